Background: an optimization exercise with open tools, aiming at small area, a short achievable clock period and few clock cycles per item. Do not read the settings as production practice. RTL that was checked went through simulation tests only; none was proved equivalent to the original. Order is by start time. A run may have started before the one above it ended, and the first run may already hold edits. Some runs may be left out. An edit can pass the tests and still lose a function that they never use. Only the layout flow was run in runs 2 to 5; the RTL was not checked for function there.

File: flow/design.v
module dict_decoder (
    input  wire        clk,
    input  wire        rst,
    input  wire        dict_we,
    input  wire [3:0]  dict_waddr,
    input  wire [31:0] dict_wdata,
    input  wire [4:0]  dict_size,
    input  wire        start,
    input  wire        in_valid,
    output wire        in_ready,
    input  wire [31:0] in_data,
    input  wire        in_last,
    output reg         out_valid,
    output reg  [31:0] out_data,
    output reg         done,
    output reg  [2:0]  fault_code
);
    localparam [2:0] TAG_LIT = 3'd0, TAG_RLE = 3'd1, TAG_DIR = 3'd2, TAG_BMD = 3'd3,
                     TAG_FM1 = 3'd4, TAG_FM2 = 3'd5, TAG_FM4 = 3'd6, TAG_PMM = 3'd7;
    localparam [2:0] F_NONE = 3'd0, F_OUT_OF_RANGE = 3'd2, F_STREAM = 3'd4,
                     F_BAD_FIELD = 3'd5, F_NO_PRIOR = 3'd6;
    localparam [2:0] S_IDLE = 3'd0,
                     S_FILL = 3'd1,    
                     S_DEC  = 3'd2,    
                     S_REP  = 3'd3,    
                     S_DONE = 3'd4;
    reg [31:0] dict [0:15];
    always @(posedge clk)
        if (dict_we)
            dict[dict_waddr] <= dict_wdata;
    reg [2:0]  state;
    reg [66:0] buf_q;       
    reg [6:0]  fill;        
    reg        eoi;         
    reg [31:0] last_line;   
    reg        has_line;
    reg [2:0]  rep_left;    
    reg [2:0]  fault_q;
    wire [2:0] tag = buf_q[66:64];
    reg [5:0] plen;
    always @(*) begin
        case (tag)
        TAG_LIT: plen = 6'd32;
        TAG_RLE: plen = 6'd3;
        TAG_DIR: plen = 6'd4;
        TAG_BMD: plen = 6'd13;
        TAG_PMM: plen = 6'd14;
        default: plen = 6'd9;    
        endcase
    end
    wire [6:0] need = 7'd3 + {1'b0, plen};
    wire [31:0] f_lit   = buf_q[63:32];
    wire [2:0]  f_count = buf_q[63:61];
    wire [3:0]  f_dir_j = buf_q[63:60];
    wire [4:0]  f_s     = buf_q[63:59];          
    wire [3:0]  f_mask  = buf_q[58:55];          
    wire [3:0]  f_bmd_j = buf_q[54:51];
    wire [3:0]  f_fm_j  = buf_q[58:55];
    wire [4:0]  f_p2    = buf_q[58:54];          
    wire [3:0]  f_pmm_j = buf_q[53:50];
    reg  [3:0]  j;
    always @(*) begin
        case (tag)
        TAG_DIR: j = f_dir_j;
        TAG_BMD: j = f_bmd_j;
        TAG_PMM: j = f_pmm_j;
        default: j = f_fm_j;
        endcase
    end
    wire [31:0] entry = dict[j];
    wire [31:0] msb = 32'h8000_0000;
    reg  [31:0] line;
    reg  [2:0]  fault;
    always @(*) begin
        line  = 32'd0;
        fault = F_NONE;
        case (tag)
        TAG_LIT: line = f_lit;
        TAG_RLE: begin
            line = last_line;
            if (!has_line) fault = F_NO_PRIOR;
        end
        TAG_DIR: line = entry;
        TAG_BMD: begin
            line = entry ^ ({f_mask, 28'd0} >> f_s);
            if (f_s > 5'd28) fault = F_BAD_FIELD;
        end
        TAG_FM1: line = entry ^ (msb >> f_s);
        TAG_FM2: begin
            line = entry ^ ({2'b11, 30'd0} >> f_s);
            if (f_s > 5'd30) fault = F_BAD_FIELD;
        end
        TAG_FM4: begin
            line = entry ^ ({4'b1111, 28'd0} >> f_s);
            if (f_s > 5'd28) fault = F_BAD_FIELD;
        end
        default: line = entry ^ (msb >> f_s) ^ (msb >> f_p2);    
        endcase
        if (fault == F_NONE && tag != TAG_LIT && tag != TAG_RLE && {1'b0, j} >= dict_size)
            fault = F_OUT_OF_RANGE;
    end
    assign in_ready = (state == S_FILL) && !eoi && (fill < 7'd35) &&
                      !((fill >= 7'd3) && (fill >= need));
    wire take_in = in_valid && in_ready;
    always @(posedge clk) begin
        out_valid <= 1'b0;
        done      <= 1'b0;
        if (rst) begin
            state      <= S_IDLE;
            fault_code <= F_NONE;
        end else begin
            case (state)
            S_IDLE: begin
                if (start) begin
                    buf_q    <= 67'd0;
                    fill     <= 7'd0;
                    eoi      <= 1'b0;
                    has_line <= 1'b0;
                    fault_q  <= F_NONE;
                    state    <= S_FILL;
                end
            end
            S_FILL: begin
                if (fill >= 7'd3 && fill >= need) begin
                    state <= S_DEC;
                end else if (eoi) begin
                    if (fill >= 7'd3 && tag != TAG_LIT)
                        fault_q <= F_STREAM;
                    state <= S_DONE;
                end else if (take_in) begin
                    buf_q <= buf_q | ({in_data, 35'd0} >> fill);
                    fill  <= fill + 7'd32;
                    eoi   <= in_last;
                end
            end
            S_DEC: begin
                if (fault != F_NONE) begin
                    fault_q <= fault;
                    state   <= S_DONE;
                end else begin
                    out_valid <= 1'b1;
                    out_data  <= line;
                    last_line <= line;
                    has_line  <= 1'b1;
                    buf_q     <= buf_q << need;
                    fill      <= fill - need;
                    if (tag == TAG_RLE && f_count != 3'd0) begin
                        rep_left <= f_count;
                        state    <= S_REP;
                    end else begin
                        state    <= S_FILL;
                    end
                end
            end
            S_REP: begin
                out_valid <= 1'b1;
                out_data  <= last_line;
                rep_left  <= rep_left - 3'd1;
                if (rep_left == 3'd1)
                    state <= S_FILL;
            end
            S_DONE: begin
                done       <= 1'b1;
                fault_code <= fault_q;
                state      <= S_IDLE;
            end
            default: state <= S_IDLE;
            endcase
        end
    end
endmodule
File: flow/run.sh
#!/bin/bash
# synth_recipe.tcl (not shown) runs the flow's synth.tcl, then flattens the netlist and writes it again
# the make line also repeats each setting of config.mk as NAME=value (left out here)
make -C /OpenROAD-flow-scripts/flow DESIGN_CONFIG=/design/flow/config.mk WORK_HOME=/design/flow/orfs CLKGATE_MAP_FILE= SYNTH_SCRIPT=/design/flow/synth_recipe.tcl finish
File: flow/config.mk
export PLATFORM = sky130hd
export DESIGN_NAME = dict_decoder
export DESIGN_NICKNAME = dict_decoder
export VERILOG_FILES = /design/flow/design.v
export SDC_FILE = /design/flow/constraint.sdc
export NUM_CORES = 4
export LEC_CHECK = 0
export CAP_MARGIN = 20
export CORE_MARGIN = 2
export CORE_UTILIZATION = 40
export SLEW_MARGIN = 20
File: flow/constraint.sdc
create_clock -name core_clock -period 12.0 [get_ports {clk}]
set_input_delay 2.4000 -clock core_clock [delete_from_list [all_inputs] [get_ports {clk}]]
set_output_delay 2.4000 -clock core_clock [all_outputs]
set_load 0.01 [all_outputs]
==> results by group, run 1 <==
Synth
  – Post-synthesis register bit count: 666
  – Cell variety after synth: 101
  – Async SR Flop Fraction: 0%
  – Synth area leader: edfxtp_1
  – Cells after Synth: 3387
  – Count leader, synth: edfxtp_1
  – Yosys Warn Count: 1
  – Ranking of synthesized cells by instance count: edfxtp_1 (658), nand2_1 (318), o21ai_0 (240)
  – Main synth FF type: edfxtp_1
  – Share of the synthesized area in the top cell type: 52.35%
  – Seq/Total Area, Yosys: 52.77%
  – Complex-gate fraction of the synthesized area: 19.59%
  – Post-synthesis adder-cell area fraction: 0.5171%
  – Synthesized net count: between 3000 and 4000
  – Post-synth EDFFs: around 660
  – Top post-synthesis cells by area: edfxtp_1 (52%), mux2i_1 (4.8%), o21ai_0 (3.2%)
  – Simple-gate share of the synthesized area: 11.39%
  – Mapped Area: 0.03774 sq mm
  – Syn_area_per_cell: 11.14 sq um
  – XOR/XNOR share of the synthesized area: 2.377%
  – Mux cell area share after synthesis: a little under a tenth
  – Largest family of logic cells by synthesized area: compound AO/OA/AOI/OAI gates

Timing
  – Slew headroom: between 10% and 20%
  – Final number of max-transition violations: 0
  – Fmax: 123.2 MHz
  – Fin crit period: 8.114 ns
  – Setup Viol. Count Final: 0
  – Fin. Hold Viols: 0
  – Clock Skew: 0.04287 ns
  – Fin crit share: 67.62%
  – Setup TNS: 0 ns
  – Worst-margin pin slew: 1.220 ns
  – RSZ-0062 raised after global routing: false

Worst hold path
  – Type of the worst min-delay path: reg2reg
  – Hold EP: fault_code[1]
  – Hold path cells: 2
  – Hold wc startpoint: fault_q[1]

Drt
  – DR pass1 iterations: 9
  – Initial DRC Count: 3860
  – Routed wire per std cell: between 20 and 30 um
  – DR vias/cell: 6.479
  – Remaining antenna violation count: 0
  – DRC violations left: 0
  – Routed vias: around 30000
  – Post-Route WL: 139400 um

Setup path
  – CP Class: reg2out
  – Worst Path Max Fanout: 45
  – Critical Path Max Stage Delay: 0.54 ns
  – WP data arrival: around 5.7 ns
  – Worst EP required: ~9.6 ns
  – CP Depth: 17
  – R2r startpoint: buf_q[66]
  – R2R Path End: buf_q[46]
  – Largest delay share family, worst path: buffers and inverters
  – Worst Setup Start Kind: register
  – Worst r2r path cells: 16
  – Crit-path cells: buf_4 > buf_4 > and3_1 > nor2_4 > buf_4 > inv_1 > ha_1 > inv_1 > a21o_1 > a21oi_1 > o21ai_0 > a21oi_1 > nor2b_1 > o41a_1 > nor3_1 > and2_1 > clkdlybuf4s50_1
  – Setup crit start: buf_q[66]
  – Worst Path Buf+Inv: 6
  – Critical path capture point type: primary output
  – Flop-to-flop setup slack: 4.87 ns
  – Critical path's slowest cell: buf_4
  – Most used cell, CP: buf_4

Clocking
  – H-Tree Depth: 3
  – Worst-case clock buffer depth: 3
  – Hold-fix buffers, CTS: 0
  – Post_cts resized: 0
  – Reg clk slew, reported paths: approximately 0.060 ns
  – CTS tree: done
  – CTS Buf Count: 75
  – Post-CTS Setup Bufs: 0
  – Total clock sinks: 666
  – Clock latency (worst-skew pair): 0.66 ns
  – Clock Tree Root: clkbuf_16

Placed design
  – Gpl congestion: 1.019
  – IO buf count: 116
  – Post-DP HPWL: 89350 um

Floorplan
  – Die H: about 310 um
  – Die footprint: a little under 0.1 sq mm
  – Ports: 117
  – DIE WIDTH: 311.2 um
  – Row count: 112
  – Initial Utilization: 40.38%
  – Core ar.: 0.09347 sq mm

Global route
  – Largest net degree at the start of global routing: 100
  – Initial antenna violation count: 2
  – Number of global-route vias before repair: 28970
  – GRT Overall Usage: 27.96%
  – First-pass GRT wire length: around 200000 um
  – Grt ovf: 0

Flow run
  – Max Cap Viol: 0

Cells and area
  – Layout area overhead: 12.65%
  – Fill count: 8722
  – Fin nets: 3478
  – Layout cell share with drive strength beyond 1: between 10% and 20%
  – Diodes inserted: 0

Outcome
  – Status: complete, no violations
-- layout by cell type (no fill, tap or decap), types with 14 or more instances in the layout --
| cell type | synthesis | layout |
|---|---|---|
| a221oi_1 | 54 | 54 |
| xnor2_1 | 71 | 71 |
| a221o_1 | 15 | 15 |
| a21oi_1 | 206 | 206 |
| o21ai_0 | 240 | 240 |
| nor2_4 | 2 | 15 |
| a211o_1 | 19 | 19 |
| o211ai_1 | 29 | 29 |
| o31ai_1 | 16 | 15 |
| ha_1 | 14 | 14 |
| edfxtp_1 | 658 | 658 |
| nand2b_1 | 33 | 33 |
| nor2_1 | 215 | 199 |
| a22o_1 | 15 | 15 |
| clkinv_1 | 3 | 23 |
| mux2_2 | 67 | 67 |
| a22oi_1 | 34 | 34 |
| o221ai_1 | 34 | 34 |
| nand3_1 | 87 | 86 |
| nand2_1 | 318 | 318 |
| clkbuf_16 | 0 | 76 |
| a2bb2oi_1 | 18 | 18 |
| a31oi_1 | 24 | 24 |
| a211oi_1 | 90 | 90 |
| clkdlybuf4s50_1 | 0 | 116 |
| nor3_1 | 48 | 41 |
| buf_4 | 22 | 87 |
| a32oi_1 | 21 | 21 |
| inv_1 | 36 | 36 |
| o22ai_1 | 79 | 78 |
| nor2b_1 | 21 | 20 |
| and3_1 | 107 | 107 |
| mux2i_1 | 180 | 180 |
| xor2_1 | 27 | 27 |
| mux4_2 | 36 | 36 |
| a2111oi_0 | 37 | 37 |
-- cell families after synthesis --
family	count (synthesis)
AOI/OAI and AO/OA	1073
xor gates and xnor gates	100
adders and majority gates	15
buffers and inverters	331
DFF	666
muxes	293
and+or+nand+nor	909
-- worst reg2reg max path: cells and delay by family (launching register included) --
family,cells,cell delay (ns)
buffers and inverters,6,2.92
AOI/OAI and AO/OA,4,1.09
and+or+nand+nor,4,1.02
muxes,1,0.80
adders and majority gates,1,0.45
DFF,1,0.35
-- registers in the layout (all words and copies together) (netlist names), 7 cells and up --
name / count
out_data: 32
buf_q: 67
dict: 512
last_line: 32
fill: 7
-- stage by stage --
stage / instances / cell area (sq um) / hold WS [ns] / setup slack [ns] / util (%)
CTS: 4695 / 42510 / 0.4937 / 3.940 / 45.48
global placement: 4560 / 40040 / 0.4784 / 4.712 / 42.84
floorplan: 3387 / 37740 / 0.4563 / 4.487 / -
finish: 4696 / 42520 / 0.4912 / 3.886 / 45.49
global route: 4696 / 42520 / 0.5288 / 3.555 / 45.49
detailed placement: 4560 / 40040 / 0.4800 / 4.668 / 42.84
-- worst max-delay path by stage --
stage	endpoint	slack [ns]
floorplan	buf_q[0]	4.49
global placement	in_ready	4.71
detailed placement	in_ready	4.67
CTS	in_ready	3.94
global route	in_ready	3.55
finish	in_ready	3.89
-- cell type report --
class,count,area [sq um],share of cell area [%]
Clock inverter,52,540.5,1.271
Multi-Input combinational cell,2390,16540,38.90
Inverter,46,183.9,0.4326
Tap cell,1254,1569,3.690
Timing Repair Buffer,205,1839,4.326
Sequential cell,666,19920,46.85
Clock buffer,83,1928,4.535
-- metal layers --
metal | vias up | routed length, um | track usage (%)
met4 | 4 | 8346 | 15.29
met3 | 449 | 12300 | 5.165
met1 | 14910 | 55000 | 36.61
met5 | - | 27 | 0
met2 | 1787 | 63690 | 43.92
li1 | 13270 | - | -
Testbench counts, summed over its fixed seeds: cycles 10,249, lines 4,015.
Power of run 1 is not shown: the default activity estimate is doubtful for this run.
==> run 2: changes to the inputs <==
==> flow/design.v (replaced) <==
module dict_decoder (
    input  wire        clk,
    input  wire        rst,
    input  wire        dict_we,
    input  wire [3:0]  dict_waddr,
    input  wire [31:0] dict_wdata,
    input  wire [4:0]  dict_size,
    input  wire        start,
    input  wire        in_valid,
    output wire        in_ready,
    input  wire [31:0] in_data,
    input  wire        in_last,
    output reg         out_valid,
    output reg  [31:0] out_data,
    output reg         done,
    output reg  [2:0]  fault_code
);
    localparam [2:0] TAG_LIT = 3'd0, TAG_RLE = 3'd1, TAG_DIR = 3'd2, TAG_BMD = 3'd3,
                     TAG_FM1 = 3'd4, TAG_FM2 = 3'd5, TAG_FM4 = 3'd6, TAG_PMM = 3'd7;
    localparam [2:0] F_NONE = 3'd0, F_OUT_OF_RANGE = 3'd2, F_STREAM = 3'd4,
                     F_BAD_FIELD = 3'd5, F_NO_PRIOR = 3'd6;
    reg [31:0] dict [0:15];
    always @(posedge clk)
        if (dict_we)
            dict[dict_waddr] <= dict_wdata;
    reg        run;         
    reg [66:0] buf_q;       
    reg [6:0]  fill;        
    reg [31:0] row_q;       
    reg        row_v;
    reg        eoi;         
    reg        has_line;
    reg [2:0]  rep;         
    wire [2:0] tag = buf_q[66:64];
    reg [6:0] need;
    always @(*) begin
        case (tag)
        TAG_LIT: need = 7'd35;
        TAG_RLE: need = 7'd6;
        TAG_DIR: need = 7'd7;
        TAG_BMD: need = 7'd16;
        TAG_PMM: need = 7'd17;
        default: need = 7'd12;   
        endcase
    end
    wire [31:0] f_lit   = buf_q[63:32];
    wire [2:0]  f_count = buf_q[63:61];
    wire [3:0]  f_dir_j = buf_q[63:60];
    wire [4:0]  f_s     = buf_q[63:59];          
    wire [3:0]  f_mask  = buf_q[58:55];          
    wire [3:0]  f_bmd_j = buf_q[54:51];
    wire [3:0]  f_fm_j  = buf_q[58:55];
    wire [4:0]  f_p2    = buf_q[58:54];          
    wire [3:0]  f_pmm_j = buf_q[53:50];
    reg  [3:0]  j;
    always @(*) begin
        case (tag)
        TAG_DIR: j = f_dir_j;
        TAG_BMD: j = f_bmd_j;
        TAG_PMM: j = f_pmm_j;
        default: j = f_fm_j;
        endcase
    end
    wire [31:0] entry = dict[j];
    reg  [3:0]  pat;
    always @(*) begin
        case (tag)
        TAG_BMD: pat = f_mask;
        TAG_FM1: pat = 4'b1000;
        TAG_FM2: pat = 4'b1100;
        TAG_FM4: pat = 4'b1111;
        TAG_PMM: pat = 4'b1000;
        default: pat = 4'b0000;
        endcase
    end
    wire [31:0] msb   = 32'h8000_0000;
    wire [31:0] flip1 = {pat, 28'd0} >> f_s;
    wire [31:0] flip2 = (tag == TAG_PMM) ? (msb >> f_p2) : 32'd0;
    wire [31:0] line  = (tag == TAG_LIT) ? f_lit : (entry ^ flip1 ^ flip2);
    reg  [2:0]  fault;
    always @(*) begin
        fault = F_NONE;
        case (tag)
        TAG_RLE: if (!has_line) fault = F_NO_PRIOR;
        TAG_BMD: if (f_s > 5'd28) fault = F_BAD_FIELD;
        TAG_FM2: if (f_s > 5'd30) fault = F_BAD_FIELD;
        TAG_FM4: if (f_s > 5'd28) fault = F_BAD_FIELD;
        default: ;
        endcase
        if (fault == F_NONE && tag != TAG_LIT && tag != TAG_RLE && {1'b0, j} >= dict_size)
            fault = F_OUT_OF_RANGE;
    end
    wire hold = (rep != 3'd0);
    wire ge   = (fill >= need);
    wire adv  = run && ge && !hold;                  
    wire fin  = run && !ge && !hold && eoi && !row_v;   
    wire app  = row_v && (fill <= 7'd35);            
    assign in_ready = run ? (!row_v || fill <= 7'd35) : !done;
    wire take = in_valid && in_ready;
    wire [66:0] buf_a = buf_q | (app ? ({row_q, 35'd0} >> fill) : 67'd0);
    reg  [66:0] buf_n;
    always @(*) begin
        if (!adv)
            buf_n = buf_a;
        else case (tag)
            TAG_LIT: buf_n = buf_a << 35;
            TAG_RLE: buf_n = buf_a << 6;
            TAG_DIR: buf_n = buf_a << 7;
            TAG_BMD: buf_n = buf_a << 16;
            TAG_PMM: buf_n = buf_a << 17;
            default: buf_n = buf_a << 12;
        endcase
    end
    wire [6:0] fill_n = fill - (adv ? need : 7'd0) + (app ? 7'd32 : 7'd0);
    always @(posedge clk) begin
        if (run) begin
            buf_q <= buf_n;
            fill  <= fill_n;
            if (take) begin
                row_q <= in_data;
                eoi   <= in_last;
            end
            row_v <= take || (row_v && !app);
        end else if (start) begin
            buf_q <= {in_valid ? in_data : 32'd0, 35'd0};
            fill  <= in_valid ? 7'd32 : 7'd0;
            eoi   <= in_valid && in_last;
            row_v <= 1'b0;
        end
    end
    always @(posedge clk) begin
        out_valid <= 1'b0;
        done      <= 1'b0;
        if (rst) begin
            run        <= 1'b0;
            fault_code <= F_NONE;
        end else if (!run) begin
            if (start) begin
                run      <= 1'b1;
                rep      <= 3'd0;
                has_line <= 1'b0;
            end
        end else begin
            if (hold) begin
                out_valid <= 1'b1;
                rep       <= rep - 3'd1;
            end
            if (adv) begin
                if (fault != F_NONE) begin
                    run        <= 1'b0;
                    done       <= 1'b1;
                    fault_code <= fault;
                end else begin
                    out_valid <= 1'b1;
                    has_line  <= 1'b1;
                    if (tag == TAG_RLE)
                        rep <= f_count;
                    else
                        out_data <= line;
                end
            end
            if (fin) begin
                run        <= 1'b0;
                done       <= 1'b1;
                fault_code <= (fill >= 7'd3 && tag != TAG_LIT) ? F_STREAM : F_NONE;
            end
        end
    end
endmodule
==> results by group, run 2 <==
Timing
  – Fin. Hold Viols: 0
  – Fin crit share: 49.85%
  – Fmax: 167.2 MHz
  – Slew headroom: between 10% and 20%
  – Final number of max-transition violations: 0
  – Setup Viol. Count Final: 0
  – Fin crit period: 5.982 ns
  – Clock Skew: 0.03767 ns
  – Setup TNS: 0 ns
  – Worst-margin pin slew: roughly 1.3 ns
  – RSZ-0062 raised after global routing: false

Setup path
  – Critical Path Max Stage Delay: around 0.62 ns
  – CP Class: reg2reg
  – Largest delay share family, worst path: buffers and inverters
  – Crit-path cells: buf_4 > and2_1 > inv_1 > o22ai_1 > a221oi_4 > buf_4 > inv_4 > ha_1 > nand2b_1 > a21o_1 > a21o_1 > a21oi_1 > o31ai_1 > nand2_1 > nand2_1 > nor4_2 > buf_4
  – Worst Path Max Fanout: 53
  – Flop-to-flop setup slack: 6.02 ns
  – R2r startpoint: buf_q[65]
  – Worst Path Buf+Inv: 5
  – CP Depth: 17
  – Most used cell, CP: buf_4
  – Worst Setup Start Kind: register
  – Critical path capture point type: register
  – Setup crit start: buf_q[65]
  – Critical path's slowest cell: and2_1
  – Worst r2r path cells: 17
  – R2R Path End: out_data[13]
  – Worst EP required: 12.27 ns
  – WP data arrival: 6.25 ns
  – Crit path to: out_data[13]

Synth
  – Complex-gate fraction of the synthesized area: a little over an eighth
  – Ranking of synthesized cells by instance count: edfxtp_1 (656), nand2_1 (272), mux2i_1 (267)
  – Top post-synthesis cells by area: edfxtp_1 (59%), mux2i_1 (8.0%), nand2_1 (3.0%)
  – Post-synthesis adder-cell area fraction: 0.9388%
  – Share of the synthesized area in the top cell type: 58.65%
  – Seq/Total Area, Yosys: between 50% and 60%
  – Simple-gate share of the synthesized area: under 10%
  – Yosys Warn Count: 1
  – Count leader, synth: edfxtp_1
  – Synth area leader: edfxtp_1
  – Cell variety after synth: 85
  – Syn_area_per_cell: 12.47 sq um
  – XOR/XNOR share of the synthesized area: 1.747%
  – Cells after Synth: around 2700
  – Post-synth EDFFs: 656
  – Synthesized net count: 2796
  – Mapped Area: 0.03359 sq mm
  – Mux cell area share after synthesis: 13.50%
  – Main synth FF type: edfxtp_1
  – Post-synthesis register bit count: 662
  – Largest family of logic cells by synthesized area: multiplexers
  – Async SR Flop Fraction: 0%

Floorplan
  – Die footprint: between 0.08 and 0.09 sq mm
  – Die H: 293.8 um
  – DIE WIDTH: about 290 um
  – Ports: 117
  – Initial Utilization: 40.26%
  – Core ar.: 0.08342 sq mm
  – Row count: 106

Placed design
  – Gpl congestion: a little under 1
  – Post-DP HPWL: roughly 80000 um
  – IO buf count: 116

Clocking
  – H-Tree Depth: 3
  – Reg clk slew, reported paths: 0.06 ns
  – Worst-case clock buffer depth: 3
  – Clock latency (worst-skew pair): 0.65 ns
  – CTS Buf Count: 76
  – Hold-fix buffers, CTS: 0
  – Post-CTS Setup Bufs: 0
  – Total clock sinks: 662
  – Post_cts resized: 0
  – Clock Tree Root: clkbuf_16
  – CTS tree: done

Drt
  – DRC violations left: 0
  – Initial DRC Count: 2782
  – Routed wire per std cell: 31.14 um
  – Remaining antenna violation count: 0
  – DR pass1 iterations: 6
  – Routed vias: 24540
  – DR vias/cell: 6.276
  – Post-Route WL: 121800 um

Cells and area
  – Fill count: 7457
  – Fin nets: 2876
  – Largest registers: dict: 512 flops, buf_q: 67 flops
  – Most frequent cells in the layout: edfxtp_1 (656), nand2_1 (272), mux2i_1 (267)
  – Layout cell share with drive strength beyond 1: 13.01%
  – Largest reg by FF count: dict
  – Layout area overhead: 14.70%
  – Most common cell after layout, fill and taps aside: edfxtp_1
  – Max FFs per register: 512

Global route
  – Largest net degree at the start of global routing: 72
  – GRT Overall Usage: 27.73%
  – Initial antenna violation count: 2
  – Grt ovf: 0
  – First-pass GRT wire length: 172500 um
  – Number of global-route vias before repair: 23560

Outcome
  – Status: complete, no violations

Worst hold path
  – Hold path cells: 2
  – Hold wc startpoint: fault_code[0]
  – Type of the worst min-delay path: reg2reg

Flow run
  – Max Cap Viol: 0
[run 2: cell types whose count changed after synthesis, sizes merged, moves of 29 or more]
cell     previous run  this run
o2111ai             4        62
mux2i             188       269
buf               113        63
and3              107        11
nand3              87        58
o21ai             246       118
o22ai              79        22
a211oi             99        27
a21oi             207       157
clkbuf            172       138
nand2             318       273
[run 2: worst min-delay path, stage by stage, from the launching register on]
cell and delay (ns):
dfxtp_1 0.32, a21oi_1 0.06, nor2_1 0.08
[run 2: layout make-up]
type	count	area, sq um	area share [%]
multi-input cells	1793	12990	33.71
inverters	37	141.4	0.3670
well taps	1080	1351	3.508
flip-flops and latches	662	19820	51.45
repair buffers	203	1814	4.710
clock buffers	91	1979	5.138
clock inverters	43	429.2	1.114
diodes	1	2.502	0.006496
[run 2: how the worst min path moves through the flow]
stage	endpoint
4_1_cts	fault_code[0]
3_5_place_dp	fault_code[0]
3_3_place_gp	fault_code[0]
5_1_grt	fault_code[0]
6_report	fault_code[0]
2_1_floorplan	has_line
[run 2: stage by stage]
step / utilization (%) / instance area, sq um / hold slack, ns / setup WS (ns) / cells
6_report: 46.18 / 38520 / 0.5031 / 6.018 / 3910
5_1_grt: 46.17 / 38520 / 0.5396 / 5.821 / 3909
4_1_cts: 46.17 / 38520 / 0.5147 / 6.111 / 3909
3_5_place_dp: 43.29 / 36110 / 0.5013 / 6.135 / 3775
3_3_place_gp: 43.28 / 36110 / 0.4849 / 6.225 / 3775
2_1_floorplan: - / 33590 / 0.4064 / 4.845 / 2693
[run 2: cells by family after synthesis]
group,Yosys count
simple gates,674
fa+ha+maj,24
flops,662
mux,395
xor+xnor,67
compound gates,633
buf+inv,238
[run 2: per-layer routing]
layer	GRT usage [%]	up-vias	share of wire [%]
li1	-	10610	-
met1	35.80	12360	39
met2	45.01	1245	48
met3	4.600	328	7.1
met4	14.45	0	5.8
met5	0	-	0
Power of run 2 is not shown: the default activity estimate is doubtful for this run.
==> run 3: changes to the inputs <==
--- a/flow/design.v
+++ b/flow/design.v
@@ -75,5 +75,7 @@
     end
-    wire [31:0] msb   = 32'h8000_0000;
-    wire [31:0] flip1 = {pat, 28'd0} >> f_s;
-    wire [31:0] flip2 = (tag == TAG_PMM) ? (msb >> f_p2) : 32'd0;
+    wire [31:0] oh_s  = 32'h8000_0000 >> f_s;
+    wire [31:0] oh_p2 = 32'h8000_0000 >> f_p2;
+    wire [31:0] flip1 = ({32{pat[3]}} & oh_s) | ({32{pat[2]}} & (oh_s >> 1)) |
+                        ({32{pat[1]}} & (oh_s >> 2)) | ({32{pat[0]}} & (oh_s >> 3));
+    wire [31:0] flip2 = {32{tag == TAG_PMM}} & oh_p2;
     wire [31:0] line  = (tag == TAG_LIT) ? f_lit : (entry ^ flip1 ^ flip2);
@@ -96,20 +98,61 @@
     wire fin  = run && !ge && !hold && eoi && !row_v;   
-    wire app  = row_v && (fill <= 7'd35);            
+    reg [2:0] tag2;
+    always @(*) begin
+        case (tag)
+        TAG_LIT: tag2 = buf_q[31:29];
+        TAG_RLE: tag2 = buf_q[60:58];
+        TAG_DIR: tag2 = buf_q[59:57];
+        TAG_BMD: tag2 = buf_q[50:48];
+        TAG_PMM: tag2 = buf_q[49:47];
+        default: tag2 = buf_q[54:52];
+        endcase
+    end
+    reg [6:0] need2;
+    always @(*) begin
+        case (tag2)
+        TAG_LIT: need2 = 7'd35;
+        TAG_RLE: need2 = 7'd6;
+        TAG_DIR: need2 = 7'd7;
+        TAG_BMD: need2 = 7'd16;
+        TAG_PMM: need2 = 7'd17;
+        default: need2 = 7'd12;
+        endcase
+    end
+    wire [6:0] left_lit = fill - 7'd35;
+    wire [6:0] left_rle = fill - 7'd6;
+    wire [6:0] left_dir = fill - 7'd7;
+    wire [6:0] left_bmd = fill - 7'd16;
+    wire [6:0] left_pmm = fill - 7'd17;
+    wire [6:0] left_fm  = fill - 7'd12;
+    reg  [6:0] left;
+    always @(*) begin
+        if (!adv)
+            left = fill;
+        else case (tag)
+            TAG_LIT: left = left_lit;
+            TAG_RLE: left = left_rle;
+            TAG_DIR: left = left_dir;
+            TAG_BMD: left = left_bmd;
+            TAG_PMM: left = left_pmm;
+            default: left = left_fm;
+        endcase
+    end
+    wire app  = row_v && (left <= 7'd35);
     assign in_ready = run ? (!row_v || fill <= 7'd35) : !done;
     wire take = in_valid && in_ready;
-    wire [66:0] buf_a = buf_q | (app ? ({row_q, 35'd0} >> fill) : 67'd0);
-    reg  [66:0] buf_n;
+    reg  [66:0] buf_s;
     always @(*) begin
         if (!adv)
-            buf_n = buf_a;
+            buf_s = buf_q;
         else case (tag)
-            TAG_LIT: buf_n = buf_a << 35;
-            TAG_RLE: buf_n = buf_a << 6;
-            TAG_DIR: buf_n = buf_a << 7;
-            TAG_BMD: buf_n = buf_a << 16;
-            TAG_PMM: buf_n = buf_a << 17;
-            default: buf_n = buf_a << 12;
-        endcase
-    end
-    wire [6:0] fill_n = fill - (adv ? need : 7'd0) + (app ? 7'd32 : 7'd0);
+            TAG_LIT: buf_s = buf_q << 35;
+            TAG_RLE: buf_s = buf_q << 6;
+            TAG_DIR: buf_s = buf_q << 7;
+            TAG_BMD: buf_s = buf_q << 16;
+            TAG_PMM: buf_s = buf_q << 17;
+            default: buf_s = buf_q << 12;
+        endcase
+    end
+    wire [66:0] buf_n = buf_s | (app ? ({row_q, 35'd0} >> left) : 67'd0);
+    wire [6:0] fill_n = left + (app ? 7'd32 : 7'd0);
     always @(posedge clk) begin
@@ -118,8 +161,5 @@
             fill  <= fill_n;
-            if (take) begin
-                row_q <= in_data;
-                eoi   <= in_last;
-            end
+            eoi   <= take ? in_last : eoi;
             row_v <= take || (row_v && !app);
-        end else if (start) begin
+        end else begin
             buf_q <= {in_valid ? in_data : 32'd0, 35'd0};
@@ -129,2 +169,4 @@
         end
+        if (run && take)
+            row_q <= in_data;
     end
@@ -147,2 +189,4 @@
             end
+            if (adv && tag != TAG_RLE)
+                out_data <= line;
             if (adv) begin
@@ -157,5 +201,9 @@
                         rep <= f_count;
-                    else
-                        out_data <= line;
                 end
+            end
+            if (adv && fault == F_NONE && !(tag == TAG_RLE && f_count != 3'd0) &&
+                eoi && !row_v && left < need2) begin
+                run        <= 1'b0;
+                done       <= 1'b1;
+                fault_code <= (left >= 7'd3 && tag2 != TAG_LIT) ? F_STREAM : F_NONE;
             end
==> flow/flow/run.sh (new file) <==
#!/bin/bash
set -euo pipefail
bash standard.sh SETUP_SLACK_MARGIN=8.5 finish > standard.log 2>&1
==> flow/standard.sh (new file) <==
#!/bin/bash
# synth_recipe.tcl (not shown) runs the flow's synth.tcl, then flattens the netlist and writes it again
# the make line also repeats each setting of config.mk as NAME=value (left out here)
make -C /OpenROAD-flow-scripts/flow DESIGN_CONFIG=/design/flow/config.mk WORK_HOME=/design/flow/orfs CLKGATE_MAP_FILE= SYNTH_SCRIPT=/design/flow/synth_recipe.tcl "${@:-finish}"
removed: flow/run.sh
==> results by group, run 3 <==
Floorplan
  – Die footprint: a little under 0.09 sq mm
  – Row count: 106
  – Die H: between 200 and 300 um
  – Core ar.: between 0.08 and 0.09 sq mm
  – Ports: about 120
  – Initial Utilization: 40.48%
  – DIE WIDTH: 295.0 um

Setup path
  – Worst Path Max Fanout: 2
  – Crit-path cells: inv_6 > ha_4 > a2111o_1 > a31oi_4 > nor3_2 > a21oi_2 > buf_2
  – WP data arrival: between 2 and 2.5 ns
  – Worst r2r path cells: 32
  – CP Class: reg2out
  – Worst EP required: ~9.6 ns
  – Critical path capture point type: primary output
  – Critical Path Max Stage Delay: 0.42 ns
  – Critical path's slowest cell: a2111o_1
  – Worst Setup Start Kind: register

Drt
  – Initial DRC Count: approximately 3400
  – DRC violations left: 0
  – DR vias/cell: 6.209
  – Routed wire per std cell: 29.87 um
  – Routed vias: 27920
  – Remaining antenna violation count: 0
  – Post-Route WL: ~130000 um
  – DR pass1 iterations: 8

Clocking
  – H-Tree Depth: 3
  – Reg clk slew, reported paths: 0.06 ns
  – Clock Tree Root: clkbuf_16
  – Total clock sinks: ~660
  – CTS Buf Count: 75
  – Clock latency (worst-skew pair): 0.66 ns
  – CTS tree: done
  – Worst-case clock buffer depth: 3

Worst hold path
  – Hold path cells: 2
  – Type of the worst min-delay path: reg2reg

Global route
  – GRT Overall Usage: 28.75%
  – Met1 Use GR: 37.02%
  – Initial antenna violation count: 8
  – Largest net degree at the start of global routing: 101
  – First-pass GRT wire length: 183900 um
  – Number of global-route vias before repair: 26650
  – Global routing usage on met3: 5.097%
  – GR Util met2: 47.56%
  – Grt ovf: 0
  – Busiest layer in global routing: met2

Synth
  – Cells after Synth: 2949
  – Syn_area_per_cell: ~11 sq um
  – Ranking of synthesized cells by instance count: edfxtp_1 (581), mux2i_1 (280), nand2_1 (243)
  – Synth area leader: edfxtp_1
  – Yosys Warn Count: 1
  – Seq/Total Area, Yosys: between 50% and 60%
  – Async SR Flop Fraction: 0%
  – Main synth FF type: edfxtp_1
  – Top post-synthesis cells by area: edfxtp_1 (52%), mux2i_1 (8.3%), dfxtp_1 (4.8%)
  – Cell variety after synth: 91
  – Mapped Area: 0.03387 sq mm
  – Post-synth EDFFs: approximately 580
  – Post-synthesis register bit count: 662
  – Count leader, synth: edfxtp_1
  – Synthesized net count: 3061
  – Share of the synthesized area in the top cell type: 51.50%

Timing
  – Clock Skew: 0.04022 ns
  – Final number of max-transition violations: 0
  – Slew headroom: 24.71%
  – Fin crit period: between 4 and 5 ns
  – Setup Viol. Count Final: 0
  – Fin. Hold Viols: 0
  – Fmax: 218.0 MHz
  – Setup TNS: 0 ns
  – Fin crit share: 38.23%
  – RSZ-0062 raised after global routing: true
  – Worst-margin pin slew: between 1 and 1.5 ns

Outcome
  – Status: complete, no violations

Cells and area
  – Fin nets: ~3400
  – Area of the multi-input gates: 0.01693 sq mm
  – Most frequent cells in the layout: edfxtp_1 (581), nand2_1 (221), nor2_1 (180)
  – Fill count: 6870
  – Layout cell share with drive strength beyond 1: 33.01%
  – Max FFs per register: 512
  – Layout area overhead: 35.45%
  – Reg area: 0.01911 sq mm
  – Largest registers: dict: 512 flops, buf_q: 67 flops
  – Most common cell after layout, fill and taps aside: edfxtp_1
  – Largest reg by FF count: dict

Placed design
  – Gpl congestion: ~0.99
  – IO buf count: 116
  – Post-DP HPWL: between 70000 and 80000 um

Flow run
  – Max Cap Viol: 0
## run 3: per-stage QoR
| step | utilization, % | hold WS [ns] | std cells | worst slack (ns) | cell area, sq um |
|---|---|---|---|---|---|
| after global placement | 43.44 | 0.4712 | 4026 | 5.101 | 36360 |
| after floorplan | - | 0.4727 | 2949 | 7.680 | 34330 |
| after global routing | 54.82 | 0.5117 | 4494 | 7.341 | 45880 |
| final | 54.83 | 0.4802 | 4496 | 7.412 | 45890 |
| after CTS | 52.15 | 0.4821 | 4394 | 7.357 | 43640 |
| after detailed placement | 43.44 | 0.4638 | 4026 | 5.007 | 36360 |
## run 3: layout make-up
cell class | instances | area share [%]
Clock inverter | 31 | 0.7117
Sequential cell | 662 | 41.64
Tap cell | 1134 | 3.092
Multi-Input combinational cell | 2036 | 36.90
Inverter | 35 | 0.4745
Antenna cell | 2 | 0.01091
Timing Repair inverter | 2 | 0.05454
Timing Repair Buffer | 499 | 12.86
Clock buffer | 95 | 4.254
## run 3: routing by layer
| layer | up-vias | wire length [um] |
|---|---|---|
| met5 | - | 44 |
| met4 | 8 | 7032 |
| met3 | 382 | 10960 |
| met2 | 1541 | 64180 |
| met1 | 13950 | 52080 |
| li1 | 12040 | - |
## run 3: worst max-delay path: cells and delay by family, from the launching register on
| family | cells | cell delay (ns) |
|---|---|---|
| flops | 1 | 0.39 |
| buf+inv | 2 | 0.20 |
| fa+ha+maj | 1 | 0.14 |
| simple gates | 1 | 0.07 |
| compound gates | 3 | 0.75 |
## run 3: timing repair
item / CTS / global route
cloned: 35 / 21
pin swaps: 125 / 156
setup buffers: 207 / 79
resized for setup: 728 / 303
hold buffers: 0 / 0
endpoints found under the setup margin: 731 / 343
## run 3: final timing paths
path                                     from             to  slack, ns
worst max register to register        fill[2]       row_q[5]       7.57
worst min register to register  fault_code[1]  fault_code[1]       0.48
worst max-delay path                  fill[2]       in_ready       7.41
worst min-delay path            fault_code[1]  fault_code[1]       0.48
## run 3: cell families after synthesis
| kind of cell | synth area share [%] |
|---|---|
| simple gates | 10.10 |
| xor+xnor | 1.215 |
| compound gates | 15.44 |
| buf+inv | 3.313 |
| fa+ha+maj | 1.241 |
| flops | 56.29 |
| mux | 12.40 |
Power of run 3 is not shown: the default activity estimate is doubtful for this run.
==> run 4: changes to the inputs <==
--- a/flow/design.v
+++ b/flow/design.v
@@ -33,2 +33,4 @@
     reg [2:0]  rep;         
+    reg [4:0]  ds_q;        
+    reg        rdy_q;       
     wire [2:0] tag = buf_q[66:64];
@@ -91,3 +93,3 @@
         endcase
-        if (fault == F_NONE && tag != TAG_LIT && tag != TAG_RLE && {1'b0, j} >= dict_size)
+        if (fault == F_NONE && tag != TAG_LIT && tag != TAG_RLE && {1'b0, j} >= ds_q)
             fault = F_OUT_OF_RANGE;
@@ -140,4 +142,4 @@
     wire app  = row_v && (left <= 7'd35);
-    assign in_ready = run ? (!row_v || fill <= 7'd35) : !done;
-    wire take = in_valid && in_ready;
+    assign in_ready = rdy_q;
+    wire take = in_valid && rdy_q;
     reg  [66:0] buf_s;
@@ -162,3 +164,3 @@
             eoi   <= take ? in_last : eoi;
-            row_v <= take || (row_v && !app);
+            row_v <= row_v_n;
         end else begin
@@ -167,3 +169,3 @@
             eoi   <= in_valid && in_last;
-            row_v <= 1'b0;
+            row_v <= row_v_n;
         end
@@ -172,45 +174,41 @@
     end
+    wire fault_stop = adv && fault != F_NONE;
+    wire last_stop  = adv && !(tag == TAG_RLE && f_count != 3'd0) &&
+                      eoi && !row_v && left < need2;
+    wire stop       = fault_stop || last_stop || fin;
+    reg  [2:0] stop_code;
+    always @(*) begin
+        if (fault_stop)
+            stop_code = fault;
+        else if (last_stop)
+            stop_code = (left >= 7'd3 && tag2 != TAG_LIT) ? F_STREAM : F_NONE;
+        else
+            stop_code = (fill >= 7'd3 && tag != TAG_LIT) ? F_STREAM : F_NONE;
+    end
+    wire row_v_n = run && (take || (row_v && !app));
+    wire run_n   = !rst && (run ? !stop : start);
+    wire done_n  = !rst && run && stop;
     always @(posedge clk) begin
-        out_valid <= 1'b0;
-        done      <= 1'b0;
-        if (rst) begin
-            run        <= 1'b0;
+        rdy_q     <= run_n ? (!row_v_n || fill_n <= 7'd35) : !done_n;
+        run       <= run_n;
+        done      <= done_n;
+        out_valid <= !rst && run && (hold || (adv && fault == F_NONE));
+        if (rst)
             fault_code <= F_NONE;
-        end else if (!run) begin
-            if (start) begin
-                run      <= 1'b1;
-                rep      <= 3'd0;
-                has_line <= 1'b0;
-            end
+        else if (done_n)
+            fault_code <= stop_code;
+        if (!run) begin
+            rep      <= 3'd0;
+            has_line <= 1'b0;
+            ds_q     <= dict_size;
         end else begin
-            if (hold) begin
-                out_valid <= 1'b1;
-                rep       <= rep - 3'd1;
-            end
-            if (adv && tag != TAG_RLE)
-                out_data <= line;
-            if (adv) begin
-                if (fault != F_NONE) begin
-                    run        <= 1'b0;
-                    done       <= 1'b1;
-                    fault_code <= fault;
-                end else begin
-                    out_valid <= 1'b1;
-                    has_line  <= 1'b1;
-                    if (tag == TAG_RLE)
-                        rep <= f_count;
-                end
-            end
-            if (adv && fault == F_NONE && !(tag == TAG_RLE && f_count != 3'd0) &&
-                eoi && !row_v && left < need2) begin
-                run        <= 1'b0;
-                done       <= 1'b1;
-                fault_code <= (left >= 7'd3 && tag2 != TAG_LIT) ? F_STREAM : F_NONE;
-            end
-            if (fin) begin
-                run        <= 1'b0;
-                done       <= 1'b1;
-                fault_code <= (fill >= 7'd3 && tag != TAG_LIT) ? F_STREAM : F_NONE;
-            end
+            if (hold)
+                rep <= rep - 3'd1;
+            else if (adv && tag == TAG_RLE)
+                rep <= f_count;
+            if (adv)
+                has_line <= 1'b1;
         end
+        if (adv && tag != TAG_RLE)
+            out_data <= line;
     end
==> results by group, run 4 <==
Synth
  – Cell variety after synth: 87
  – Main synth FF type: edfxtp_1
  – Ranking of synthesized cells by instance count: edfxtp_1 (582), nand2_1 (318), a21oi_1 (192)
  – Seq/Total Area, Yosys: 57.71%
  – Cells after Synth: around 2700
  – Synth area leader: edfxtp_1
  – Share of the synthesized area in the top cell type: 52.53%
  – Synthesized net count: 2785
  – Top post-synthesis cells by area: edfxtp_1 (53%), mux4_2 (8.8%), dfxtp_1 (5.2%)
  – Post-synthesis register bit count: approximately 670
  – Yosys Warn Count: 1
  – Syn_area_per_cell: 12.43 sq um
  – Async SR Flop Fraction: 0%
  – Mapped Area: 0.03327 sq mm
  – Count leader, synth: edfxtp_1
  – Post-synth EDFFs: roughly 580

Clocking
  – H-Tree Depth: 3
  – Total clock sinks: 668
  – Hold-fix buffers, CTS: 0
  – Reg clk slew, reported paths: 0.06 ns
  – Clock latency (worst-skew pair): roughly 0.66 ns
  – CTS tree: done
  – Clock Tree Root: clkbuf_16
  – Worst-case clock buffer depth: 3
  – CTS Buf Count: 73

Placed design
  – Gpl congestion: 0.9896
  – Post-DP HPWL: around 70000 um
  – IO buf count: ~120

Setup path
  – Critical path's slowest cell: dfxtp_4
  – Worst EP required: 12.51 ns
  – Worst Setup Start Kind: register
  – Most used cell, CP: buf_12
  – Critical Path Max Stage Delay: 0.39 ns
  – CP Class: reg2reg
  – Worst Path Max Fanout: 8
  – Crit-path cells: nor3_4 > buf_12 > inv_16 > ha_4 > a211oi_4 > a21oi_4 > a21o_4 > buf_12 > a21oi_4 > buf_12 > buf_12 > buf_16 > buf_6 > mux2i_4 > mux2i_1 > mux2i_2 > mux2i_1 > a32oi_1 > o22ai_1
  – Worst Path Buf+Inv: 7
  – Critical path capture point type: register
  – Largest delay share family, worst path: compound AO/OA/AOI/OAI gates
  – WP data arrival: 4.56 ns

Cells and area
  – Fin nets: 3024
  – Most common cell after layout, fill and taps aside: edfxtp_1
  – Max FFs per register: 512
  – Layout area overhead: 27.20%
  – Layout cell share with drive strength beyond 1: 27.99%
  – Most frequent cells in the layout: edfxtp_1 (582), nand2_1 (305), a21oi_1 (181)
  – Largest reg by FF count: dict
  – Largest registers: dict: 512 flops, buf_q: 67 flops

Floorplan
  – Row count: 105
  – Die footprint: 0.08550 sq mm
  – Die H: 292.4 um
  – DIE WIDTH: 292.4 um
  – Core ar.: 0.08224 sq mm
  – Initial Utilization: 40.45%
  – Ports: 117

Timing
  – Setup TNS: 0 ns
  – Clock Skew: between 0.04 and 0.05 ns
  – Fin crit share: 33.76%
  – Fin crit period: just over 4 ns
  – Slew headroom: 24.71%
  – Final number of max-transition violations: 0
  – Fmax: 246.9 MHz
  – Worst-margin pin slew: 1.101 ns
  – Fin. Hold Viols: 0
  – Setup Viol. Count Final: 0
  – RSZ-0062 raised after global routing: true

Drt
  – DR vias/cell: between 6 and 7
  – Routed wire per std cell: 30.22 um
  – Post-Route WL: 122000 um
  – DRC violations left: 0
  – DR pass1 iterations: 9
  – Remaining antenna violation count: 0
  – Initial DRC Count: 3677
  – Routed vias: about 26000

Global route
  – Grt ovf: 0
  – First-pass GRT wire length: 174300 um
  – GRT Overall Usage: 27.69%
  – Largest net degree at the start of global routing: 105
  – Number of global-route vias before repair: 25260
  – Initial antenna violation count: 5

Worst hold path
  – Type of the worst min-delay path: reg2reg

Outcome
  – Status: complete, no violations

Flow run
  – Max Cap Viol: 0
## run 4: cell count changes after synthesis, sizes merged, moves of 45 or more
| cell | before | now |
|---|---|---|
| mux2 | 116 | 18 |
| nand2 | 245 | 319 |
| mux4 | 4 | 130 |
| a211oi | 100 | 19 |
| mux2i | 280 | 124 |
| nor2 | 209 | 164 |
| o21ai | 205 | 124 |
| o211ai | 76 | 25 |
## run 4: logic make-up after synthesis
group | share of synthesized area, %
XOR/XNOR | 1.816
multiplexers | 13.15
AO/OA/AOI/OAI | 13.10
adder cells (fa/ha/maj) | 1.151
buffers and inverters | 3.061
flip-flops | 57.71
AND/OR/NAND/NOR | 10.02
## run 4: layer usage
| metal | global-route usage (%) | up-vias | share of wire, % | wire (um) |
|---|---|---|---|---|
| met2 | 44.57 | 1668 | 47 | 56900 |
| met3 | 6.237 | 366 | 9.9 | 12110 |
| met4 | 11.42 | 4 | 4.8 | 5890 |
| met1 | 36.29 | 13020 | 39 | 47030 |
| met5 | 0 | - | 0.017 | 21 |
| li1 | - | 10850 | - | - |
## run 4: worst paths after layout
| path | from | end | slack, ns | depth (start not counted) |
|---|---|---|---|---|
| min | has_line | has_line | 0.47 | 2 |
| max | buf_q[66] | buf_q[19] | 7.95 | 19 |
| min reg2reg | has_line | has_line | 0.47 | 2 |
| max reg2reg | buf_q[66] | buf_q[19] | 7.95 | 19 |
## run 4: cell type report
class,count,area [sq um]
clock inverter,39,441.7
multi-input combinational,1779,15170
timing repair inverter,2,17.52
timing repair buffer,359,4030
clock buffer,86,1897
inverter,32,198.9
tap,1070,1339
antenna,1,2.502
fill,6878,39920
sequential,668,19220
## run 4: tightest hold or removal path: cells and delay by family (launching register included)
family	cells	cell delay [ns]
AND/OR/NAND/NOR	2	0.11
flip-flops	1	0.32
## run 4: through the flow
stage               instance area, sq um  instances  worst slack (ns)  hold slack (ns)  util (%)
finish                             42320       4036             7.949           0.4654     51.46
global route                       42320       4035             7.857           0.4851     51.45
CTS                                41540       4006             8.133           0.4495     50.51
detailed placement                 35700       3707             5.864           0.4411     43.41
global placement                   35700       3707             5.994           0.4358     43.40
floorplan                          33740       2676             7.537           0.4229         -
## run 4: repair_timing
action                                  CTS  global route
endpoints found under the setup margin  731           228
gates cloned                             29             4
pin swaps                                81            51
setup buffers                           145            25
resized for setup                       541            99
Power of run 4 is not shown: the default activity estimate is doubtful for this run.
==> run 5: changes to the inputs <==
--- a/flow/design.v
+++ b/flow/design.v
@@ -97,3 +97,15 @@
     wire hold = (rep != 3'd0);
-    wire ge   = (fill >= need);
+    reg  [6:0] lf35, lf6, lf7, lf16, lf17, lf12;
+    reg  [6:0] left_a;
+    always @(*) begin
+        case (tag)
+        TAG_LIT: left_a = lf35;
+        TAG_RLE: left_a = lf6;
+        TAG_DIR: left_a = lf7;
+        TAG_BMD: left_a = lf16;
+        TAG_PMM: left_a = lf17;
+        default: left_a = lf12;
+        endcase
+    end
+    wire ge   = !left_a[6];                           
     wire adv  = run && ge && !hold;                  
@@ -122,21 +134,3 @@
     end
-    wire [6:0] left_lit = fill - 7'd35;
-    wire [6:0] left_rle = fill - 7'd6;
-    wire [6:0] left_dir = fill - 7'd7;
-    wire [6:0] left_bmd = fill - 7'd16;
-    wire [6:0] left_pmm = fill - 7'd17;
-    wire [6:0] left_fm  = fill - 7'd12;
-    reg  [6:0] left;
-    always @(*) begin
-        if (!adv)
-            left = fill;
-        else case (tag)
-            TAG_LIT: left = left_lit;
-            TAG_RLE: left = left_rle;
-            TAG_DIR: left = left_dir;
-            TAG_BMD: left = left_bmd;
-            TAG_PMM: left = left_pmm;
-            default: left = left_fm;
-        endcase
-    end
+    wire [6:0] left = adv ? left_a : fill;
     wire app  = row_v && (left <= 7'd35);
@@ -163,2 +157,8 @@
             fill  <= fill_n;
+            lf35  <= fill_n - 7'd35;
+            lf6   <= fill_n - 7'd6;
+            lf7   <= fill_n - 7'd7;
+            lf16  <= fill_n - 7'd16;
+            lf17  <= fill_n - 7'd17;
+            lf12  <= fill_n - 7'd12;
             eoi   <= take ? in_last : eoi;
@@ -168,2 +168,8 @@
             fill  <= in_valid ? 7'd32 : 7'd0;
+            lf35  <= in_valid ? 7'd32 - 7'd35 : 7'd0 - 7'd35;
+            lf6   <= in_valid ? 7'd32 - 7'd6  : 7'd0 - 7'd6;
+            lf7   <= in_valid ? 7'd32 - 7'd7  : 7'd0 - 7'd7;
+            lf16  <= in_valid ? 7'd32 - 7'd16 : 7'd0 - 7'd16;
+            lf17  <= in_valid ? 7'd32 - 7'd17 : 7'd0 - 7'd17;
+            lf12  <= in_valid ? 7'd32 - 7'd12 : 7'd0 - 7'd12;
             eoi   <= in_valid && in_last;
@@ -171,3 +177,3 @@
         end
-        if (run && take)
+        if (rdy_q)
             row_q <= in_data;
==> results by group, run 5 <==
Outcome
  – Status: complete, no violations

Setup path
  – R2R Path End: lf6[6]
  – Worst EP required: between 10 and 15 ns
  – Worst Setup Start Kind: register
  – Flop-to-flop setup slack: ~8.1 ns
  – Worst r2r path cells: 22
  – Critical path capture point type: register
  – WP data arrival: ~4.5 ns
  – Worst Path Max Fanout: 6
  – R2r startpoint: buf_q[66]
  – CP Class: reg2reg

Floorplan
  – DIE WIDTH: 297.6 um
  – Row count: roughly 110
  – Ports: 117
  – Core ar.: 0.08528 sq mm
  – Initial Utilization: 40.43%
  – Die H: 297.6 um
  – Die footprint: 0.08857 sq mm

Placed design
  – Dpl cells: around 3700
  – Pre-CTS setup slack: 5.824 ns
  – Gpl congestion: a little under 1
  – Post-DP HPWL: 74100 um
  – IO buf count: 116

Clocking
  – CTS tree: done
  – CTS Buf Count: 77
  – H-Tree Depth: 3
  – Clock Tree Root: clkbuf_16
  – Hold-fix buffers, CTS: 0
  – Clock latency (worst-skew pair): roughly 0.66 ns
  – Worst-case clock buffer depth: 3
  – Reg clk slew, reported paths: 0.06 ns
  – Total clock sinks: 700

Synth
  – Count leader, synth: edfxtp_1
  – Synth area leader: edfxtp_1
  – Share of the synthesized area in the top cell type: 50.68%
  – Yosys Warn Count: 1
  – Ranking of synthesized cells by instance count: edfxtp_1 (582), nand2_1 (258), mux4_2 (189)
  – Async SR Flop Fraction: 0%
  – Main synth FF type: edfxtp_1
  – Post-synthesis register bit count: 700
  – Mapped Area: 0.03448 sq mm
  – Cells after Synth: about 2600
  – Cell variety after synth: 87
  – Seq/Total Area, Yosys: between 50% and 60%
  – Post-synth EDFFs: 582
  – Top post-synthesis cells by area: edfxtp_1 (51%), mux4_2 (12%), dfxtp_1 (6.9%)
  – Syn_area_per_cell: 13.17 sq um
  – Synthesized net count: 2723

Cells and area
  – Most frequent cells in the layout: edfxtp_1 (582), nand2_1 (242), mux4_2 (189)
  – Layout cell share with drive strength beyond 1: between 30% and 40%
  – Largest reg by FF count: dict
  – Largest registers: dict: 512 flops, buf_q: 67 flops
  – Layout area overhead: 30.86%
  – Diodes inserted: 0
  – Fin nets: 3064
  – Max FFs per register: 512
  – Most common cell after layout, fill and taps aside: edfxtp_1
  – Final Instance Count excl. Fillers: 4161

Timing
  – RSZ-0062 raised after global routing: true
  – Worst-margin pin slew: 1.061 ns
  – Fin. Hold Viols: 0
  – Fin Hold WS: between 0.4 and 0.5 ns
  – Fmax: 254.4 MHz
  – Fin crit share: between 30% and 40%
  – Setup Viol. Count Final: 0
  – Slew headroom: 28.84%
  – Clock Skew: 0.03615 ns
  – Setup WS post-layout: 8.069 ns
  – Final number of max-transition violations: 0
  – Setup TNS: 0 ns
  – Fin crit period: 3.931 ns

Drt
  – Initial DRC Count: 3794
  – Post-Route WL: 131700 um
  – DRC violations left: 0
  – Routed wire per std cell: 31.65 um
  – DR vias/cell: 6.463
  – Remaining antenna violation count: 0
  – DR pass1 iterations: 9
  – Routed vias: 26890

Global route
  – First-pass GRT wire length: 184600 um
  – Number of global-route vias before repair: around 26000
  – Grt ovf: 0
  – GRT Overall Usage: 28.44%
  – Largest net degree at the start of global routing: 94
  – Initial antenna violation count: 2

Flow run
  – Max Cap Viol: 0

Worst hold path
  – Hold wc startpoint: has_line
  – Hold EP: has_line
  – Hold path cells: 2
  – Type of the worst min-delay path: reg2reg
==> run 5: critical path: stages (launching register included) <==
cell and delay (ns):
dfxtp_4 0.41, buf_6 0.13, buf_6 0.09, clkinvlp_4 0.13
a21o_1 0.26, a211oi_4 0.34, mux2i_4 0.33, buf_12 0.15
inv_16 0.03, ha_4 0.16, nand2_4 0.06, nor2_1 0.04
o31a_1 0.28, a41oi_4 0.21, or2_4 0.18, inv_6 0.04
ha_4 0.32, inv_8 0.06, ha_4 0.17, inv_4 0.05
o21ai_2 0.05, xnor2_1 0.13, a21o_1 0.18
==> run 5: metrics by stage <==
stage / utilization (%) / instance area [sq um]
CTS: 50.49 / 43060
floorplan: - / 35000
global route: 52.91 / 45130
global placement: 43.40 / 37010
finish: 52.91 / 45130
detailed placement: 43.41 / 37020
==> run 5: what timing repair did <==
action                                  CTS  global route
endpoints found under the setup margin  724           159
pin swaps                                63            98
setup buffers                           160            91
gates cloned                             32            12
gates resized for setup                 505           222
==> run 5: area by class of cell <==
type | count | area (sq um)
fillers | 7039 | 40150
inverters | 38 | 231.5
repair inverters | 7 | 115.1
flip-flops and latches | 700 | 19870
well taps | 1144 | 1431
repair buffers | 451 | 5141
multi-input cells | 1684 | 15840
clock buffers | 100 | 2108
clock inverters | 37 | 385.4
==> run 5: layer usage <==
| metal | track usage, % | part of all wire [%] |
|---|---|---|
| met1 | 37.54 | 38 |
| met2 | 45.25 | 46 |
| met3 | 6.763 | 10 |
| met4 | 11.46 | 5.3 |
| met5 | 0 | 0.012 |
==> run 5: worst max path at each step <==
stage,end,slack [ns],cells after the start,from
finish,lf6[6],8.07,22,buf_q[66]
global placement,lf12[6],5.89,20,buf_q[64]
global route,lf6[6],8.03,22,buf_q[66]
detailed placement,lf7[6],5.82,20,buf_q[64]
CTS,lf6[6],8.14,21,buf_q[64]
floorplan,lf6[6],7.87,24,buf_q[64]
==> run 5: logic make-up (layout without fill, tap and decap cells) <==
kind of cell,count (synthesis),after routing,share of synthesized area [%]
fa+ha+maj,26,26,0.9434
buf+inv,238,633,2.993
simple gates,632,635,8.193
compound gates,632,633,12.30
flops,700,700,57.53
xor+xnor,84,84,2.134
mux,306,306,15.91
Power of run 5 is not shown: the default activity estimate is doubtful for this run.
==> run 6: changes to the inputs <==
--- a/flow/design.v
+++ b/flow/design.v
@@ -65,3 +65,10 @@
     end
-    wire [31:0] entry = dict[j];
+    wire [15:0] jsel = 16'd1 << j;
+    reg  [31:0] entry;
+    integer k;
+    always @(*) begin
+        entry = 32'd0;
+        for (k = 0; k < 16; k = k + 1)
+            entry = entry | ({32{jsel[k]}} & dict[k]);
+    end
     reg  [3:0]  pat;
@@ -138,15 +145,13 @@
     wire take = in_valid && rdy_q;
-    reg  [66:0] buf_s;
-    always @(*) begin
-        if (!adv)
-            buf_s = buf_q;
-        else case (tag)
-            TAG_LIT: buf_s = buf_q << 35;
-            TAG_RLE: buf_s = buf_q << 6;
-            TAG_DIR: buf_s = buf_q << 7;
-            TAG_BMD: buf_s = buf_q << 16;
-            TAG_PMM: buf_s = buf_q << 17;
-            default: buf_s = buf_q << 12;
-        endcase
-    end
+    wire sh0  = !adv;
+    wire sh35 = adv && tag == TAG_LIT;
+    wire sh6  = adv && tag == TAG_RLE;
+    wire sh7  = adv && tag == TAG_DIR;
+    wire sh16 = adv && tag == TAG_BMD;
+    wire sh17 = adv && tag == TAG_PMM;
+    wire sh12 = adv && (tag == TAG_FM1 || tag == TAG_FM2 || tag == TAG_FM4);
+    wire [66:0] buf_s = ({67{sh0}}  & buf_q)         | ({67{sh35}} & (buf_q << 35)) |
+                        ({67{sh6}}  & (buf_q << 6))  | ({67{sh7}}  & (buf_q << 7))  |
+                        ({67{sh16}} & (buf_q << 16)) | ({67{sh17}} & (buf_q << 17)) |
+                        ({67{sh12}} & (buf_q << 12));
     wire [66:0] buf_n = buf_s | (app ? ({row_q, 35'd0} >> left) : 67'd0);
@@ -193,2 +198,3 @@
     end
+    wire hold_n = (hold && rep != 3'd1) || (adv && tag == TAG_RLE && f_count != 3'd0);
     wire row_v_n = run && (take || (row_v && !app));
@@ -197,3 +203,3 @@
     always @(posedge clk) begin
-        rdy_q     <= run_n ? (!row_v_n || fill_n <= 7'd35) : !done_n;
+        rdy_q     <= run_n ? (!row_v_n || fill_n <= 7'd35 || (!hold_n && fill_n <= 7'd41)) : !done_n;
         run       <= run_n;
==> results by group, run 6 <==
Clocking
  – CTS tree: done
  – Reg clk slew, reported paths: 0.06 ns
  – Clock latency (worst-skew pair): 0.68 ns
  – CTS Buf Count: 78
  – Hold-fix buffers, CTS: 0
  – Clock Tree Root: clkbuf_16
  – Worst-case clock buffer depth: 3
  – Total clock sinks: 700
  – H-Tree Depth: 3

Synth
  – Mapped Area: 0.03376 sq mm
  – Synth area leader: edfxtp_1
  – Ranking of synthesized cells by instance count: edfxtp_1 (582), nand2_1 (236), nor2_1 (196)
  – Cell variety after synth: 94
  – Synthesized net count: 2979
  – Async SR Flop Fraction: 0%
  – Top post-synthesis cells by area: edfxtp_1 (52%), dfxtp_1 (7.0%), a22oi_1 (3.8%)
  – Yosys Warn Count: 1
  – Post-synthesis register bit count: 700
  – Main synth FF type: edfxtp_1
  – Seq/Total Area, Yosys: 58.77%
  – Syn_area_per_cell: 11.76 sq um
  – Count leader, synth: edfxtp_1
  – Post-synth EDFFs: ~580
  – Share of the synthesized area in the top cell type: around half
  – Cells after Synth: between 2000 and 3000

Timing
  – RSZ-0062 raised after global routing: true
  – Fin. Hold Viols: 0
  – Fmax: 261.9 MHz
  – Fin crit share: between 30% and 40%
  – Setup WS post-layout: a little over 8 ns
  – Final number of max-transition violations: 0
  – Clock Skew: 0.04291 ns
  – Fin crit period: 3.818 ns
  – Worst-margin pin slew: 0.9603 ns
  – Setup TNS: 0 ns
  – Setup Viol. Count Final: 0
  – Slew headroom: 35.78%

Setup path
  – Setup crit start: out_data[15]
  – CP Class: reg2out
  – Flop-to-flop setup slack: 8.30 ns
  – Worst Setup Start Kind: register
  – Largest delay share family, worst path: flip-flops
  – WP data arrival: 1.42 ns
  – Critical path capture point type: primary output
  – Crit path to: out_data[15]
  – Critical Path Max Stage Delay: 0.55 ns
  – Worst Path Max Fanout: 1
  – CP Depth: 1
  – Worst EP required: 9.60 ns
  – Critical path's slowest cell: edfxtp_1
  – R2r startpoint: buf_q[64]
  – Worst r2r path cells: 12
  – R2R Path End: buf_q[22]
  – Worst Path Buf+Inv: 1
  – Crit-path cells: buf_2

Worst hold path
  – Hold path cells: 2
  – Type of the worst min-delay path: reg2reg

Floorplan
  – Initial Utilization: 40.40%
  – Die footprint: 0.08674 sq mm
  – DIE WIDTH: 294.5 um
  – Ports: between 100 and 150
  – Die H: ~290 um
  – Row count: 106
  – Core ar.: 0.08356 sq mm

Placed design
  – Post-DP HPWL: 87020 um
  – Gpl congestion: about 1.0
  – IO buf count: 116
  – Pre-CTS setup slack: 6.121 ns
  – Dpl cells: 3937

Cells and area
  – Largest registers: dict: 512 flops, buf_q: 67 flops
  – Layout area overhead: 32.74%
  – Most common cell after layout, fill and taps aside: edfxtp_1
  – Fin nets: 3354
  – Final Instance Count excl. Fillers: 4389
  – Largest reg by FF count: dict
  – Layout cell share with drive strength beyond 1: a little over a quarter
  – Most frequent cells in the layout: edfxtp_1 (582), buf_4 (249), nand2_1 (224)
  – Max FFs per register: 512

Drt
  – DR pass1 iterations: 6
  – Remaining antenna violation count: 0
  – DRC violations left: 0
  – DR vias/cell: 6.826
  – Routed wire per std cell: 34.76 um
  – Routed vias: 29960
  – Post-Route WL: 152600 um
  – Initial DRC Count: roughly 4700

Global route
  – GRT Overall Usage: 32.80%
  – Grt ovf: 0
  – Initial antenna violation count: 10
  – Number of global-route vias before repair: approximately 27000
  – Largest net degree at the start of global routing: 66
  – First-pass GRT wire length: 204500 um

Flow run
  – Max Cap Viol: 0

Outcome
  – Status: complete, no violations
==> run 6: stage by stage <==
step / area [sq um] / hold WS, ns / util [%]
final: 44810 / 0.4590 / 53.63
after global placement: 36500 / 0.4395 / 43.68
after detailed placement: 36530 / 0.4399 / 43.72
after CTS: 41920 / 0.4503 / 50.17
after global routing: 44800 / 0.4885 / 53.62
after floorplan: 34240 / 0.4229 / -
==> run 6: what timing repair did <==
action | in CTS | in global routing
pin swaps | 51 | 98
setup buffers | 101 | 158
setup endpoints to repair | 709 | 158
gates resized for setup | 465 | 243
hold endpoints to repair | 0 | 0
gates cloned | 28 | 21
==> run 6: cell type report <==
class	instances	area [sq um]
Multi-Input combinational cell	1910	14970
Clock inverter	39	430.4
Timing Repair inverter	3	31.28
Clock buffer	101	2121
Tap cell	1080	1351
Inverter	50	360.3
Timing Repair Buffer	502	5665
Sequential cell	700	19870
Antenna cell	4	10.01
Fill cell	6999	38740
==> run 6: worst min-delay path by stage <==
stage / start / to / slack (ns)
floorplan: has_line / has_line / 0.42
global placement: has_line / has_line / 0.44
detailed placement: has_line / has_line / 0.44
CTS: has_line / has_line / 0.45
global route: rep[0] / rep[0] / 0.49
finish: has_line / has_line / 0.46
==> run 6: cell families after synthesis <==
family | after synthesis | share of synthesized area, %
multiplexers | 142 | 4.459
AO/OA/AOI/OAI | 916 | 19.88
buffers and inverters | 263 | 3.339
adder cells (fa/ha/maj) | 30 | 1.112
XOR/XNOR | 82 | 2.127
flip-flops | 700 | 58.77
AND/OR/NAND/NOR | 737 | 10.32
==> run 6: layer usage <==
layer  up-vias  GRT usage (%)  wire, um
li1      12080              -         -
met1     14880          41.40     55240
met2      2367          52.69     69350
met3       622          7.579     17100
met4        12          16.90     10850
met5         -              0        57
Testbench counts for the RTL of run 6, summed over its fixed seeds: cycles 4,294, lines 4,015.
Power of run 6 is not shown: the default activity estimate is doubtful for this run.
==> run 7: changes to the inputs <==
--- a/flow/config.mk
+++ b/flow/config.mk
@@ -9,3 +9,5 @@
 export CORE_MARGIN = 2
-export CORE_UTILIZATION = 40
+export CORE_UTILIZATION = 55
+export CTS_BUF_LIST = sky130_fd_sc_hd__clkbuf_4 sky130_fd_sc_hd__clkbuf_8
 export SLEW_MARGIN = 20
+export TNS_END_PERCENT = 5
==> results by group, run 7 <==
Synth
  – Count leader, synth: edfxtp_1
  – Synth area leader: edfxtp_1
  – Post-synthesis adder-cell area fraction: 1.112%
  – Largest family of logic cells by synthesized area: compound AO/OA/AOI/OAI gates
  – Mapped Area: between 0.03 and 0.04 sq mm
  – Complex-gate fraction of the synthesized area: between 10% and 20%
  – XOR/XNOR share of the synthesized area: 2.127%
  – Async SR Flop Fraction: 0%
  – Top post-synthesis cells by area: edfxtp_1 (52%), dfxtp_1 (7.0%), a22oi_1 (3.8%)
  – Share of the synthesized area in the top cell type: 51.77%
  – Cell variety after synth: 94
  – Post-synthesis register bit count: 700
  – Synthesized net count: 2979
  – Simple-gate share of the synthesized area: 10.32%
  – Mux cell area share after synthesis: under 10%
  – Yosys Warn Count: 1
  – Cells after Synth: 2870
  – Ranking of synthesized cells by instance count: edfxtp_1 (582), nand2_1 (236), nor2_1 (196)
  – Syn_area_per_cell: between 10 and 15 sq um
  – Main synth FF type: edfxtp_1
  – Post-synth EDFFs: between 500 and 600
  – Seq/Total Area, Yosys: 58.77%

Setup path
  – WP data arrival: 1.63 ns
  – Worst Path Buf+Inv: 1
  – Worst EP required: 9.60 ns
  – CP Class: reg2out
  – Worst Setup Start Kind: register
  – Critical path's slowest cell: edfxtp_1
  – Crit-path cells: buf_6
  – Worst Path Max Fanout: 1
  – Critical path capture point type: primary output
  – Largest delay share family, worst path: flip-flops
  – Critical Path Max Stage Delay: slightly below 0.7 ns

Drt
  – Post-Route WL: around 140000 um
  – Remaining antenna violation count: 0
  – DR vias/cell: a little over 7
  – Routed vias: 28780
  – DRC violations left: 0
  – Routed wire per std cell: 34.90 um
  – DR pass1 iterations: 7
  – Initial DRC Count: 4246

Cells and area
  – Fin nets: roughly 3200
  – Most common cell after layout, fill and taps aside: edfxtp_1
  – Layout area overhead: 22.10%
  – Reg area: 0.01987 sq mm
  – Final Core Density: between 60% and 70%
  – Most frequent cells in the layout: edfxtp_1 (582), nand2_1 (231), nor2_1 (174)
  – Fill count: 4350
  – Fin area: 0.04122 sq mm
  – Max FFs per register: 512
  – Largest reg by FF count: dict
  – Area of the multi-input gates: approximately 0.014 sq mm
  – Largest registers: dict: 512 flops, buf_q: 67 flops
  – Layout cell share with drive strength beyond 1: a little over a fifth

Floorplan
  – Die H: 251.8 um
  – Initial Utilization: 55.83%
  – DIE WIDTH: 251.8 um
  – Ports: ~120
  – Core ar.: 0.06047 sq mm
  – Die footprint: around 0.063 sq mm
  – Row count: 90

Timing
  – Fin crit share: 33.62%
  – Setup Viol. Count Final: 0
  – Clock Skew: 0.05395 ns
  – Fin crit period: 4.035 ns
  – Fmax: 247.8 MHz
  – Worst-margin pin slew: approximately 1.1 ns
  – Final number of max-transition violations: 0
  – Slew headroom: 24.18%
  – RSZ-0062 raised after global routing: true
  – Setup TNS: 0 ns
  – Fin. Hold Viols: 0

Clocking
  – Total clock sinks: 700
  – Reg clk slew, reported paths: about 0.07 ns
  – Clock Tree Root: clkbuf_8
  – CTS tree: done
  – Worst-case clock buffer depth: 3
  – H-Tree Depth: 3
  – Clock latency (worst-skew pair): 0.80 ns
  – CTS Buf Count: 109
  – Hold-fix buffers, CTS: 0

Global route
  – Grt ovf: 0
  – Number of global-route vias before repair: 27090
  – Busiest layer in global routing: met2
  – Largest net degree at the start of global routing: 60
  – First-pass GRT wire length: 193500 um
  – GRT Overall Usage: 42.42%
  – GR Util met2: between 60 and 70%
  – Met1 Use GR: 54.46%
  – Initial antenna violation count: 5
  – Global routing usage on met3: 10.20%

Worst hold path
  – Type of the worst min-delay path: reg2reg

Flow run
  – Max Cap Viol: 0

Outcome
  – Status: complete, no violations

Placed design
  – Gpl congestion: 1.012
  – IO buf count: roughly 120
  – Post-DP HPWL: between 80000 and 90000 um
  – Placed cell area: 0.03596 sq mm
-- run 7: cell counts after synthesis --
Identical to the previous run, type by type.
-- run 7: kinds of logic after synthesis --
kind of cell	Yosys count
compound gates	916
xor+xnor	82
fa+ha+maj	30
buf+inv	263
flops	700
mux	142
simple gates	737
-- run 7: area by class of cell --
cell class,count,area share (%)
repair buffers,327,9.185
well taps,782,2.374
multi-input cells,1908,34.33
clock inverters,30,0.4462
clock buffers,163,4.714
inverters,50,0.7376
flip-flops and latches,700,48.20
diodes,2,0.01214
-- run 7: path summary, 6_finish.rpt --
kind                             startpoint           to  slack [ns]  depth (start not counted)
worst min-delay path               has_line     has_line        0.46                          2
worst max-delay path            out_data[5]  out_data[5]        7.97                          1
worst max register to register    buf_q[64]    buf_q[62]        8.00                         11
worst min register to register     has_line     has_line        0.46                          2
-- run 7: what timing repair did --
item                                   4_1_cts  5_1_grt
pin swaps                                   28       36
gates resized for setup                    295      149
setup endpoints to repair                  679      661
setup buffers                               52       45
cloned                                      19       10
endpoints found under the hold margin        0        0
-- run 7: routing by layer --
metal | up-vias | share of wire (%)
met2 | 2397 | 45
met5 | - | 0.020
met1 | 13950 | 35
met4 | 4 | 8.1
met3 | 630 | 12
li1 | 11800 | -
-- run 7: metrics by stage --
stage               hold slack [ns]  instances  setup WS, ns
finish                       0.4578       3962         7.965
global route                 0.4715       3962         8.015
CTS                          0.4504       3905         8.019
detailed placement           0.4400       3641         6.023
global placement             0.4308       3640         6.250
floorplan                    0.4229       2870         7.891
Power of run 7 is not shown: the default activity estimate is doubtful for this run.
==> run 8: changes to the inputs <==
==> flow/flow/run.sh (replaced) <==
#!/bin/bash
set -euo pipefail
bash standard.sh SETUP_SLACK_MARGIN=8.0 finish > standard.log 2>&1
==> results by group, run 8 <==
Outcome
  – Status: complete, no violations

Drt
  – Post-Route WL: 134300 um
  – DR pass1 iterations: 13
  – DR vias/cell: 7.249
  – Routed vias: 28350
  – Initial DRC Count: between 4000 and 5000
  – DRC violations left: 0
  – Routed wire per std cell: 34.35 um
  – Remaining antenna violation count: 0

Synth
  – Cell variety after synth: between 90 and 100
  – Yosys Warn Count: 1
  – Share of the synthesized area in the top cell type: 51.77%
  – Async SR Flop Fraction: 0%
  – Syn_area_per_cell: 11.76 sq um
  – Post-synthesis register bit count: 700
  – Mapped Area: 0.03376 sq mm
  – Count leader, synth: edfxtp_1
  – Main synth FF type: edfxtp_1
  – Top post-synthesis cells by area: edfxtp_1 (52%), dfxtp_1 (7.0%), a22oi_1 (3.8%)
  – Cells after Synth: ~2900
  – Seq/Total Area, Yosys: ~59%
  – Synth area leader: edfxtp_1
  – Synthesized net count: 2979
  – Post-synth EDFFs: 582
  – Ranking of synthesized cells by instance count: edfxtp_1 (582), nand2_1 (236), nor2_1 (196)

Cells and area
  – Most common cell after layout, fill and taps aside: edfxtp_1
  – Largest reg by FF count: dict
  – Fin area: 0.03957 sq mm
  – Max FFs per register: 512
  – Fin nets: 3140
  – Largest registers: dict: 512 flops, buf_q: 67 flops
  – Layout area overhead: 17.23%
  – Final Core Density: around two thirds
  – Layout cell share with drive strength beyond 1: 16.22%
  – Most frequent cells in the layout: edfxtp_1 (582), nand2_1 (235), nor2_1 (182)

Timing
  – Fin. Hold Viols: 0
  – Setup TNS: 0 ns
  – Clock Skew: approximately 0.023 ns
  – Fin crit share: a little over a third
  – Worst-margin pin slew: 1.043 ns
  – Fin Hold WS: 0.4428 ns
  – Fmax: 233.7 MHz
  – Slew headroom: a little under a third
  – Fin crit period: between 4 and 5 ns
  – Setup Viol. Count Final: 0
  – RSZ-0062 raised after global routing: true
  – Final number of max-transition violations: 0

Setup path
  – Largest delay share family, worst path: buffers and inverters
  – Worst Setup Start Kind: register
  – WP data arrival: approximately 1.9 ns
  – CP Class: reg2out
  – Critical path's slowest cell: clkdlybuf4s50_1
  – Worst EP required: 9.60 ns
  – Critical Path Max Stage Delay: 0.61 ns
  – Crit-path cells: clkdlybuf4s50_1
  – Critical path capture point type: primary output
  – Worst Path Max Fanout: 1
  – Worst Path Buf+Inv: 1

Global route
  – Busiest layer in global routing: met2
  – Met1 Use GR: 52.74%
  – Grt ovf: 0
  – Number of global-route vias before repair: about 27000
  – First-pass GRT wire length: between 150000 and 200000 um
  – GRT Overall Usage: around two fifths
  – Global routing usage on met3: 10.08%
  – GR Util met2: 64.98%
  – Initial antenna violation count: 3
  – Largest net degree at the start of global routing: 63

Floorplan
  – DIE WIDTH: between 200 and 300 um
  – Core ar.: 0.06047 sq mm
  – Ports: 117
  – Die footprint: 0.06338 sq mm
  – Initial Utilization: 55.83%
  – Row count: 90
  – Die H: 251.8 um

Worst hold path
  – Type of the worst min-delay path: reg2reg

Placed design
  – IO buf count: 116
  – Post-DP HPWL: 83380 um
  – Placed cell area: 0.03595 sq mm
  – Gpl congestion: 1.023

Clocking
  – Clock Tree Root: clkbuf_8
  – H-Tree Depth: 3
  – Hold-fix buffers, CTS: 0
  – CTS Buf Count: 109
  – Worst-case clock buffer depth: 3
  – CTS tree: done
  – Clock latency (worst-skew pair): about 0.75 ns
  – Reg clk slew, reported paths: 0.06 ns
  – Total clock sinks: 700

Flow run
  – Max Cap Viol: 0
## run 8: layer usage
layer,vias up,part of all wire [%],wire length (um)
met3,587,12,15960
met2,2304,45,60850
met5,-,0.012,16
li1,11650,-,-
met1,13800,35,47210
met4,2,7.7,10280
## run 8: kinds of logic (layout without fill, tap and decap cells)
group	count (synthesis)	after routing	synth area share (%)
mux	142	143	4.459
other cells	0	2	0
simple gates	737	737	10.32
fa+ha+maj	30	30	1.112
buf+inv	263	517	3.339
flops	700	700	58.77
compound gates	916	917	19.88
xor+xnor	82	82	2.127
## run 8: path summary, 6_finish.rpt
kind                                   start           end  slack [ns]  depth (start not counted)
worst max-delay path            out_data[12]  out_data[12]        7.72                          1
worst min-delay path                has_line      has_line        0.44                          2
worst max register to register     buf_q[66]   out_data[2]        7.75                         14
worst min register to register      has_line      has_line        0.44                          2
## run 8: metrics by stage
stage / std cells / setup WS (ns)
after floorplan: 2870 / 7.573
after global placement: 3645 / 6.346
after detailed placement: 3645 / 6.181
after CTS: 3880 / 7.782
after global routing: 3910 / 7.739
final: 3910 / 7.722
## run 8: timing repair
item,in CTS,in global routing
endpoints found under the setup margin,215,361
resized for setup,94,40
pin swaps,11,13
setup buffers,17,26
gates cloned,12,2
## run 8: layout make-up
class                   instances  area (sq um)
diodes                          2         5.005
clock buffers                 145          1789
clock inverters                61         571.8
fillers                      4500         20900
inverters                      50         212.7
multi-input cells            1909         13440
flip-flops and latches        700         19860
well taps                     782         978.4
repair buffers                261          2721
Power of run 8 is not shown: the default activity estimate is doubtful for this run.
==> run 9: changes to the inputs <==
--- a/flow/config.mk
+++ b/flow/config.mk
@@ -10,3 +10,5 @@
 export CORE_UTILIZATION = 55
-export CTS_BUF_LIST = sky130_fd_sc_hd__clkbuf_4 sky130_fd_sc_hd__clkbuf_8
+export CTS_BUF_LIST = sky130_fd_sc_hd__clkbuf_16
+export CTS_CLUSTER_DIAMETER = 100
+export CTS_CLUSTER_SIZE = 30
 export SLEW_MARGIN = 20
==> results by group, run 9 <==
Outcome
  – Status: complete, no violations

Placed design
  – Dpl cells: 3645
  – Post-DP HPWL: around 83000 um
  – Gpl congestion: 1.023
  – IO buf count: 116

Floorplan
  – Core ar.: 0.06047 sq mm
  – Die footprint: 0.06338 sq mm
  – Ports: ~120
  – Die H: 251.8 um
  – Initial Utilization: a little under three fifths
  – Row count: 90
  – DIE WIDTH: 251.8 um

Setup path
  – Worst Path Max Fanout: 1
  – Worst Path Buf+Inv: 1
  – Critical path's slowest cell: clkdlybuf4s50_1
  – Worst r2r path cells: 14
  – WP data arrival: 1.85 ns
  – Crit-path cells: clkdlybuf4s50_1
  – Worst EP required: 9.60 ns
  – CP Class: reg2out
  – Largest delay share family, worst path: buffers and inverters
  – Worst Setup Start Kind: register
  – Setup crit start: out_data[14]
  – Critical path capture point type: primary output
  – R2R Path End: out_data[24]
  – R2r startpoint: buf_q[66]
  – Flop-to-flop setup slack: slightly below 8 ns
  – Critical Path Max Stage Delay: 0.65 ns

Worst hold path
  – Hold wc startpoint: has_line
  – Hold path cells: 2
  – Type of the worst min-delay path: reg2reg
  – Hold EP: has_line

Synth
  – Simple-gate share of the synthesized area: 10.32%
  – Synthesized net count: roughly 3000
  – Cell variety after synth: 94
  – Ranking of synthesized cells by instance count: edfxtp_1 (582), nand2_1 (236), nor2_1 (196)
  – Synth area leader: edfxtp_1
  – Top post-synthesis cells by area: edfxtp_1 (52%), dfxtp_1 (7.0%), a22oi_1 (3.8%)
  – Largest family of logic cells by synthesized area: compound AO/OA/AOI/OAI gates
  – Post-synth EDFFs: 582
  – Count leader, synth: edfxtp_1
  – Post-synthesis adder-cell area fraction: ~1.1%
  – Yosys Warn Count: 1
  – Syn_area_per_cell: 11.76 sq um
  – Mux cell area share after synthesis: 4.459%
  – Seq/Total Area, Yosys: approximately 60%
  – Main synth FF type: edfxtp_1
  – Mapped Area: 0.03376 sq mm
  – Async SR Flop Fraction: 0%
  – Cells after Synth: 2870
  – Share of the synthesized area in the top cell type: 51.77%
  – Post-synthesis register bit count: 700
  – XOR/XNOR share of the synthesized area: under 10%
  – Complex-gate fraction of the synthesized area: 19.88%

Cells and area
  – Largest reg by FF count: dict
  – Final Instance Count excl. Fillers: 3759
  – Max FFs per register: 512
  – Fill count: 4644
  – Largest registers: dict: 512 flops, buf_q: 67 flops
  – Most common cell after layout, fill and taps aside: edfxtp_1
  – Layout area overhead: 13.45%
  – Fin nets: 3060
  – Most frequent cells in the layout: edfxtp_1 (582), nand2_1 (235), nor2_1 (182)
  – Layout cell share with drive strength beyond 1: 12.34%

Timing
  – Setup Viol. Count Final: 0
  – Fin crit period: roughly 4.2 ns
  – Worst-margin pin slew: ~1.0 ns
  – Fmax: 235.3 MHz
  – Fin crit share: between 30% and 40%
  – RSZ-0062 raised after global routing: true
  – Fin. Hold Viols: 0
  – Final number of max-transition violations: 0
  – Clock Skew: approximately 0.035 ns
  – Setup TNS: 0 ns
  – Slew headroom: 29.98%

Global route
  – Largest net degree at the start of global routing: 63
  – Grt ovf: 0
  – GRT Overall Usage: between 40 and 50%
  – Initial antenna violation count: 5
  – First-pass GRT wire length: 187200 um
  – Number of global-route vias before repair: 26170

Drt
  – Remaining antenna violation count: 0
  – Routed vias: about 28000
  – DRC violations left: 0
  – Post-Route WL: roughly 130000 um
  – Initial DRC Count: 4231
  – DR vias/cell: approximately 7.4
  – DR pass1 iterations: 8
  – Routed wire per std cell: 35.35 um

Clocking
  – H-Tree Depth: 1
  – Total clock sinks: 700
  – Clock Tree Root: clkbuf_16
  – Reg clk slew, reported paths: 0.11 ns
  – CTS Buf Count: 30
  – CTS tree: done
  – Clock latency (worst-skew pair): 0.68 ns
  – Worst-case clock buffer depth: 3

Flow run
  – Max Cap Viol: 0
==> run 9: repair_timing <==
action	4_1_cts	5_1_grt
hold buffers	0	0
resized for setup	86	59
pin swaps	11	13
setup buffers	13	26
gates cloned	11	6
setup endpoints to repair	205	416
==> run 9: logic make-up after synthesis <==
group | Yosys count
AOI/OAI and AO/OA | 916
xor gates and xnor gates | 82
adders and majority gates | 30
buffers and inverters | 263
DFF | 700
muxes | 142
and+or+nand+nor | 737
==> run 9: layout make-up <==
cell class | count | area [sq um] | share of cell area [%]
well taps | 782 | 978.4 | 2.555
multi-input cells | 1909 | 13470 | 35.17
flip-flops and latches | 700 | 19860 | 51.84
inverters | 50 | 215.2 | 0.5619
clock inverters | 25 | 217.7 | 0.5684
repair buffers | 260 | 2781 | 7.262
clock buffers | 31 | 775.7 | 2.025
diodes | 2 | 5.005 | 0.01307
==> run 9: tightest hold or removal path, stage by stage (launching register included) <==
cell and delay (ns):
dfxtp_1 0.33, nand2_1 0.05, nand2_1 0.04
==> run 9: per-stage QoR <==
step | util [%] | area [sq um] | hold WS, ns | worst slack [ns]
floorplan | - | 33800 | 0.4229 | 7.573
global placement | 59.44 | 35950 | 0.4333 | 6.346
detailed placement | 59.44 | 35950 | 0.4338 | 6.181
CTS | 62.35 | 37700 | 0.4512 | 7.752
global route | 63.33 | 38290 | 0.4807 | 7.737
finish | 63.34 | 38300 | 0.4512 | 7.750
==> run 9: how the worst max path moves through the flow <==
stage                        end  slack, ns  cells past startpoint
global placement          lf6[6]       6.35                     17
global route        out_data[14]       7.74                      1
finish              out_data[14]       7.75                      1
detailed placement        lf7[6]       6.18                     15
CTS                 out_data[14]       7.75                      1
floorplan             dict[5][0]       7.57                      2
==> run 9: routing by layer <==
metal  vias up  global-route usage, %  wire length (um)
met3       570                  8.594             14440
met1     13500                  52.00             47530
li1      11440                      -                 -
met4         6                  25.56             10750
met2      2184                  63.60             60100
met5         -                      0                39
Power of run 9 is not shown: the default activity estimate is doubtful for this run.
==> run 10: changes to the inputs <==
==> flow/flow/run.sh (replaced) <==
#!/bin/bash
# The standard layout, in two parts:
#  - timing repair aimed at a slack of 8.5 ns on the design's clock (so at
#    paths of about 3.5 ns); constraints are unchanged;
#  - after placement, each port's buffer (a slow delay cell that
#    buffer_ports picks) becomes a plain buf_2; every port keeps its buffer.
set -euo pipefail
M=8.5
RES=orfs/results/${FLOW_PLATFORM}/dict_decoder/base
bash standard.sh SETUP_SLACK_MARGIN=$M place > standard_place.log 2>&1
printf 'read_db %s\nsource flow/portbuf.tcl\nwrite_db %s\n' \
    "$RES/3_place.odb" "$RES/3_place.odb" > portbuf_run.tcl
openroad -no_init -exit portbuf_run.tcl > portbuf.log 2>&1
bash standard.sh SETUP_SLACK_MARGIN=$M finish > standard_finish.log 2>&1
==> flow/flow/portbuf.tcl (new file) <==
# Port buffers: buffer_ports places a slow delay buffer on each port; give
# each port a plain buffer instead (every port keeps its own buffer).
set db [ord::get_db]
set block [ord::get_db_block]
set new [$db findMaster sky130_fd_sc_hd__buf_2]
set n 0
foreach inst [$block getInsts] {
  set name [$inst getName]
  set m [[$inst getMaster] getName]
  if {$m eq "sky130_fd_sc_hd__clkdlybuf4s50_1" && [regexp {^(input|output)[0-9]+$} $name]} {
    $inst swapMaster $new
    incr n
  }
}
puts "port buffers swapped: $n"
--- a/flow/config.mk
+++ b/flow/config.mk
@@ -10,5 +10,3 @@
 export CORE_UTILIZATION = 55
-export CTS_BUF_LIST = sky130_fd_sc_hd__clkbuf_16
-export CTS_CLUSTER_DIAMETER = 100
-export CTS_CLUSTER_SIZE = 30
+export CTS_BUF_LIST = sky130_fd_sc_hd__clkbuf_4 sky130_fd_sc_hd__clkbuf_8
 export SLEW_MARGIN = 20
==> results by group, run 10 <==
Drt
  – DRC violations left: 0
  – Routed wire per std cell: 34.88 um
  – Routed vias: 28890
  – DR vias/cell: 7.299
  – Remaining antenna violation count: 0
  – DR pass1 iterations: 10
  – Initial DRC Count: 4474
  – Post-Route WL: around 140000 um

Cells and area
  – Largest registers: dict: 512 flops, buf_q: 67 flops
  – Layout cell share with drive strength beyond 1: 23.46%
  – Most common cell after layout, fill and taps aside: edfxtp_1
  – Fill count: 4435
  – Largest reg by FF count: dict
  – Fin nets: 3199
  – Most frequent cells in the layout: edfxtp_1 (582), nand2_1 (231), nor2_1 (173)
  – Layout area overhead: 19.77%
  – Max FFs per register: around 510

Timing
  – Fin crit share: 33.12%
  – Final number of max-transition violations: 0
  – RSZ-0062 raised after global routing: true
  – Fin crit period: 3.975 ns
  – Worst-margin pin slew: 1.092 ns
  – Clock Skew: 0.05784 ns
  – Fmax: 251.6 MHz
  – Fin. Hold Viols: 0
  – Setup TNS: 0 ns
  – Slew headroom: a little over a quarter
  – Setup Viol. Count Final: 0

Floorplan
  – Die H: 251.8 um
  – Ports: roughly 120
  – Die footprint: 0.06338 sq mm
  – Initial Utilization: between 50% and 60%
  – Core ar.: 0.06047 sq mm
  – Row count: 90
  – DIE WIDTH: 251.8 um

Setup path
  – Critical path's slowest cell: edfxtp_1
  – Flop-to-flop setup slack: 8.07 ns
  – R2r startpoint: buf_q[65]
  – CP Class: reg2out
  – Crit-path cells: buf_6
  – Worst Path Buf+Inv: 1
  – Setup crit start: out_data[5]
  – Worst r2r path cells: 11
  – Worst EP required: 9.60 ns
  – Critical Path Max Stage Delay: 0.60 ns
  – Critical path capture point type: primary output
  – Worst Path Max Fanout: 1
  – R2R Path End: buf_q[62]
  – Worst Setup Start Kind: register
  – WP data arrival: 1.57 ns
  – Largest delay share family, worst path: flip-flops

Clocking
  – Clock latency (worst-skew pair): 0.78 ns
  – Total clock sinks: 700
  – H-Tree Depth: 3
  – CTS Buf Count: about 110
  – Reg clk slew, reported paths: 0.06 ns
  – CTS tree: done
  – Clock Tree Root: clkbuf_8
  – Worst-case clock buffer depth: 3

Synth
  – Async SR Flop Fraction: 0%
  – Yosys Warn Count: 1
  – Synth area leader: edfxtp_1
  – Post-synth EDFFs: 582
  – Synthesized net count: slightly below 3000
  – Share of the synthesized area in the top cell type: 51.77%
  – Mapped Area: around 0.034 sq mm
  – Ranking of synthesized cells by instance count: edfxtp_1 (582), nand2_1 (236), nor2_1 (196)
  – Cells after Synth: 2870
  – Seq/Total Area, Yosys: ~60%
  – Top post-synthesis cells by area: edfxtp_1 (52%), dfxtp_1 (7.0%), a22oi_1 (3.8%)
  – Count leader, synth: edfxtp_1
  – Syn_area_per_cell: approximately 12 sq um
  – Post-synthesis register bit count: 700
  – Main synth FF type: edfxtp_1
  – Cell variety after synth: 94

Worst hold path
  – Hold path cells: 1
  – Hold EP: rep[0]
  – Hold wc startpoint: rep[0]
  – Type of the worst min-delay path: reg2reg

Placed design
  – Gpl congestion: 1.012
  – IO buf count: 116
  – Post-DP HPWL: 82560 um

Global route
  – GRT Overall Usage: approximately 43%
  – Largest net degree at the start of global routing: 60
  – First-pass GRT wire length: between 150000 and 200000 um
  – Number of global-route vias before repair: 27100
  – Grt ovf: 0
  – Initial antenna violation count: 6

Flow run
  – Max Cap Viol: 0

Outcome
  – Status: complete, no violations
## run 10: cell counts after synthesis
No cell type changed its count.
## run 10: logic make-up after synthesis
kind of cell | after synthesis | synth area share (%)
AOI/OAI and AO/OA | 916 | 19.88
xor gates and xnor gates | 82 | 2.127
adders and majority gates | 30 | 1.112
buffers and inverters | 263 | 3.339
DFF | 700 | 58.77
muxes | 142 | 4.459
and+or+nand+nor | 737 | 10.32
## run 10: metrics by stage
stage	util, %	instances	hold WS (ns)	instance area [sq um]	setup slack [ns]
finish	66.87	3958	0.4596	40430	8.025
global route	66.86	3956	0.4841	40430	8.019
CTS	65.37	3918	0.4504	39530	8.023
detailed placement	59.47	3641	0.4400	35960	6.023
global placement	59.43	3640	0.4308	35940	6.250
floorplan	-	2870	0.4229	33880	7.891
## run 10: layout make-up
type                    instances  area, sq um  share of cell area, %
flip-flops and latches        700        19860                  49.11
multi-input cells            1908        14020                  34.68
repair buffers                321         3163                  7.823
clock buffers                 163         1943                  4.806
well taps                     782        978.4                  2.420
inverters                      50        274.0                 0.6777
clock inverters                30        183.9                 0.4549
diodes                          4        10.01                0.02476
## run 10: routing by layer
metal	vias to the layer above	GRT usage [%]	share of wire (%)
li1	11790	-	-
met1	13880	54.52	35
met2	2597	65.50	45
met3	618	10.51	12
met4	4	26.05	7.5
met5	-	0	0.017
## run 10: what timing repair did
| action | CTS | global route |
|---|---|---|
| pin swaps | 37 | 21 |
| setup buffers | 63 | 30 |
| cloned | 21 | 6 |
| setup endpoints to repair | 200 | 182 |
| resized for setup | 197 | 117 |
| hold buffers | 0 | 0 |
## run 10: worst max-delay path by stage
stage / slack [ns] / to / cells after the start
2_1_floorplan: 7.89 / dict[0][0] / 2
3_3_place_gp: 6.25 / rdy_q / 15
3_5_place_dp: 6.02 / rdy_q / 15
4_1_cts: 8.02 / out_data[5] / 1
5_1_grt: 8.02 / out_data[5] / 1
6_report: 8.03 / out_data[5] / 1
Power of run 10 is not shown: the default activity estimate is doubtful for this run.
==> run 11: changes to the inputs <==
--- a/flow/design.v
+++ b/flow/design.v
@@ -65,3 +65,6 @@
     end
-    wire [15:0] jsel = 16'd1 << j;
+    wire [15:0] jsel = ({16{tag == TAG_DIR}} & (16'd1 << f_dir_j)) |
+                       ({16{tag == TAG_BMD}} & (16'd1 << f_bmd_j)) |
+                       ({16{tag == TAG_PMM}} & (16'd1 << f_pmm_j)) |
+                       ({16{tag[2] && tag != TAG_PMM}} & (16'd1 << f_fm_j));
     reg  [31:0] entry;
@@ -89,3 +92,3 @@
     wire [31:0] flip2 = {32{tag == TAG_PMM}} & oh_p2;
-    wire [31:0] line  = (tag == TAG_LIT) ? f_lit : (entry ^ flip1 ^ flip2);
+    wire [31:0] line  = entry ^ ((tag == TAG_LIT) ? f_lit : (flip1 ^ flip2));
     reg  [2:0]  fault;
--- a/flow/config.mk
+++ b/flow/config.mk
@@ -10,3 +10,5 @@
 export CORE_UTILIZATION = 55
-export CTS_BUF_LIST = sky130_fd_sc_hd__clkbuf_4 sky130_fd_sc_hd__clkbuf_8
+export CTS_BUF_LIST = sky130_fd_sc_hd__clkbuf_16
+export CTS_CLUSTER_DIAMETER = 80
+export CTS_CLUSTER_SIZE = 25
 export SLEW_MARGIN = 20
==> results by group, run 11 <==
Setup path
  – Critical path capture point type: register
  – Worst EP required: 12.49 ns
  – Worst r2r path cells: 22
  – CP Class: reg2reg
  – Worst Setup Start Kind: register
  – WP data arrival: 4.50 ns
  – Worst Path Max Fanout: 5
  – Flop-to-flop setup slack: 8.00 ns

Synth
  – Ranking of synthesized cells by instance count: edfxtp_1 (582), nand2_1 (257), a22oi_1 (207)
  – Cells after Synth: 2728
  – Count leader, synth: edfxtp_1
  – Synthesized net count: 2837
  – Share of the synthesized area in the top cell type: 53.23%
  – Main synth FF type: edfxtp_1
  – Post-synth EDFFs: 582
  – Seq/Total Area, Yosys: 60.42%
  – Post-synthesis register bit count: 700
  – Yosys Warn Count: 1
  – Syn_area_per_cell: approximately 12 sq um
  – Cell variety after synth: 90
  – Top post-synthesis cells by area: edfxtp_1 (53%), dfxtp_1 (7.2%), a22oi_1 (4.7%)
  – Synth area leader: edfxtp_1
  – Mapped Area: 0.03284 sq mm
  – Async SR Flop Fraction: 0%

Timing
  – Final number of max-transition violations: 0
  – Setup Viol. Count Final: 0
  – Fin. Hold Viols: 0
  – Slew headroom: 18.80%
  – Fin crit period: 4.004 ns
  – Clock Skew: 0.01761 ns
  – Fin crit share: 33.37%
  – Fmax: 249.7 MHz
  – RSZ-0062 raised after global routing: true
  – Setup WS post-layout: around 8 ns
  – Worst-margin pin slew: 1.218 ns
  – Setup TNS: 0 ns

Cells and area
  – Layout cell share with drive strength beyond 1: 19.90%
  – Most common cell after layout, fill and taps aside: edfxtp_1
  – Layout area overhead: 15.60%
  – Area of the multi-input gates: 0.01312 sq mm
  – Largest reg by FF count: dict
  – Fill count: 4437
  – Max FFs per register: 512
  – Most frequent cells in the layout: edfxtp_1 (582), nand2_1 (250), a22oi_1 (207)
  – Fin nets: a little under 3000
  – Largest registers: dict: 512 flops, buf_q: 67 flops
  – Reg area: 0.01985 sq mm

Clocking
  – Clock latency (worst-skew pair): 0.60 ns
  – CTS Buf Count: 40
  – H-Tree Depth: 2
  – CTS tree: done
  – Worst-case clock buffer depth: 3
  – Clock Tree Root: clkbuf_16
  – Reg clk slew, reported paths: about 0.080 ns
  – Hold-fix buffers, CTS: 0
  – Total clock sinks: 700

Floorplan
  – Die footprint: 0.06167 sq mm
  – Row count: 89
  – Ports: around 120
  – Initial Utilization: 55.63%
  – Die H: 248.3 um
  – Core ar.: 0.05902 sq mm
  – DIE WIDTH: 248.3 um

Placed design
  – Pre-CTS setup slack: 5.972 ns
  – IO buf count: 116
  – Gpl congestion: 1.011
  – Post-DP HPWL: 73760 um

Worst hold path
  – Hold path cells: 2
  – Type of the worst min-delay path: reg2reg

Global route
  – Grt ovf: 0
  – Number of global-route vias before repair: ~25000
  – GRT Overall Usage: 40.39%
  – First-pass GRT wire length: around 180000 um
  – Initial antenna violation count: 8
  – Largest net degree at the start of global routing: 63

Drt
  – DRC violations left: 0
  – Initial DRC Count: 4481
  – DR vias/cell: 7.364
  – Routed vias: 26900
  – Remaining antenna violation count: 0
  – Post-Route WL: between 100000 and 150000 um
  – Routed wire per std cell: around 35 um
  – DR pass1 iterations: 8

Outcome
  – Status: complete, no violations

Flow run
  – Max Cap Viol: 0
run 11: path summary, 6_finish.rpt:
check,start,to
max,buf_q[64],rdy_q
min,fault_code[2],fault_code[2]
max reg2reg,buf_q[64],rdy_q
min reg2reg,fault_code[2],fault_code[2]
run 11: layout make-up:
type | count | area share [%]
Antenna cell | 1 | 0.006592
Clock buffer | 41 | 2.703
Clock inverter | 19 | 0.5735
Inverter | 35 | 0.4516
Multi-Input combinational cell | 1780 | 34.55
Sequential cell | 700 | 52.30
Tap cell | 773 | 2.548
Timing Repair Buffer | 303 | 6.856
Timing Repair inverter | 1 | 0.01318
run 11: layer usage:
metal  global-route usage [%]  vias up  part of all wire, %
met5                        0        -                0.053
met4                    24.79       10                  7.6
met3                    9.491      549                   12
met2                    62.54     2076                   45
met1                    51.70    13160                   35
li1                         -    11110                    -
run 11: logic make-up (layout without fill, tap and decap cells):
| group | Yosys count | count (layout) | share of synthesized area (%) |
|---|---|---|---|
| buffers and inverters | 251 | 399 | 3.330 |
| muxes | 102 | 102 | 3.250 |
| DFF | 700 | 700 | 60.42 |
| other | 0 | 1 | 0 |
| and+or+nand+nor | 753 | 756 | 10.81 |
| xor gates and xnor gates | 85 | 85 | 2.290 |
| AOI/OAI and AO/OA | 807 | 807 | 18.75 |
| adders and majority gates | 30 | 30 | 1.143 |
run 11: repair_timing:
action,4_1_cts,5_1_grt
pin swaps,37,21
gates resized for setup,131,101
endpoints found under the setup margin,258,281
setup buffers,67,32
gates cloned,14,3
run 11: stage by stage:
| step | util [%] | hold slack (ns) | area [sq um] | std cells |
|---|---|---|---|---|
| 3_5_place_dp | 59.35 | 0.4533 | 35030 | 3476 |
| 6_report | 64.32 | 0.4620 | 37960 | 3653 |
| 4_1_cts | 62.86 | 0.4646 | 37100 | 3617 |
| 5_1_grt | 64.31 | 0.4954 | 37960 | 3652 |
| 3_3_place_gp | 59.35 | 0.4425 | 35030 | 3476 |
| 2_1_floorplan | - | 0.4359 | 33050 | 2728 |
run 11: critical path, cell delays in order (launching register included):
cell,delay (ns)
dfxtp_4,0.37
buf_12,0.13
and3b_2,0.22
a22oi_4,0.25
and4_4,0.30
buf_6,0.11
o21ai_4,0.07
a22oi_2,0.24
buf_6,0.15
ha_4,0.14
nand2_1,0.08
o21ai_1,0.14
nor2_1,0.08
o32ai_2,0.16
nand2_2,0.14
inv_4,0.10
ha_4,0.21
ha_4,0.17
and3_4,0.15
a221oi_2,0.24
and3_1,0.21
o21ai_1,0.06
a21o_1,0.18
Testbench counts for the RTL of run 11, summed over its fixed seeds: cycles 4,294, lines 4,015.
Power of run 11 is not shown: the default activity estimate is doubtful for this run.
==> run 12: changes to the inputs <==
--- a/flow/design.v
+++ b/flow/design.v
@@ -108,3 +108,26 @@
     reg  [6:0] lf35, lf6, lf7, lf16, lf17, lf12;
-    reg  [6:0] left_a;
+    wire go = run && !hold;
+    wire c_lit = tag == TAG_LIT, c_rle = tag == TAG_RLE, c_dir = tag == TAG_DIR,
+         c_bmd = tag == TAG_BMD, c_pmm = tag == TAG_PMM, c_fm = tag[2] && !c_pmm;
+    wire a35 = go && !lf35[6], a6 = go && !lf6[6], a7 = go && !lf7[6],
+         a16 = go && !lf16[6], a17 = go && !lf17[6], a12 = go && !lf12[6];
+    wire [6:0] l35 = a35 ? lf35 : fill, l6 = a6 ? lf6 : fill, l7 = a7 ? lf7 : fill,
+               l16 = a16 ? lf16 : fill, l17 = a17 ? lf17 : fill, l12 = a12 ? lf12 : fill;
+    wire p35 = l35 <= 7'd35, p6 = l6 <= 7'd35, p7 = l7 <= 7'd35,
+         p16 = l16 <= 7'd35, p17 = l17 <= 7'd35, p12 = l12 <= 7'd35;
+    wire adv = (c_lit && a35) || (c_rle && a6) || (c_dir && a7) ||
+               (c_bmd && a16) || (c_pmm && a17) || (c_fm && a12);
+    wire [6:0] left = ({7{c_lit}} & l35) | ({7{c_rle}} & l6) | ({7{c_dir}} & l7) |
+                      ({7{c_bmd}} & l16) | ({7{c_pmm}} & l17) | ({7{c_fm}} & l12);
+    wire app = row_v && ((c_lit && p35) || (c_rle && p6) || (c_dir && p7) ||
+                         (c_bmd && p16) || (c_pmm && p17) || (c_fm && p12));
+    wire le3  = (c_lit && l35 <= 7'd3)  || (c_rle && l6 <= 7'd3)  || (c_dir && l7 <= 7'd3) ||
+                (c_bmd && l16 <= 7'd3)  || (c_pmm && l17 <= 7'd3) || (c_fm && l12 <= 7'd3);
+    wire le9  = (c_lit && l35 <= 7'd9)  || (c_rle && l6 <= 7'd9)  || (c_dir && l7 <= 7'd9) ||
+                (c_bmd && l16 <= 7'd9)  || (c_pmm && l17 <= 7'd9) || (c_fm && l12 <= 7'd9);
+    wire le35 = (c_lit && p35) || (c_rle && p6) || (c_dir && p7) ||
+                (c_bmd && p16) || (c_pmm && p17) || (c_fm && p12);
+    wire le41 = (c_lit && l35 <= 7'd41) || (c_rle && l6 <= 7'd41) || (c_dir && l7 <= 7'd41) ||
+                (c_bmd && l16 <= 7'd41) || (c_pmm && l17 <= 7'd41) || (c_fm && l12 <= 7'd41);
+    reg  [6:0] left_a;                                
     always @(*) begin
@@ -120,3 +143,2 @@
     wire ge   = !left_a[6];                           
-    wire adv  = run && ge && !hold;                  
     wire fin  = run && !ge && !hold && eoi && !row_v;   
@@ -144,13 +166,11 @@
     end
-    wire [6:0] left = adv ? left_a : fill;
-    wire app  = row_v && (left <= 7'd35);
     assign in_ready = rdy_q;
     wire take = in_valid && rdy_q;
-    wire sh0  = !adv;
-    wire sh35 = adv && tag == TAG_LIT;
-    wire sh6  = adv && tag == TAG_RLE;
-    wire sh7  = adv && tag == TAG_DIR;
-    wire sh16 = adv && tag == TAG_BMD;
-    wire sh17 = adv && tag == TAG_PMM;
-    wire sh12 = adv && (tag == TAG_FM1 || tag == TAG_FM2 || tag == TAG_FM4);
+    wire sh35 = c_lit && a35;
+    wire sh6  = c_rle && a6;
+    wire sh7  = c_dir && a7;
+    wire sh16 = c_bmd && a16;
+    wire sh17 = c_pmm && a17;
+    wire sh12 = c_fm && a12;
+    wire sh0  = !(sh35 || sh6 || sh7 || sh16 || sh17 || sh12);
     wire [66:0] buf_s = ({67{sh0}}  & buf_q)         | ({67{sh35}} & (buf_q << 35)) |
@@ -206,3 +226,4 @@
     always @(posedge clk) begin
-        rdy_q     <= run_n ? (!row_v_n || fill_n <= 7'd35 || (!hold_n && fill_n <= 7'd41)) : !done_n;
+        rdy_q     <= run_n ? (!row_v_n || (app ? le3 : le35) ||
+                              (!hold_n && (app ? le9 : le41))) : !done_n;
         run       <= run_n;
==> results by group, run 12 <==
Global route
  – Grt ovf: 0
  – Largest net degree at the start of global routing: 68
  – First-pass GRT wire length: between 150000 and 200000 um
  – Initial antenna violation count: 2
  – Number of global-route vias before repair: 24710
  – GRT Overall Usage: roughly 38%

Floorplan
  – Die footprint: 0.06186 sq mm
  – Initial Utilization: 55.71%
  – Row count: 89
  – DIE WIDTH: 248.7 um
  – Ports: 117
  – Die H: 248.7 um
  – Core ar.: ~0.059 sq mm

Outcome
  – Status: complete, no violations

Synth
  – Yosys Warn Count: 1
  – Post-synthesis register bit count: 700
  – Mapped Area: 0.03294 sq mm
  – Synth area leader: edfxtp_1
  – Cells after Synth: between 2000 and 3000
  – Share of the synthesized area in the top cell type: a little over half
  – Syn_area_per_cell: 12.21 sq um
  – Async SR Flop Fraction: 0%
  – Top post-synthesis cells by area: edfxtp_1 (53%), dfxtp_1 (7.2%), mux2i_1 (3.5%)
  – Post-synth EDFFs: 582
  – Ranking of synthesized cells by instance count: edfxtp_1 (582), nand2_1 (227), a21oi_1 (155)
  – Cell variety after synth: 95
  – Count leader, synth: edfxtp_1
  – Seq/Total Area, Yosys: between 60% and 70%
  – Synthesized net count: approximately 2800
  – Main synth FF type: edfxtp_1

Cells and area
  – Largest registers: dict: 512 flops, buf_q: 67 flops
  – Largest reg by FF count: dict
  – Fin nets: approximately 2900
  – Reg area: 0.01985 sq mm
  – Most common cell after layout, fill and taps aside: edfxtp_1
  – Diodes inserted: 0
  – Layout cell share with drive strength beyond 1: 16.08%
  – Fill count: 4567
  – Layout area overhead: 12.43%
  – Most frequent cells in the layout: edfxtp_1 (582), nand2_1 (223), a21oi_1 (151)
  – Area of the multi-input gates: 0.01274 sq mm
  – Fin area: 0.03704 sq mm
  – Max FFs per register: slightly above 500

Drt
  – DR vias/cell: 7.262
  – Routed vias: between 20000 and 30000
  – Initial DRC Count: roughly 4800
  – Post-Route WL: 118600 um
  – DRC violations left: 0
  – DR pass1 iterations: 21
  – Routed wire per std cell: about 33 um
  – Remaining antenna violation count: 0

Timing
  – Clock Skew: roughly 0.066 ns
  – RSZ-0062 raised after global routing: true
  – Final number of max-transition violations: 0
  – Fin. Hold Viols: 0
  – Fin crit share: 30.90%
  – Setup TNS: 0 ns
  – Worst-margin pin slew: 1.038 ns
  – Setup WS post-layout: 8.291 ns
  – Fin crit period: 3.709 ns
  – Setup Viol. Count Final: 0
  – Slew headroom: 30.68%
  – Fmax: 269.7 MHz
  – Fin Hold WS: 0.4863 ns

Setup path
  – Setup crit start: out_data[19]
  – Worst Path Buf+Inv: 1
  – Worst Path Max Fanout: 1
  – R2r startpoint: rep[0]
  – Critical Path Max Stage Delay: 0.49 ns
  – Critical path's slowest cell: edfxtp_1
  – Crit-path cells: buf_2
  – CP Class: reg2out
  – Largest delay share family, worst path: flip-flops
  – Critical path capture point type: primary output
  – Worst EP required: 9.60 ns
  – Worst Setup Start Kind: register
  – WP data arrival: 1.31 ns

Clocking
  – Worst-case clock buffer depth: 3
  – Total clock sinks: 700
  – CTS Buf Count: 39
  – Reg clk slew, reported paths: 0.10 ns
  – H-Tree Depth: 2
  – CTS tree: done
  – Clock Tree Root: clkbuf_16
  – Clock latency (worst-skew pair): 0.64 ns

Worst hold path
  – Hold wc startpoint: row_v
  – Type of the worst min-delay path: reg2reg

Flow run
  – Max Cap Viol: 0

Placed design
  – Gpl congestion: 1.055
  – Post-DP HPWL: 75450 um
  – Placed cell area: between 0.03 and 0.04 sq mm
  – IO buf count: 116
  – Pre-CTS setup slack: 6.806 ns
==> run 12: changes by cell type in the layout (fill, tap and decap cells not counted), moves of 27 or more <==
cell,before,now
nor2_1,177,107
and3_1,5,37
a22oi_1,207,113
mux2i_1,61,104
nand2b_1,45,18
and4_1,29,1
buf_4,134,75
xor2_1,52,12
a22o_1,11,78
xnor2_1,32,73
a21oi_1,90,151
nand2_1,250,223
==> run 12: per-stage QoR <==
| stage | utilization [%] | instances |
|---|---|---|
| floorplan | - | 2698 |
| global placement | 59.06 | 3436 |
| detailed placement | 59.16 | 3439 |
| CTS | 61.99 | 3534 |
| global route | 62.63 | 3553 |
| finish | 62.63 | 3553 |
==> run 12: logic make-up (layout without fill, tap and decap cells) <==
logic type | after synthesis | count (layout) | synth area share, %
compound gates | 830 | 830 | 18.72
mux | 134 | 134 | 4.277
simple gates | 686 | 686 | 10.48
xor+xnor | 87 | 87 | 2.336
flops | 700 | 700 | 60.23
buf+inv | 239 | 321 | 3.126
fa+ha+maj | 22 | 22 | 0.8356
==> run 12: worst paths after layout <==
path	endpoint	slack (ns)	cells after the start
setup / recovery	out_data[19]	8.29	1
hold / removal	row_v	0.49	2
setup reg to reg	buf_q[31]	8.31	13
hold reg to reg	row_v	0.49	2
==> run 12: timing repair <==
item | CTS | global route
endpoints found under the setup margin | 450 | 215
hold buffers | 0 | 0
gates cloned | 10 | 0
endpoints found under the hold margin | 0 | 0
setup buffers | 30 | 11
pin swaps | 12 | 5
resized for setup | 104 | 30
==> run 12: area by class of cell <==
cell class / count / share of cell area, %
timing repair buffer: 236 / 5.736
multi-input combinational: 1759 / 34.41
inverter: 30 / 0.4020
clock inverter: 15 / 0.5405
sequential: 700 / 53.60
clock buffer: 40 / 2.703
tap: 773 / 2.611
==> run 12: per-layer routing <==
layer / track usage, % / up-vias / wire length (um)
met4: 19.19 / 4 / 8032
met1: 49.17 / 12670 / 43530
met2: 60.48 / 1774 / 54820
met3: 8.161 / 450 / 12140
li1: - / 10910 / -
met5: 0 / - / 30
Testbench counts for the RTL of run 12, summed over its fixed seeds: cycles 4,294, lines 4,015.
Power of run 12 is not shown: the default activity estimate is doubtful for this run.

## afterwards: timing with drivers on the ports
Ports are ideal in the flow. The routed layouts listed here were re-timed in OpenROAD. Step 1: set_driving_cell puts a clkbuf_16 on clk and a buf_2 on each other input, an assumption about the parent block. Step 2 times the ports against the registers' clock, not the clock port: input delays grow and output delays shrink by t, the midpoint of the rising clock arrivals with the driver on. a / b / c = ideal ports / drivers / drivers and shift; a / b = the first two.
| run | shift t [ns] | slack for setup (ns) | worst hold slack (ns) |
|---|---|---|---|
| run 1 | 0.708 | 3.886 / 3.814 / 4.522 | 0.491 / 0.491 / 0.491 |
| run 2 | 0.707 | 6.018 / 6.018 / 6.018 | 0.503 / 0.503 / 0.503 |
| run 3 | 0.706 | 7.412 / 7.344 / 7.350 | 0.480 / 0.480 / 0.480 |
| run 4 | 0.701 | 7.949 / 7.949 / 7.865 | 0.465 / 0.465 / 0.465 |
| run 5 | 0.718 | 8.069 / 8.069 / 7.869 | 0.450 / 0.450 / 0.450 |
| run 6 | 0.726 | 8.182 / 8.116 / 7.835 | 0.459 / 0.459 / 0.459 |
| run 7 | 0.827 | 7.965 / 7.900 / 7.283 | 0.458 / 0.458 / 0.458 |
| run 8 | 0.798 | 7.722 / 7.661 / 7.087 | 0.443 / 0.443 / 0.443 |
| run 9 | 0.726 | 7.750 / 7.686 / 7.147 | 0.451 / 0.451 / 0.451 |
| run 10 | 0.813 | 8.025 / 7.958 / 7.577 | 0.460 / 0.460 / 0.460 |
| run 11 | 0.664 | 7.996 / 7.996 / 7.501 | 0.462 / 0.462 / 0.462 |
| run 12 | 0.668 | 8.291 / 8.228 / 7.795 | 0.486 / 0.486 / 0.486 |
After both steps every run listed still meets setup and hold. For run 7, which loses most, drivers alone change the setup slack by -0.065 ns; drivers and shift together by -0.682 ns.
